What follows belongs to an exercise in optimizing a design on an open flow for small area, a short achievable clock period and few clock cycles; a production flow would make more cautious choices.
Function was checked by simulation only, so behaviour that the tests miss may differ from the original.
The runs stand in the order in which they began. Some may have run side by side, so a run need not build on the results above it, and the first need not be the original design.
Not every run is shown, and edits may drop behaviour that the tests do not exercise.

File: flow/run.sh
#!/bin/bash
# synth_recipe.tcl (not shown) runs the flow's synth.tcl, then flattens the netlist and writes it again
# the make line also repeats each setting of config.mk as NAME=value (left out here)
make -C /OpenROAD-flow-scripts/flow DESIGN_CONFIG=/design/flow/config.mk WORK_HOME=/design/flow/orfs CLKGATE_MAP_FILE= SYNTH_SCRIPT=/design/flow/synth_recipe.tcl finish
File: flow/config.mk
export PLATFORM = sky130hd
export DESIGN_NAME = afb
export DESIGN_NICKNAME = afb
export VERILOG_FILES = /design/flow/design.v
export SDC_FILE = /design/flow/constraint.sdc
export NUM_CORES = 4
export LEC_CHECK = 0
export CAP_MARGIN = 20
export CORE_MARGIN = 2
export CORE_UTILIZATION = 30
export SLEW_MARGIN = 20
File: flow/constraint.sdc
create_clock -name core_clock -period 16.0 [get_ports {clk}]
set_input_delay 3.2000 -clock core_clock [delete_from_list [all_inputs] [get_ports {clk}]]
set_output_delay 3.2000 -clock core_clock [all_outputs]
set_load 0.01 [all_outputs]
File: flow/design.v
module afb_eval (
    input  wire [15:0] cnt,
    input  wire        busy_in,
    input  wire [3:0]  started_in,
    input  wire [7:0]  port_in,
    input  wire        cmpie,
    input  wire        cmpf_in,
    input  wire [15:0] cmp,
    input  wire [15:0] start0,
    input  wire [15:0] start1,
    input  wire [15:0] start2,
    input  wire [15:0] start3,
    output reg         busy_out,
    output reg  [3:0]  started_out,
    output reg  [7:0]  port_out,
    output reg         cmpf_out
);
    always @* begin
        busy_out    = busy_in;
        started_out = started_in;
        port_out    = port_in;
        cmpf_out    = cmpf_in;
        if (busy_in) begin
            if (cnt >= start0) begin started_out[0] = 1'b1; port_out[0] = 1'b1; end
            if (cnt >= start1) begin started_out[1] = 1'b1; port_out[1] = 1'b1; end
            if (cnt >= start2) begin started_out[2] = 1'b1; port_out[2] = 1'b1; end
            if (cnt >= start3) begin started_out[3] = 1'b1; port_out[3] = 1'b1; end
            if (started_out == 4'b1111) busy_out = 1'b0;
        end
        if (cnt == cmp) begin
            cmpf_out = 1'b1;
            if (cmpie) port_out[3:0] = 4'b0000;
        end
    end
endmodule
module afb (
    input  wire        clk,
    input  wire        rst,
    input  wire        req,
    input  wire        we,
    input  wire [1:0]  size,
    input  wire [8:0]  addr,
    input  wire [31:0] wdata,
    output wire        ack,
    output reg  [31:0] rdata,
    input  wire        tick,
    output wire [7:0]  port_o,
    output wire        irq,
    output wire        busy_o
);
    localparam [31:0] MARKER_EXPECTED = 32'h55AA1234;
    localparam [3:0] OP_NOP = 4'd0, OP_PID_INIT = 4'd1, OP_PID_UPDATE = 4'd2,
                     OP_MIX = 4'd3, OP_IDLE_PIN = 4'd4, OP_SCHEDULE = 4'd5,
                     OP_RUN = 4'd6, OP_VALIDATE = 4'd7;
    localparam [3:0] FC_ILLEGAL = 4'd1, FC_BUSY = 4'd2, FC_DIV_ZERO = 4'd3,
                     FC_RANGE = 4'd4, FC_BUS = 4'd5;
    localparam [3:0] S_IDLE = 4'd0, S_PID_A = 4'd1, S_DIV1 = 4'd2, S_MUL = 4'd3,
                     S_DIV2 = 4'd4, S_PID_WB = 4'd5, S_MIX_LD = 4'd6,
                     S_MIX_DIV = 4'd7, S_MIX_WB = 4'd8, S_DONE = 4'd9;
    reg [2:0]  mode;
    reg        lock, cfgok, busy, fault, ovf, cmpf, cmpie;
    reg [3:0]  fcode;
    reg [31:0] finfo;
    reg [1:0]  ctrl;
    reg [31:0] marker;
    reg [15:0] esc_div, thr_offset, engage_thr, pulse_base, thr_stick;
    reg [7:0]  idle_cmd, settle;
    reg [7:0]  port;
    reg [15:0] cnt, cmp;
    reg [7:0]  esc   [0:3];
    reg [15:0] start [0:3];
    reg [3:0]  started;
    reg [15:0] kp [0:2], ki [0:2], kd [0:2], kdiv [0:2], umul [0:2], udiv [0:2];
    reg [15:0] ref_r [0:2], rate [0:2];
    reg [31:0] integ [0:2], prev [0:2], u [0:2];
    reg [3:0]  state;
    reg [31:0] cmd_word;
    reg        cmd_run;         
    reg        cmd_all;         
    reg [1:0]  lane;
    reg [1:0]  ch;
    reg [63:0] dv_q;
    reg [15:0] dv_r;
    reg [15:0] dv_d;
    reg [6:0]  dv_cnt;
    reg        dv_neg;
    reg signed [48:0] raw_r;
    assign port_o = port;
    assign irq    = (ctrl[0] & cmpf) | (ctrl[1] & fault);
    assign busy_o = busy;
    wire acc_ok_fmt = (size == 2'd2) && (addr[1:0] == 2'b00);
    wire in_global  = (addr < 9'h060);
    wire in_bank    = (addr >= 9'h100) && (addr < 9'h1C0) && (addr[5:0] < 6'h2C);
    wire acc_legal  = acc_ok_fmt && (in_global || in_bank);
    wire [1:0] bank = addr[7:6];        
    wire [3:0] breg = addr[5:2];
    wire is_cmd_wr  = req && we && acc_legal && (addr == 9'h000);
    wire [3:0] c_op = wdata[3:0];
    wire [1:0] c_ax = wdata[5:4];
    wire c_illegal  = (wdata[31:6] != 26'd0) || c_op[3] ||
                      ((c_op != OP_PID_INIT) && (c_op != OP_PID_UPDATE) && (c_ax != 2'd0));
    wire c_busy     = busy && (c_op != OP_NOP);
    wire kdz0 = (kdiv[0] == 16'd0) || (udiv[0] == 16'd0);
    wire kdz1 = (kdiv[1] == 16'd0) || (udiv[1] == 16'd0);
    wire kdz2 = (kdiv[2] == 16'd0) || (udiv[2] == 16'd0);
    reg  pid_divzero;
    always @* begin
        case (c_ax)
            2'd0: pid_divzero = kdz0;
            2'd1: pid_divzero = kdz1;
            2'd2: pid_divzero = kdz2;
            default: pid_divzero = kdz0 | kdz1 | kdz2;
        endcase
    end
    wire run_divzero = kdz0 | kdz1 | kdz2 | (esc_div == 16'd0);
    wire c_valid = !c_illegal && !c_busy;
    wire go_pid  = c_valid && (c_op == OP_PID_UPDATE) && !pid_divzero;
    wire go_mix  = c_valid && (c_op == OP_MIX) && (esc_div != 16'd0);
    wire go_run  = c_valid && (c_op == OP_RUN) && (mode == 3'd5) && !run_divzero;
    wire go_multi = is_cmd_wr && (go_pid || go_mix || go_run);
    assign ack = (state == S_IDLE) ? (req && !go_multi) : (state == S_DONE);
    always @* begin
        rdata = 32'd0;
        if (acc_legal) begin
            if (in_global) begin
                case (addr[6:2])
                    5'h01: rdata = {18'd0, irq, cmpie, lock, cfgok, cmpf, ovf, fcode, 2'b00, fault, busy};
                    5'h02: rdata = finfo;
                    5'h03: rdata = {30'd0, ctrl};
                    5'h04: rdata = {29'd0, mode};
                    5'h05: rdata = marker;
                    5'h06: rdata = {16'd0, esc_div};
                    5'h07: rdata = {16'd0, thr_offset};
                    5'h08: rdata = {24'd0, idle_cmd};
                    5'h09: rdata = {16'd0, engage_thr};
                    5'h0A: rdata = {24'd0, settle};
                    5'h0B: rdata = {16'd0, pulse_base};
                    5'h0C: rdata = {16'd0, thr_stick};
                    5'h0D: rdata = {24'd0, port};
                    5'h0E: rdata = {16'd0, cnt};
                    5'h0F: rdata = {16'd0, cmp};
                    5'h10: rdata = {24'd0, esc[0]};
                    5'h11: rdata = {24'd0, esc[1]};
                    5'h12: rdata = {24'd0, esc[2]};
                    5'h13: rdata = {24'd0, esc[3]};
                    5'h14: rdata = {16'd0, start[0]};
                    5'h15: rdata = {16'd0, start[1]};
                    5'h16: rdata = {16'd0, start[2]};
                    5'h17: rdata = {16'd0, start[3]};
                    default: rdata = 32'd0;
                endcase
            end else begin
                case (breg)
                    4'h0: rdata = {{16{kp[bank][15]}},   kp[bank]};
                    4'h1: rdata = {{16{ki[bank][15]}},   ki[bank]};
                    4'h2: rdata = {{16{kd[bank][15]}},   kd[bank]};
                    4'h3: rdata = {{16{kdiv[bank][15]}}, kdiv[bank]};
                    4'h4: rdata = {{16{umul[bank][15]}}, umul[bank]};
                    4'h5: rdata = {{16{udiv[bank][15]}}, udiv[bank]};
                    4'h6: rdata = {16'd0, ref_r[bank]};
                    4'h7: rdata = {16'd0, rate[bank]};
                    4'h8: rdata = integ[bank];
                    4'h9: rdata = prev[bank];
                    4'hA: rdata = u[bank];
                    default: rdata = 32'd0;
                endcase
            end
        end
    end
    wire signed [17:0] pe     = $signed({2'b00, ref_r[lane]}) - $signed({2'b00, rate[lane]});
    wire signed [32:0] pisum  = $signed({integ[lane][31], integ[lane]}) + pe;
    wire signed [31:0] pinteg = pisum[31:0];
    wire               povf1  = pisum[32] ^ pisum[31];
    wire signed [33:0] pd     = pe - $signed({{2{prev[lane][31]}}, prev[lane]});
    wire signed [49:0] pnum   = $signed(kp[lane]) * pe
                              + $signed(ki[lane]) * pinteg
                              + $signed(kd[lane]) * pd;
    wire [49:0]        pnum_mag  = pnum[49] ? -pnum : pnum;
    wire [15:0]        kdiv_mag  = kdiv[lane][15] ? -kdiv[lane] : kdiv[lane];
    wire [15:0]        udiv_mag  = udiv[lane][15] ? -udiv[lane] : udiv[lane];
    wire signed [64:0] pprod     = raw_r * $signed(umul[lane]);
    wire [64:0]        pprod_mag = pprod[64] ? -pprod : pprod;
    wire [16:0] dv_rs   = {dv_r, dv_q[63]};
    wire        dv_ge   = (dv_rs >= {1'b0, dv_d});
    wire [16:0] dv_sub  = dv_rs - {1'b0, dv_d};
    wire [63:0] dv_qneg = -dv_q;
    wire [63:0] dv_qs   = dv_neg ? dv_qneg : dv_q;    
    wire        out_fits = (dv_qs[63:31] == {33{1'b0}}) || (dv_qs[63:31] == {33{1'b1}});
    wire signed [34:0] mt = $signed({19'd0, thr_stick}) - $signed({19'd0, thr_offset});
    wire signed [34:0] mr = $signed(u[0]);
    wire signed [34:0] mp = $signed(u[1]);
    wire signed [34:0] my = $signed(u[2]);
    reg  signed [34:0] msum;
    always @* begin
        case (ch)
            2'd0: msum = mt - mr + mp - my;
            2'd1: msum = mt + mr + mp + my;
            2'd2: msum = mt - mr - mp + my;
            default: msum = mt + mr - mp - my;
        endcase
    end
    wire [34:0] msum_mag = msum[34] ? -msum : msum;
    wire [7:0]  mclamp   = dv_neg ? 8'd0 :
                           (dv_q[63:8] != 56'd0) ? 8'd250 :
                           (dv_q[7:0] > 8'd250) ? 8'd250 : dv_q[7:0];
    reg        sched_en;
    reg        sched_pin;        
    reg [2:0]  sched_mode;
    wire [7:0] se0 = sched_pin ? idle_cmd : esc[0];
    wire [7:0] se1 = sched_pin ? idle_cmd : esc[1];
    wire [7:0] se2 = sched_pin ? idle_cmd : esc[2];
    wire [7:0] se3 = sched_pin ? idle_cmd : esc[3];
    wire [7:0] smax01 = (se0 > se1) ? se0 : se1;
    wire [7:0] smax23 = (se2 > se3) ? se2 : se3;
    wire [7:0] smax   = (smax01 > smax23) ? smax01 : smax23;
    wire [15:0] speak = {8'd0, smax} + {8'd0, settle};
    wire [16:0] scmpv = {1'b0, speak} + {1'b0, pulse_base};
    wire        sarm  = (sched_mode >= 3'd4) && !scmpv[16];
    wire        srange = (sched_mode >= 3'd4) && scmpv[16];
    wire [15:0] sst0 = speak - {8'd0, se0};
    wire [15:0] sst1 = speak - {8'd0, se1};
    wire [15:0] sst2 = speak - {8'd0, se2};
    wire [15:0] sst3 = speak - {8'd0, se3};
    wire        s_busy;
    wire [3:0]  s_started;
    wire [7:0]  s_port;
    wire        s_cmpf;
    afb_eval u_eval_arm (
        .cnt(16'd0), .busy_in(1'b1), .started_in(4'b0000),
        .port_in({port[7:4], 4'b0000}), .cmpie(1'b1), .cmpf_in(1'b0),
        .cmp(scmpv[15:0]), .start0(sst0), .start1(sst1), .start2(sst2), .start3(sst3),
        .busy_out(s_busy), .started_out(s_started), .port_out(s_port), .cmpf_out(s_cmpf)
    );
    wire [15:0] cnt_inc = cnt + 16'd1;
    wire        t_busy;
    wire [3:0]  t_started;
    wire [7:0]  t_port;
    wire        t_cmpf;
    afb_eval u_eval_tick (
        .cnt(cnt_inc), .busy_in(busy), .started_in(started),
        .port_in(port), .cmpie(cmpie), .cmpf_in(cmpf),
        .cmp(cmp), .start0(start[0]), .start1(start[1]), .start2(start[2]), .start3(start[3]),
        .busy_out(t_busy), .started_out(t_started), .port_out(t_port), .cmpf_out(t_cmpf)
    );
    always @* begin
        sched_en   = 1'b0;
        sched_pin  = 1'b0;
        sched_mode = mode;
        if (state == S_IDLE) begin
            if (is_cmd_wr && c_valid) begin
                if (c_op == OP_SCHEDULE) sched_en = 1'b1;
                if (c_op == OP_RUN && mode != 3'd5) begin
                    sched_en = 1'b1;
                    if (mode == 3'd4) sched_pin = 1'b1;
                end
            end
        end else if (state == S_DONE && cmd_run) begin
            sched_en = 1'b1;
        end
    end
    integer i;
    always @(posedge clk) begin
        if (rst) begin
            mode <= 3'd0; lock <= 1'b0; cfgok <= 1'b0; busy <= 1'b0; fault <= 1'b0;
            ovf <= 1'b0; cmpf <= 1'b0; cmpie <= 1'b0; fcode <= 4'd0; finfo <= 32'd0;
            ctrl <= 2'd0; marker <= 32'd0; esc_div <= 16'd0; thr_offset <= 16'd0;
            idle_cmd <= 8'd0; engage_thr <= 16'd1200; settle <= 8'd1;
            pulse_base <= 16'd250; thr_stick <= 16'd0; port <= 8'd0;
            cnt <= 16'd0; cmp <= 16'd0; started <= 4'd0;
            for (i = 0; i < 4; i = i + 1) begin
                esc[i] <= 8'd0;
                start[i] <= 16'd0;
            end
            for (i = 0; i < 3; i = i + 1) begin
                kp[i] <= 16'd0; ki[i] <= 16'd0; kd[i] <= 16'd0;
                kdiv[i] <= 16'd0; umul[i] <= 16'd0; udiv[i] <= 16'd0;
                ref_r[i] <= 16'd0; rate[i] <= 16'd0;
                integ[i] <= 32'd0; prev[i] <= 32'd0; u[i] <= 32'd0;
            end
            state <= S_IDLE; cmd_word <= 32'd0; cmd_run <= 1'b0; cmd_all <= 1'b0;
            lane <= 2'd0; ch <= 2'd0;
            dv_q <= 64'd0; dv_r <= 16'd0; dv_d <= 16'd0; dv_cnt <= 7'd0; dv_neg <= 1'b0;
            raw_r <= 49'sd0;
        end else begin
            if (tick) begin
                cnt     <= cnt_inc;
                busy    <= t_busy;
                started <= t_started;
                port    <= t_port;
                cmpf    <= t_cmpf;
            end
            case (state)
            S_IDLE: begin
                if (req) begin
                    if (!acc_legal) begin
                        if (!fault) begin
                            fault <= 1'b1; fcode <= FC_BUS;
                            finfo <= {we, 1'b0, size, 19'd0, addr};
                        end
                    end else if (we) begin
                        if (in_global) begin
                            case (addr[6:2])
                            5'h00: begin
                                if (c_illegal) begin
                                    if (!fault) begin fault <= 1'b1; fcode <= FC_ILLEGAL; finfo <= wdata; end
                                end else if (c_busy) begin
                                    if (!fault) begin fault <= 1'b1; fcode <= FC_BUSY; finfo <= wdata; end
                                end else begin
                                    case (c_op)
                                    OP_PID_INIT: begin
                                        for (i = 0; i < 3; i = i + 1)
                                            if (c_ax == 2'd3 || c_ax == i[1:0]) begin
                                                integ[i] <= 32'd0; prev[i] <= 32'd0; u[i] <= 32'd0;
                                            end
                                    end
                                    OP_PID_UPDATE: begin
                                        if (pid_divzero) begin
                                            if (!fault) begin fault <= 1'b1; fcode <= FC_DIV_ZERO; finfo <= wdata; end
                                        end else begin
                                            cmd_word <= wdata; cmd_run <= 1'b0;
                                            cmd_all  <= (c_ax == 2'd3);
                                            lane     <= (c_ax == 2'd3) ? 2'd0 : c_ax;
                                            state    <= S_PID_A;
                                        end
                                    end
                                    OP_MIX: begin
                                        if (esc_div == 16'd0) begin
                                            if (!fault) begin fault <= 1'b1; fcode <= FC_DIV_ZERO; finfo <= wdata; end
                                        end else begin
                                            cmd_word <= wdata; cmd_run <= 1'b0;
                                            ch <= 2'd0; state <= S_MIX_LD;
                                        end
                                    end
                                    OP_IDLE_PIN: begin
                                        for (i = 0; i < 4; i = i + 1) esc[i] <= idle_cmd;
                                    end
                                    OP_RUN: begin
                                        if (mode == 3'd5) begin
                                            if (run_divzero) begin
                                                if (!fault) begin fault <= 1'b1; fcode <= FC_DIV_ZERO; finfo <= wdata; end
                                                cmpie <= 1'b0; cmpf <= 1'b0; port <= {port[7:4], 4'b0000};
                                                started <= 4'd0; busy <= 1'b0;
                                            end else begin
                                                cmd_word <= wdata; cmd_run <= 1'b1; cmd_all <= 1'b1;
                                                lane <= 2'd0; state <= S_PID_A;
                                            end
                                        end else if (mode == 3'd4) begin
                                            if (thr_stick >= engage_thr) mode <= 3'd5;
                                            for (i = 0; i < 4; i = i + 1) esc[i] <= idle_cmd;
                                        end
                                    end
                                    OP_VALIDATE: begin
                                        if ((marker == MARKER_EXPECTED) && (esc_div != 16'd0) &&
                                            !kdz0 && !kdz1 && !kdz2 &&
                                            ({8'd0, settle} + {1'b0, pulse_base} + 17'd250 <= 17'h0FFFF)) begin
                                            cfgok <= 1'b1;
                                            if (mode == 3'd0) mode <= 3'd2;
                                        end else begin
                                            cfgok <= 1'b0;
                                            if (mode == 3'd0) begin mode <= 3'd1; lock <= 1'b1; end
                                        end
                                    end
                                    default: ;  
                                    endcase
                                end
                            end
                            5'h01: begin
                                if (wdata[1]) begin fault <= 1'b0; fcode <= 4'd0; finfo <= 32'd0; end
                                if (wdata[8]) ovf <= 1'b0;
                                if (wdata[9]) cmpf <= 1'b0;
                            end
                            5'h03: ctrl <= wdata[1:0];
                            5'h04: begin
                                if (!lock && (wdata[2:0] < 3'd6)) begin
                                    mode <= wdata[2:0];
                                    if (wdata[2:0] == 3'd1) lock <= 1'b1;
                                end
                            end
                            5'h05: marker <= wdata;
                            5'h06: esc_div <= wdata[15:0];
                            5'h07: thr_offset <= wdata[15:0];
                            5'h08: idle_cmd <= (wdata[7:0] > 8'd250) ? 8'd250 : wdata[7:0];
                            5'h09: engage_thr <= wdata[15:0];
                            5'h0A: settle <= wdata[7:0];
                            5'h0B: pulse_base <= wdata[15:0];
                            5'h0C: thr_stick <= wdata[15:0];
                            5'h0D: port <= {wdata[7:4], port[3:0]};
                            5'h10: esc[0] <= (wdata[7:0] > 8'd250) ? 8'd250 : wdata[7:0];
                            5'h11: esc[1] <= (wdata[7:0] > 8'd250) ? 8'd250 : wdata[7:0];
                            5'h12: esc[2] <= (wdata[7:0] > 8'd250) ? 8'd250 : wdata[7:0];
                            5'h13: esc[3] <= (wdata[7:0] > 8'd250) ? 8'd250 : wdata[7:0];
                            default: ;  
                            endcase
                        end else begin
                            case (breg)
                            4'h0: kp[bank]    <= wdata[15:0];
                            4'h1: ki[bank]    <= wdata[15:0];
                            4'h2: kd[bank]    <= wdata[15:0];
                            4'h3: kdiv[bank]  <= wdata[15:0];
                            4'h4: umul[bank]  <= wdata[15:0];
                            4'h5: udiv[bank]  <= wdata[15:0];
                            4'h6: ref_r[bank] <= wdata[15:0];
                            4'h7: rate[bank]  <= wdata[15:0];
                            default: ;  
                            endcase
                        end
                    end
                end
            end
            S_PID_A: begin
                integ[lane] <= pinteg;
                prev[lane]  <= {{14{pe[17]}}, pe};
                if (povf1) ovf <= 1'b1;
                dv_q   <= {pnum_mag[47:0], 16'd0};
                dv_r   <= 16'd0;
                dv_d   <= kdiv_mag;
                dv_neg <= pnum[49] ^ kdiv[lane][15];
                dv_cnt <= 7'd48;
                state  <= S_DIV1;
            end
            S_DIV1: begin
                dv_q   <= {dv_q[62:0], dv_ge};
                dv_r   <= dv_ge ? dv_sub[15:0] : dv_rs[15:0];
                dv_cnt <= dv_cnt - 7'd1;
                if (dv_cnt == 7'd1) state <= S_MUL;
            end
            S_MUL: begin
                raw_r  <= dv_qs[48:0];
                state  <= S_DIV2;
                dv_cnt <= 7'd0;
            end
            S_DIV2: begin
                if (dv_cnt == 7'd0) begin
                    dv_q   <= {pprod_mag[62:0], 1'b0};
                    dv_r   <= 16'd0;
                    dv_d   <= udiv_mag;
                    dv_neg <= pprod[64] ^ udiv[lane][15];
                    dv_cnt <= 7'd64;
                end else begin
                    dv_q   <= {dv_q[62:0], dv_ge};
                    dv_r   <= dv_ge ? dv_sub[15:0] : dv_rs[15:0];
                    dv_cnt <= dv_cnt - 7'd1;
                    if (dv_cnt == 7'd2) state <= S_PID_WB;
                end
            end
            S_PID_WB: begin
                u[lane] <= dv_qs[31:0];
                if (!out_fits) ovf <= 1'b1;
                if (cmd_all && lane != 2'd2) begin
                    lane  <= lane + 2'd1;
                    state <= S_PID_A;
                end else if (cmd_run) begin
                    ch    <= 2'd0;
                    state <= S_MIX_LD;
                end else begin
                    state <= S_DONE;
                end
            end
            S_MIX_LD: begin
                dv_q   <= {msum_mag[33:0], 30'd0};
                dv_r   <= 16'd0;
                dv_d   <= esc_div;
                dv_neg <= msum[34];
                dv_cnt <= 7'd34;
                state  <= S_MIX_DIV;
            end
            S_MIX_DIV: begin
                dv_q   <= {dv_q[62:0], dv_ge};
                dv_r   <= dv_ge ? dv_sub[15:0] : dv_rs[15:0];
                dv_cnt <= dv_cnt - 7'd1;
                if (dv_cnt == 7'd1) state <= S_MIX_WB;
            end
            S_MIX_WB: begin
                esc[ch] <= mclamp;
                if (ch == 2'd3) state <= S_DONE;
                else begin
                    ch    <= ch + 2'd1;
                    state <= S_MIX_LD;
                end
            end
            S_DONE: begin
                state <= S_IDLE;
            end
            default: state <= S_IDLE;
            endcase
            if (sched_en) begin
                cmpie   <= 1'b0;
                cmpf    <= 1'b0;
                port    <= {port[7:4], 4'b0000};
                started <= 4'd0;
                busy    <= 1'b0;
                if (srange) begin
                    if (!fault) begin fault <= 1'b1; fcode <= FC_RANGE; finfo <= (state == S_IDLE) ? wdata : cmd_word; end
                end else if (sarm) begin
                    start[0] <= sst0; start[1] <= sst1; start[2] <= sst2; start[3] <= sst3;
                    cmp     <= scmpv[15:0];
                    cnt     <= 16'd0;
                    cmpie   <= 1'b1;
                    busy    <= s_busy;
                    started <= s_started;
                    port    <= s_port;
                    cmpf    <= s_cmpf;
                end
            end
        end
    end
endmodule
==> results.json, run 1 <==
{
  "whs_path_depth": 2,
  "worst-r2r-cell-count": 48,
  "regArea_um2": 35200,
  "synth_cells": 17900,
  "ctsHtreeMaxLevel": 4,
  "die_h_um": 751,
  "synth_flop_cell": "edfxtp_1",
  "grt_pass1_wl_mm": 932,
  "synth.most_common_cell": "inv_1",
  "port_buffers": 90,
  "worstMarginPinSlew_ns": 1.30,
  "required_ns": 16.74,
  "synth_top_area_share": 0.280,
  "drv_cap": 0,
  "worst-r2r-setup-slack_ns": 0.57,
  "rsz0062_at_grt": "false",
  "synth_seq_cells": 1325,
  "numCtsBuffers": 163,
  "max_slew_margin": 0.134,
  "cp.arrival_ns": 16.17,
  "syn_area_um2": 168000,
  "layout.nets": 21000,
  "avgViaCountPerCell": 5.36,
  "synthTopCellsByCount": "inv_1, fa_1, nand2_1",
  "finalClockSkew_ns": 0.0864,
  "critPathKind": "flip-flop to flip-flop",
  "ioPinCount": 91,
  "grt-ovfl-total": 0,
  "synth_area_leaders": "fa_1, edfxtp_1, ha_1",
  "tritoncts": "done",
  "dr.pass1.iters": 10,
  "gp_congestion": 0.976,
  "report.final.slew_viol_count": 0,
  "reg2reg_to": "dv_q[57]$_SDFFE_PP0P_",
  "num_vias": 136000,
  "fp.dieW_um": 751,
  "synth.largest_area_cell": "fa_1",
  "synth_warnings": 4,
  "max_stage_delay_ns": 0.58,
  "syn-mean-instance-area_um2": 9.34,
  "cpMostUsedCell": "fa_1",
  "async_reset_ff_frac": 0,
  "post-route-cell-area_um2": 184000,
  "seq_area_frac_synth": 0.210,
  "routed_wirelength_mm": 636,
  "first_iter_violations": 15400,
  "initial_core_util": 0.301,
  "min_period_over_period": 0.964,
  "run_status": "no timing/DRC/antenna violations",
  "synth_edf_count": 868,
  "cp_max_fo": 13,
  "fin_util": 0.330,
  "grtUsageTotal": 0.222,
  "std_cell_rows": 274,
  "fin_tns_setup_ns": 0,
  "ys_types": 121,
  "min_to": "dv_d[1]$_SDFFE_PP0P_",
  "dp_hpwl_mm": 499,
  "setup_viol": 0,
  "clock.fmax_mhz": 64.8,
  "hp-class": "flip-flop to flip-flop",
  "final_hold_viol_count": 0,
  "drive_above_1_share": 0.0761,
  "critPathCaptureType": "flip-flop",
  "cp-start-kind": "flip-flop",
  "drc": 0,
  "multiInputGateArea_um2": 119000,
  "antenna_found_initial": 45,
  "worstHoldStart": "dv_d[1]$_SDFFE_PP0P_",
  "period_needed_ns": 15.43,
  "placed_area_um2": 178000,
  "antenna_left": 0,
  "critical-path-slowest-cell": "or4_1",
  "num-fill-cells": 57500,
  "clk_latency_ns": 0.91,
  "wire_per_inst_um": 25.1,
  "path_clk_slew_ns": 0.06,
  "core-area_um2": 557000,
  "ctsLongestPathBuffers": 4,
  "area_growth_pct": 9.74,
  "numClockSinks": 1325,
  "grt_pass1_vias": 136000,
  "die-area_um2": 565000,
  "cts-root-buf": "clkbuf_16",
  "grt_max_degree": 161
}
-- worst max path at each step --
stage | from | end | slack [ns]
detailed placement | flip-flop | dv_q[62]$_SDFFE_PP0P_ | 0.07
global route | flip-flop | dv_q[31]$_SDFFE_PP0P_ | 0.006
finish | flip-flop | dv_q[57]$_SDFFE_PP0P_ | 0.57
global placement | flip-flop | dv_q[22]$_SDFFE_PP0P_ | 0.17
CTS | flip-flop | dv_q[34]$_SDFFE_PP0P_ | 0.04
floorplan | flip-flop | dv_q[57]$_SDFFE_PP0P_ | 0.04
-- metal layers --
metal | global-route usage | wire [um] | vias to the layer above
met2 | 0.339 | 277000 | 6999
met4 | 0.113 | 41000 | 6
met5 | 0 | 38 | -
met1 | 0.298 | 256000 | 69200
li1 | - | - | 58400
met3 | 0.0436 | 61700 | 1290
-- placed cells by master (no fill, tap or decap), types with 168 or more instances in the layout --
master    count
dfxtp_1     452
a211oi_1    169
nand2_1    2129
nor2_1     1366
a22oi_1     168
mux4_2      356
o21ai_0     428
xnor2_1     371
and2_1      801
nor3_1      245
edfxtp_1    868
xor2_1      217
a21oi_1     778
fa_1       2339
inv_1      2844
ha_1        859
nand2b_1    187
buf_4       421
a21o_1      209
-- state kept, by name (all words and copies together) (netlist names), 32 cells and up, named ones only --
name	cells
cmd_word	32
dv_q	64
esc	32
finfo	32
integ	128
kd	64
kdiv	64
ki	64
kp	64
marker	32
prev	68
rate	64
raw_r	49
ref_r	64
start	40
u	128
udiv	64
umul	64
-- metrics by stage --
stage	hold slack, ns	setup slack, ns	instances
2_1_floorplan	0.421	0.0447	18100
3_3_place_gp	0.434	0.168	25000
3_5_place_dp	0.438	0.0714	25000
4_1_cts	0.452	0.0354	25300
5_1_grt	0.468	0.00570	25400
6_report	0.453	0.571	25400
-- area by class of cell --
class                      instances  share of cell area
tap                             7452              0.0507
clock buffer                     211              0.0237
antenna                           23            0.000313
multi-input combinational      12900               0.648
sequential                      1325               0.192
clock inverter                    80             0.00429
inverter                        2867              0.0586
timing repair buffer             526              0.0231
-- critical path, delay by kind of cell (launching register included) --
family	cells	cell delay, ns
AO/OA/AOI/OAI	11	3.26
XOR/XNOR	4	0.97
adder cells (fa/ha/maj)	13	5.96
buffers and inverters	10	1.31
flip-flops	1	0.42
multiplexers	1	0.50
AND/OR/NAND/NOR	9	2.82
-- timing repair --
item | in CTS | in global routing
hold buffers | 0 | 0
setup endpoints to repair | 1 | 48
pin swaps | 0 | 7
cloned | 0 | 1
setup buffers | 0 | 19
endpoints found under the hold margin | 0 | 0
resized for setup | 1 | 38
-- cells by family after synthesis --
group           Yosys count  share of synthesized area
compound gates         2756                      0.109
buf+inv                3854                     0.0868
simple gates           5628                      0.157
flops                  1325                      0.210
mux                     550                     0.0603
xor+xnor                617                     0.0325
other cells               1                  0.0000224
fa+ha+maj              3205                      0.344
Testbench counts, summed over its fixed seeds: cycles 134,835.
Power of run 1 is not shown: default switching activity piles up to over one toggle a cycle in this logic, so the estimate is an artifact.
==> run 2: changes to the inputs <==
--- a/flow/design.v
+++ b/flow/design.v
@@ -54,10 +54,10 @@
                      OP_RUN = 4'd6, OP_VALIDATE = 4'd7;
-    localparam [3:0] FC_ILLEGAL = 4'd1, FC_BUSY = 4'd2, FC_DIV_ZERO = 4'd3,
-                     FC_RANGE = 4'd4, FC_BUS = 4'd5;
-    localparam [3:0] S_IDLE = 4'd0, S_PID_A = 4'd1, S_DIV1 = 4'd2, S_MUL = 4'd3,
-                     S_DIV2 = 4'd4, S_PID_WB = 4'd5, S_MIX_LD = 4'd6,
-                     S_MIX_DIV = 4'd7, S_MIX_WB = 4'd8, S_DONE = 4'd9;
+    localparam [2:0] FC_ILLEGAL = 3'd1, FC_BUSY = 3'd2, FC_DIV_ZERO = 3'd3,
+                     FC_RANGE = 3'd4, FC_BUS = 3'd5;
+    localparam [3:0] S_IDLE = 4'd0, S_E = 4'd1, S_N1 = 4'd2, S_D1 = 4'd3,
+                     S_P = 4'd4, S_D2 = 4'd6,
+                     S_MIXN = 4'd8, S_MIXD = 4'd9, S_DONE = 4'd10;
     reg [2:0]  mode;
     reg        lock, cfgok, busy, fault, ovf, cmpf, cmpie;
-    reg [3:0]  fcode;
+    reg [2:0]  fcode;
     reg [31:0] finfo;
@@ -70,19 +70,59 @@
     reg [7:0]  esc   [0:3];
-    reg [15:0] start [0:3];
+    reg [8:0]  start [0:3];
     reg [3:0]  started;
-    reg [15:0] kp [0:2], ki [0:2], kd [0:2], kdiv [0:2], umul [0:2], udiv [0:2];
-    reg [15:0] ref_r [0:2], rate [0:2];
-    reg [31:0] integ [0:2], prev [0:2], u [0:2];
+    reg [47:0] kp, ki, kd, kdiv, umul, udiv;
+    reg [47:0] ref_r, rate;
+    reg [95:0] integ, u;
+    reg [53:0] prev;
+    function [15:0] s16;
+        input [47:0] v;
+        input [1:0]  a;
+        case (a)
+            2'd0: s16 = v[15:0];
+            2'd1: s16 = v[31:16];
+            default: s16 = v[47:32];
+        endcase
+    endfunction
+    function [31:0] s32;
+        input [95:0] v;
+        input [1:0]  a;
+        case (a)
+            2'd0: s32 = v[31:0];
+            2'd1: s32 = v[63:32];
+            default: s32 = v[95:64];
+        endcase
+    endfunction
+    function [17:0] s18;
+        input [53:0] v;
+        input [1:0]  a;
+        case (a)
+            2'd0: s18 = v[17:0];
+            2'd1: s18 = v[35:18];
+            default: s18 = v[53:36];
+        endcase
+    endfunction
     reg [3:0]  state;
-    reg [31:0] cmd_word;
     reg        cmd_run;         
     reg        cmd_all;         
+    reg        cmd_mix;         
     reg [1:0]  lane;
     reg [1:0]  ch;
-    reg [63:0] dv_q;
-    reg [15:0] dv_r;
-    reg [15:0] dv_d;
-    reg [6:0]  dv_cnt;
-    reg        dv_neg;
-    reg signed [48:0] raw_r;
+    reg        wbp;             
+    reg [1:0]  wlane;
+    reg        dfirst;          
+    reg        mrun, mdone;
+    reg [1:0]  mlane;
+    reg [62:0] pacc;            
+    reg signed [16:0] xe;       
+    reg signed [17:0] xd;       
+    reg [48:0] macc, maccc;       
+    reg [2:0]  mh;              
+    reg        mfirst;
+    reg        sgn;             
+    reg [15:0] dR;
+    reg [63:0] dQ;
+    reg [15:0] dD;
+    reg [17:0] dD3;
+    reg [4:0]  dcnt;
+    reg        mzero, mbig;     
     assign port_o = port;
@@ -102,5 +142,5 @@
     wire c_busy     = busy && (c_op != OP_NOP);
-    wire kdz0 = (kdiv[0] == 16'd0) || (udiv[0] == 16'd0);
-    wire kdz1 = (kdiv[1] == 16'd0) || (udiv[1] == 16'd0);
-    wire kdz2 = (kdiv[2] == 16'd0) || (udiv[2] == 16'd0);
+    wire kdz0 = (kdiv[15:0] == 16'd0)  || (udiv[15:0] == 16'd0);
+    wire kdz1 = (kdiv[31:16] == 16'd0) || (udiv[31:16] == 16'd0);
+    wire kdz2 = (kdiv[47:32] == 16'd0) || (udiv[47:32] == 16'd0);
     reg  pid_divzero;
@@ -121,2 +161,5 @@
     assign ack = (state == S_IDLE) ? (req && !go_multi) : (state == S_DONE);
+    wire [15:0] b_kp = s16(kp, bank), b_ki = s16(ki, bank), b_kd = s16(kd, bank);
+    wire [15:0] b_kdiv = s16(kdiv, bank), b_umul = s16(umul, bank), b_udiv = s16(udiv, bank);
+    wire [17:0] b_prev = s18(prev, bank);
     always @* begin
@@ -126,3 +169,3 @@
                 case (addr[6:2])
-                    5'h01: rdata = {18'd0, irq, cmpie, lock, cfgok, cmpf, ovf, fcode, 2'b00, fault, busy};
+                    5'h01: rdata = {18'd0, irq, cmpie, lock, cfgok, cmpf, ovf, 1'b0, fcode, 2'b00, fault, busy};
                     5'h02: rdata = finfo;
@@ -145,6 +188,6 @@
                     5'h13: rdata = {24'd0, esc[3]};
-                    5'h14: rdata = {16'd0, start[0]};
-                    5'h15: rdata = {16'd0, start[1]};
-                    5'h16: rdata = {16'd0, start[2]};
-                    5'h17: rdata = {16'd0, start[3]};
+                    5'h14: rdata = {23'd0, start[0]};
+                    5'h15: rdata = {23'd0, start[1]};
+                    5'h16: rdata = {23'd0, start[2]};
+                    5'h17: rdata = {23'd0, start[3]};
                     default: rdata = 32'd0;
@@ -153,13 +196,13 @@
                 case (breg)
-                    4'h0: rdata = {{16{kp[bank][15]}},   kp[bank]};
-                    4'h1: rdata = {{16{ki[bank][15]}},   ki[bank]};
-                    4'h2: rdata = {{16{kd[bank][15]}},   kd[bank]};
-                    4'h3: rdata = {{16{kdiv[bank][15]}}, kdiv[bank]};
-                    4'h4: rdata = {{16{umul[bank][15]}}, umul[bank]};
-                    4'h5: rdata = {{16{udiv[bank][15]}}, udiv[bank]};
-                    4'h6: rdata = {16'd0, ref_r[bank]};
-                    4'h7: rdata = {16'd0, rate[bank]};
-                    4'h8: rdata = integ[bank];
-                    4'h9: rdata = prev[bank];
-                    4'hA: rdata = u[bank];
+                    4'h0: rdata = {{16{b_kp[15]}},   b_kp};
+                    4'h1: rdata = {{16{b_ki[15]}},   b_ki};
+                    4'h2: rdata = {{16{b_kd[15]}},   b_kd};
+                    4'h3: rdata = {{16{b_kdiv[15]}}, b_kdiv};
+                    4'h4: rdata = {{16{b_umul[15]}}, b_umul};
+                    4'h5: rdata = {{16{b_udiv[15]}}, b_udiv};
+                    4'h6: rdata = {16'd0, s16(ref_r, bank)};
+                    4'h7: rdata = {16'd0, s16(rate, bank)};
+                    4'h8: rdata = s32(integ, bank);
+                    4'h9: rdata = {{14{b_prev[17]}}, b_prev};
+                    4'hA: rdata = s32(u, bank);
                     default: rdata = 32'd0;
@@ -169,38 +212,129 @@
     end
-    wire signed [17:0] pe     = $signed({2'b00, ref_r[lane]}) - $signed({2'b00, rate[lane]});
-    wire signed [32:0] pisum  = $signed({integ[lane][31], integ[lane]}) + pe;
-    wire signed [31:0] pinteg = pisum[31:0];
-    wire               povf1  = pisum[32] ^ pisum[31];
-    wire signed [33:0] pd     = pe - $signed({{2{prev[lane][31]}}, prev[lane]});
-    wire signed [49:0] pnum   = $signed(kp[lane]) * pe
-                              + $signed(ki[lane]) * pinteg
-                              + $signed(kd[lane]) * pd;
-    wire [49:0]        pnum_mag  = pnum[49] ? -pnum : pnum;
-    wire [15:0]        kdiv_mag  = kdiv[lane][15] ? -kdiv[lane] : kdiv[lane];
-    wire [15:0]        udiv_mag  = udiv[lane][15] ? -udiv[lane] : udiv[lane];
-    wire signed [64:0] pprod     = raw_r * $signed(umul[lane]);
-    wire [64:0]        pprod_mag = pprod[64] ? -pprod : pprod;
-    wire [16:0] dv_rs   = {dv_r, dv_q[63]};
-    wire        dv_ge   = (dv_rs >= {1'b0, dv_d});
-    wire [16:0] dv_sub  = dv_rs - {1'b0, dv_d};
-    wire [63:0] dv_qneg = -dv_q;
-    wire [63:0] dv_qs   = dv_neg ? dv_qneg : dv_q;    
-    wire        out_fits = (dv_qs[63:31] == {33{1'b0}}) || (dv_qs[63:31] == {33{1'b1}});
+    wire [1:0] elane = (state == S_IDLE) ? 2'd0 : (state == S_E) ? mlane : (mlane + 2'd1);
+    wire [31:0] e_integ = s32(integ, elane);
+    wire signed [17:0] ee    = $signed({2'b00, s16(ref_r, elane)}) - $signed({2'b00, s16(rate, elane)});
+    wire signed [32:0] eisum = $signed({e_integ[31], e_integ}) + ee;
+    wire               eovf  = eisum[32] ^ eisum[31];
+    wire signed [17:0] ed    = ee - $signed(s18(prev, elane));
+    wire [15:0] umul_l = s16(umul, lane);
+    wire [31:0] integ_l = s32(integ, mlane);
+    wire [15:0] umag_l = umul_l[15] ? (16'd0 - umul_l) : umul_l;
+    wire [15:0] c1 = s16(kp, mlane);
+    wire [15:0] c2 = s16(ki, mlane);
+    wire [15:0] c3 = s16(kd, mlane);
+    wire [48:0] x1 = {{32{xe[16]}}, xe};
+    wire [48:0] x2 = {{17{integ_l[31]}}, integ_l};
+    wire [48:0] x3 = {{31{xd[17]}}, xd};
+    wire [3:0]  mj1 = {mh, 1'b1};
+    wire [3:0]  mj0 = {mh, 1'b0};
+    wire        mneg = mfirst;               
+    wire [48:0] pa1 = {49{mneg}} ^ (c1[mj1] ? x1 : 49'd0);
+    wire [48:0] pa2 = {49{mneg}} ^ (c2[mj1] ? x2 : 49'd0);
+    wire [48:0] pa3 = {49{mneg}} ^ (c3[mj1] ? x3 : 49'd0);
+    wire [48:0] ka1 = pa1 ^ pa2 ^ pa3;
+    wire [47:0] kb1m = (pa1[47:0] & pa2[47:0]) | (pa1[47:0] & pa3[47:0]) | (pa2[47:0] & pa3[47:0]);
+    wire [48:0] kb1 = {kb1m, mneg};
+    wire [48:0] as1 = {macc[47:0], mneg};
+    wire [48:0] ac1 = {maccc[47:0], 1'b0};
+    wire [48:0] ka2 = as1 ^ ac1 ^ ka1;
+    wire [48:0] kb2 = {((as1 & ac1) | (as1 & ka1) | (ac1 & ka1)), mneg};
+    wire [48:0] ms1 = ka2 ^ kb2 ^ kb1;
+    wire [48:0] mc1 = {((ka2 & kb2) | (ka2 & kb1) | (kb2 & kb1)), 1'b0};
+    wire [48:0] pb1 = c1[mj0] ? x1 : 49'd0;
+    wire [48:0] pb2 = c2[mj0] ? x2 : 49'd0;
+    wire [48:0] pb3 = c3[mj0] ? x3 : 49'd0;
+    wire [48:0] kc1 = pb1 ^ pb2 ^ pb3;
+    wire [48:0] kd1 = {((pb1 & pb2) | (pb1 & pb3) | (pb2 & pb3)), 1'b0};
+    wire [48:0] as2 = {ms1[47:0], 1'b0};
+    wire [48:0] ac2 = {mc1[47:0], 1'b0};
+    wire [48:0] kc2 = as2 ^ ac2 ^ kc1;
+    wire [48:0] kd2 = {((as2 & ac2) | (as2 & kc1) | (ac2 & kc1)), 1'b0};
+    wire [48:0] ms2 = kc2 ^ kd2 ^ kd1;
+    wire [48:0] mc2 = {((kc2 & kd2) | (kc2 & kd1) | (kd2 & kd1)), 1'b0};
+    wire [23:0] pbyte = dQ[7:0] * umag_l;
+    wire [62:0] pacc_n = {pacc[54:0], 8'd0} + {39'd0, pbyte};
+    function [2:0] msb_pair;           
+        input [15:0] v;
+        integer b;
+        begin
+            msb_pair = 3'd0;
+            for (b = 0; b < 16; b = b + 1)
+                if (v[b]) msb_pair = b[3:1];
+        end
+    endfunction
+    wire [15:0] e_kp = s16(kp, elane), e_ki = s16(ki, elane), e_kd = s16(kd, elane);
+    wire [15:0] sv1 = {1'b0, e_kp[15:1] ^ e_kp[14:0]} |
+                      {1'b0, e_ki[15:1] ^ e_ki[14:0]} |
+                      {1'b0, e_kd[15:1] ^ e_kd[14:0]};
+    wire [15:0] sv1s = {sv1[14:0], 1'b0};
+    wire [2:0]  mh_m1 = msb_pair(sv1s | 16'd1);
+    wire [15:0] udiv_w = s16(udiv, wlane);
+    wire        wsg    = sgn ^ udiv_w[15];
+    wire        wfits  = wsg ? ((dQ[63:32] == 32'd0) && (!dQ[31] || (dQ[30:0] == 31'd0)))
+                             : (dQ[63:31] == 33'd0);
+    wire [31:0] wval   = wsg ? (32'd0 - dQ[31:0]) : dQ[31:0];
     wire signed [34:0] mt = $signed({19'd0, thr_stick}) - $signed({19'd0, thr_offset});
-    wire signed [34:0] mr = $signed(u[0]);
-    wire signed [34:0] mp = $signed(u[1]);
-    wire signed [34:0] my = $signed(u[2]);
-    reg  signed [34:0] msum;
+    wire signed [34:0] mr = $signed((wbp && wlane == 2'd0) ? wval : u[31:0]);
+    wire signed [34:0] mp = $signed((wbp && wlane == 2'd1) ? wval : u[63:32]);
+    wire signed [34:0] my = $signed((wbp && wlane == 2'd2) ? wval : u[95:64]);
+    reg  [1:0] nch;
+    reg        nr, np, ny;           
     always @* begin
-        case (ch)
-            2'd0: msum = mt - mr + mp - my;
-            2'd1: msum = mt + mr + mp + my;
-            2'd2: msum = mt - mr - mp + my;
-            default: msum = mt + mr - mp - my;
+        nch = (state == S_MIXD) ? (ch + 2'd1) : ch;
+        case (nch)
+            2'd0: begin nr = 1'b1; np = 1'b0; ny = 1'b1; end
+            2'd1: begin nr = 1'b0; np = 1'b0; ny = 1'b0; end
+            2'd2: begin nr = 1'b1; np = 1'b1; ny = 1'b0; end
+            default: begin nr = 1'b0; np = 1'b1; ny = 1'b1; end
         endcase
     end
-    wire [34:0] msum_mag = msum[34] ? -msum : msum;
-    wire [7:0]  mclamp   = dv_neg ? 8'd0 :
-                           (dv_q[63:8] != 56'd0) ? 8'd250 :
-                           (dv_q[7:0] > 8'd250) ? 8'd250 : dv_q[7:0];
+    wire signed [34:0] msum = mt + (mr ^ {35{nr}}) + (mp ^ {35{np}}) + (my ^ {35{ny}})
+                            + {33'd0, {1'b0, nr} + {1'b0, np} + {1'b0, ny}};
+    wire [15:0] kdiv_l = s16(kdiv, mlane), udiv_l = s16(udiv, lane);
+    wire [15:0] umul_m = s16(umul, mlane);
+    wire        umul_m15 = umul_m[15];
+    wire        n_m1  = (state == S_N1);
+    wire [48:0] num_p = macc + maccc;
+    wire [48:0] num_n = ~macc + ~maccc + 49'd2;        
+    wire        num_s = num_p[48];
+    wire [48:0] nnum  = num_s ? num_n : num_p;
+    wire [63:0] nN = n_m1 ? {16'd0, nnum[47:0]} : {1'b0, pacc_n};
+    wire [15:0] nD = n_m1 ? (kdiv_l[15] ? (16'd0 - kdiv_l) : kdiv_l) :
+                            (udiv_l[15] ? (16'd0 - udiv_l) : udiv_l);
+    wire        nfast = (nN[63:24] == 40'd0) && (nN[23:8] < nD);
+    wire [15:0] nR    = nfast ? nN[23:8] : 16'd0;
+    wire [63:0] nQ    = nfast ? {nN[7:0], 56'd0} : nN;
+    wire [4:0]  nkc   = nfast ? 5'd1 : 5'd8;
+    wire        mxbig  = (msum[33:8] >= {10'd0, esc_div});
+    wire        mxzero = msum[34] || (msum == 35'd0);
+    reg [15:0] sR;
+    reg [63:0] sQ;
+    reg [17:0] sR4;
+    reg [18:0] sT1, sT2, sT3;
+    integer k;
+    always @* begin
+        sR = dR;
+        sQ = dQ;
+        for (k = 0; k < 4; k = k + 1) begin
+            sR4 = {sR, sQ[63:62]};
+            sT1 = {1'b0, sR4} - {3'b000, dD};
+            sT2 = {1'b0, sR4} - {2'b00, dD, 1'b0};
+            sT3 = {1'b0, sR4} - {1'b0, dD3};
+            if (!sT3[18]) begin
+                sR = sT3[15:0];
+                sQ = {sQ[61:0], 2'd3};
+            end else if (!sT2[18]) begin
+                sR = sT2[15:0];
+                sQ = {sQ[61:0], 2'd2};
+            end else if (!sT1[18]) begin
+                sR = sT1[15:0];
+                sQ = {sQ[61:0], 2'd1};
+            end else begin
+                sR = sR4[15:0];
+                sQ = {sQ[61:0], 2'd0};
+            end
+        end
+    end
+    wire [7:0] mix_q   = mzero ? 8'd0 : mbig ? 8'd250 :
+                         (sQ[7:0] > 8'd250) ? 8'd250 : sQ[7:0];
     reg        sched_en;
@@ -208,6 +342,6 @@
     reg [2:0]  sched_mode;
-    wire [7:0] se0 = sched_pin ? idle_cmd : esc[0];
-    wire [7:0] se1 = sched_pin ? idle_cmd : esc[1];
-    wire [7:0] se2 = sched_pin ? idle_cmd : esc[2];
-    wire [7:0] se3 = sched_pin ? idle_cmd : esc[3];
+    wire [7:0] se0 = esc[0];
+    wire [7:0] se1 = esc[1];
+    wire [7:0] se2 = esc[2];
+    wire [7:0] se3 = esc[3];
     wire [7:0] smax01 = (se0 > se1) ? se0 : se1;
@@ -215,14 +349,12 @@
     wire [7:0] smax   = (smax01 > smax23) ? smax01 : smax23;
-    wire [15:0] speak = {8'd0, smax} + {8'd0, settle};
-    wire [16:0] scmpv = {1'b0, speak} + {1'b0, pulse_base};
-    wire        sarm  = (sched_mode >= 3'd4) && !scmpv[16];
-    wire        srange = (sched_mode >= 3'd4) && scmpv[16];
-    wire [15:0] sst0 = speak - {8'd0, se0};
-    wire [15:0] sst1 = speak - {8'd0, se1};
-    wire [15:0] sst2 = speak - {8'd0, se2};
-    wire [15:0] sst3 = speak - {8'd0, se3};
-    wire        s_busy;
-    wire [3:0]  s_started;
-    wire [7:0]  s_port;
-    wire        s_cmpf;
+    wire [8:0] epeak = {1'b0, smax} + {1'b0, settle};
+    wire [16:0] ecmpv = {8'd0, epeak} + {1'b0, pulse_base};
+    wire [8:0] est0 = epeak - {1'b0, se0};
+    wire [8:0] est1 = epeak - {1'b0, se1};
+    wire [8:0] est2 = epeak - {1'b0, se2};
+    wire [8:0] est3 = epeak - {1'b0, se3};
+    wire        e_busy;
+    wire [3:0]  e_started;
+    wire [7:0]  e_port;
+    wire        e_cmpf;
     afb_eval u_eval_arm (
@@ -230,5 +362,31 @@
         .port_in({port[7:4], 4'b0000}), .cmpie(1'b1), .cmpf_in(1'b0),
-        .cmp(scmpv[15:0]), .start0(sst0), .start1(sst1), .start2(sst2), .start3(sst3),
-        .busy_out(s_busy), .started_out(s_started), .port_out(s_port), .cmpf_out(s_cmpf)
+        .cmp(ecmpv[15:0]), .start0({7'd0, est0}), .start1({7'd0, est1}),
+        .start2({7'd0, est2}), .start3({7'd0, est3}),
+        .busy_out(e_busy), .started_out(e_started), .port_out(e_port), .cmpf_out(e_cmpf)
+    );
+    wire [8:0] ppeak = {1'b0, idle_cmd} + {1'b0, settle};
+    wire [16:0] pcmpv = {8'd0, ppeak} + {1'b0, pulse_base};
+    wire [8:0] pst   = {1'b0, settle};
+    wire        p_busy;
+    wire [3:0]  p_started;
+    wire [7:0]  p_port;
+    wire        p_cmpf;
+    afb_eval u_eval_pin (
+        .cnt(16'd0), .busy_in(1'b1), .started_in(4'b0000),
+        .port_in({port[7:4], 4'b0000}), .cmpie(1'b1), .cmpf_in(1'b0),
+        .cmp(pcmpv[15:0]), .start0({7'd0, pst}), .start1({7'd0, pst}),
+        .start2({7'd0, pst}), .start3({7'd0, pst}),
+        .busy_out(p_busy), .started_out(p_started), .port_out(p_port), .cmpf_out(p_cmpf)
     );
+    wire [16:0] scmpv = sched_pin ? pcmpv : ecmpv;
+    wire        sarm  = (sched_mode >= 3'd4) && !scmpv[16];
+    wire        srange = (sched_mode >= 3'd4) && scmpv[16];
+    wire [8:0] sst0 = sched_pin ? pst : est0;
+    wire [8:0] sst1 = sched_pin ? pst : est1;
+    wire [8:0] sst2 = sched_pin ? pst : est2;
+    wire [8:0] sst3 = sched_pin ? pst : est3;
+    wire        s_busy    = sched_pin ? p_busy : e_busy;
+    wire [3:0]  s_started = sched_pin ? p_started : e_started;
+    wire [7:0]  s_port    = sched_pin ? p_port : e_port;
+    wire        s_cmpf    = sched_pin ? p_cmpf : e_cmpf;
     wire [15:0] cnt_inc = cnt + 16'd1;
@@ -241,3 +399,4 @@
         .port_in(port), .cmpie(cmpie), .cmpf_in(cmpf),
-        .cmp(cmp), .start0(start[0]), .start1(start[1]), .start2(start[2]), .start3(start[3]),
+        .cmp(cmp), .start0({7'd0, start[0]}), .start1({7'd0, start[1]}),
+        .start2({7'd0, start[2]}), .start3({7'd0, start[3]}),
         .busy_out(t_busy), .started_out(t_started), .port_out(t_port), .cmpf_out(t_cmpf)
@@ -264,3 +423,3 @@
             mode <= 3'd0; lock <= 1'b0; cfgok <= 1'b0; busy <= 1'b0; fault <= 1'b0;
-            ovf <= 1'b0; cmpf <= 1'b0; cmpie <= 1'b0; fcode <= 4'd0; finfo <= 32'd0;
+            ovf <= 1'b0; cmpf <= 1'b0; cmpie <= 1'b0; fcode <= 3'd0; finfo <= 32'd0;
             ctrl <= 2'd0; marker <= 32'd0; esc_div <= 16'd0; thr_offset <= 16'd0;
@@ -271,14 +430,11 @@
                 esc[i] <= 8'd0;
-                start[i] <= 16'd0;
+                start[i] <= 9'd0;
             end
-            for (i = 0; i < 3; i = i + 1) begin
-                kp[i] <= 16'd0; ki[i] <= 16'd0; kd[i] <= 16'd0;
-                kdiv[i] <= 16'd0; umul[i] <= 16'd0; udiv[i] <= 16'd0;
-                ref_r[i] <= 16'd0; rate[i] <= 16'd0;
-                integ[i] <= 32'd0; prev[i] <= 32'd0; u[i] <= 32'd0;
-            end
-            state <= S_IDLE; cmd_word <= 32'd0; cmd_run <= 1'b0; cmd_all <= 1'b0;
-            lane <= 2'd0; ch <= 2'd0;
-            dv_q <= 64'd0; dv_r <= 16'd0; dv_d <= 16'd0; dv_cnt <= 7'd0; dv_neg <= 1'b0;
-            raw_r <= 49'sd0;
+            kp <= 48'd0; ki <= 48'd0; kd <= 48'd0;
+            kdiv <= 48'd0; umul <= 48'd0; udiv <= 48'd0;
+            ref_r <= 48'd0; rate <= 48'd0;
+            integ <= 96'd0; prev <= 54'd0; u <= 96'd0;
+            state <= S_IDLE; cmd_run <= 1'b0; cmd_all <= 1'b0; cmd_mix <= 1'b0;
+            lane <= 2'd0; ch <= 2'd0; wbp <= 1'b0; wlane <= 2'd0;
+            mrun <= 1'b0; mdone <= 1'b0; mlane <= 2'd0;
         end else begin
@@ -312,3 +468,3 @@
                                             if (c_ax == 2'd3 || c_ax == i[1:0]) begin
-                                                integ[i] <= 32'd0; prev[i] <= 32'd0; u[i] <= 32'd0;
+                                                integ[i*32 +: 32] <= 32'd0; prev[i*18 +: 18] <= 18'd0; u[i*32 +: 32] <= 32'd0;
                                             end
@@ -319,6 +475,7 @@
                                         end else begin
-                                            cmd_word <= wdata; cmd_run <= 1'b0;
-                                            cmd_all  <= (c_ax == 2'd3);
-                                            lane     <= (c_ax == 2'd3) ? 2'd0 : c_ax;
-                                            state    <= S_PID_A;
+                                            cmd_run <= 1'b0; cmd_mix <= 1'b0;
+                                            cmd_all <= (c_ax == 2'd3);
+                                            mlane   <= (c_ax == 2'd3) ? 2'd0 : c_ax;
+                                            wbp     <= 1'b0;
+                                            state   <= S_E;
                                         end
@@ -329,4 +486,4 @@
                                         end else begin
-                                            cmd_word <= wdata; cmd_run <= 1'b0;
-                                            ch <= 2'd0; state <= S_MIX_LD;
+                                            cmd_run <= 1'b0; cmd_mix <= 1'b1;
+                                            ch <= 2'd0; state <= S_MIXN;
                                         end
@@ -343,4 +500,12 @@
                                             end else begin
-                                                cmd_word <= wdata; cmd_run <= 1'b1; cmd_all <= 1'b1;
-                                                lane <= 2'd0; state <= S_PID_A;
+                                                cmd_run <= 1'b1; cmd_all <= 1'b1; cmd_mix <= 1'b1;
+                                                ch <= 2'd0;
+                                                integ[31:0] <= eisum[31:0];
+                                                prev[17:0]  <= ee;
+                                                if (eovf) ovf <= 1'b1;
+                                                xe <= ee[16:0]; xd <= ed;
+                                                macc <= 49'd0; maccc <= 49'd0; mfirst <= 1'b1; mh <= mh_m1;
+                                                mrun <= 1'b1; mdone <= 1'b0; mlane <= 2'd0;
+                                                wbp <= 1'b0;
+                                                state <= S_N1;
                                             end
@@ -367,3 +532,3 @@
                             5'h01: begin
-                                if (wdata[1]) begin fault <= 1'b0; fcode <= 4'd0; finfo <= 32'd0; end
+                                if (wdata[1]) begin fault <= 1'b0; fcode <= 3'd0; finfo <= 32'd0; end
                                 if (wdata[8]) ovf <= 1'b0;
@@ -394,13 +559,16 @@
                         end else begin
-                            case (breg)
-                            4'h0: kp[bank]    <= wdata[15:0];
-                            4'h1: ki[bank]    <= wdata[15:0];
-                            4'h2: kd[bank]    <= wdata[15:0];
-                            4'h3: kdiv[bank]  <= wdata[15:0];
-                            4'h4: umul[bank]  <= wdata[15:0];
-                            4'h5: udiv[bank]  <= wdata[15:0];
-                            4'h6: ref_r[bank] <= wdata[15:0];
-                            4'h7: rate[bank]  <= wdata[15:0];
-                            default: ;  
-                            endcase
+                            for (i = 0; i < 3; i = i + 1)
+                                if (bank == i[1:0]) begin
+                                    case (breg)
+                                    4'h0: kp[i*16 +: 16]    <= wdata[15:0];
+                                    4'h1: ki[i*16 +: 16]    <= wdata[15:0];
+                                    4'h2: kd[i*16 +: 16]    <= wdata[15:0];
+                                    4'h3: kdiv[i*16 +: 16]  <= wdata[15:0];
+                                    4'h4: umul[i*16 +: 16]  <= wdata[15:0];
+                                    4'h5: udiv[i*16 +: 16]  <= wdata[15:0];
+                                    4'h6: ref_r[i*16 +: 16] <= wdata[15:0];
+                                    4'h7: rate[i*16 +: 16]  <= wdata[15:0];
+                                    default: ;  
+                                    endcase
+                                end
                         end
@@ -409,71 +577,89 @@
             end
-            S_PID_A: begin
-                integ[lane] <= pinteg;
-                prev[lane]  <= {{14{pe[17]}}, pe};
-                if (povf1) ovf <= 1'b1;
-                dv_q   <= {pnum_mag[47:0], 16'd0};
-                dv_r   <= 16'd0;
-                dv_d   <= kdiv_mag;
-                dv_neg <= pnum[49] ^ kdiv[lane][15];
-                dv_cnt <= 7'd48;
-                state  <= S_DIV1;
-            end
-            S_DIV1: begin
-                dv_q   <= {dv_q[62:0], dv_ge};
-                dv_r   <= dv_ge ? dv_sub[15:0] : dv_rs[15:0];
-                dv_cnt <= dv_cnt - 7'd1;
-                if (dv_cnt == 7'd1) state <= S_MUL;
-            end
-            S_MUL: begin
-                raw_r  <= dv_qs[48:0];
-                state  <= S_DIV2;
-                dv_cnt <= 7'd0;
-            end
-            S_DIV2: begin
-                if (dv_cnt == 7'd0) begin
-                    dv_q   <= {pprod_mag[62:0], 1'b0};
-                    dv_r   <= 16'd0;
-                    dv_d   <= udiv_mag;
-                    dv_neg <= pprod[64] ^ udiv[lane][15];
-                    dv_cnt <= 7'd64;
-                end else begin
-                    dv_q   <= {dv_q[62:0], dv_ge};
-                    dv_r   <= dv_ge ? dv_sub[15:0] : dv_rs[15:0];
-                    dv_cnt <= dv_cnt - 7'd1;
-                    if (dv_cnt == 7'd2) state <= S_PID_WB;
+            S_E: begin
+                for (i = 0; i < 3; i = i + 1) if (elane == i[1:0]) integ[i*32 +: 32] <= eisum[31:0];
+                for (i = 0; i < 3; i = i + 1) if (elane == i[1:0]) prev[i*18 +: 18] <= ee;
+                if (eovf) ovf <= 1'b1;
+                xe <= ee[16:0]; xd <= ed;
+                macc <= 49'd0; maccc <= 49'd0; mfirst <= 1'b1; mh <= mh_m1;
+                mrun <= 1'b1; mdone <= 1'b0;
+                state <= S_N1;
+            end
+            S_N1: begin
+                if (wbp) begin
+                    for (i = 0; i < 3; i = i + 1) if (wlane == i[1:0]) u[i*32 +: 32] <= wval;
+                    if (!wfits) ovf <= 1'b1;
+                    wbp <= 1'b0;
+                end
+                if (mdone) begin
+                    lane   <= mlane;
+                    dR     <= nR;
+                    dQ     <= nQ;
+                    dD     <= nD;
+                    dD3    <= {2'b00, nD} + {1'b0, nD, 1'b0};
+                    dcnt   <= nkc;
+                    dfirst <= 1'b1;
+                    pacc   <= 63'd0;
+                    sgn    <= num_s ^ kdiv_l[15] ^ umul_m15;
+                    state  <= S_D1;
+                    mdone  <= 1'b0;
+                    if (cmd_all && mlane != 2'd2) begin
+                        for (i = 0; i < 3; i = i + 1) if (elane == i[1:0]) integ[i*32 +: 32] <= eisum[31:0];
+                        for (i = 0; i < 3; i = i + 1) if (elane == i[1:0]) prev[i*18 +: 18] <= ee;
+                        if (eovf) ovf <= 1'b1;
+                        xe <= ee[16:0]; xd <= ed;
+                        macc <= 49'd0; maccc <= 49'd0; mfirst <= 1'b1; mh <= mh_m1;
+                        mrun <= 1'b1; mlane <= elane;
+                    end
                 end
             end
-            S_PID_WB: begin
-                u[lane] <= dv_qs[31:0];
-                if (!out_fits) ovf <= 1'b1;
-                if (cmd_all && lane != 2'd2) begin
-                    lane  <= lane + 2'd1;
-                    state <= S_PID_A;
-                end else if (cmd_run) begin
-                    ch    <= 2'd0;
-                    state <= S_MIX_LD;
-                end else begin
-                    state <= S_DONE;
+            S_D1, S_D2: begin
+                dR     <= sR;
+                dQ     <= sQ;
+                dcnt   <= dcnt - 5'd1;
+                dfirst <= 1'b0;
+                if (state == S_D1 && !dfirst) pacc <= pacc_n;    
+                if (dcnt == 5'd1) begin
+                    if (state == S_D1)
+                        state <= S_P;
+                    else begin
+                        wbp   <= 1'b1;      
+                        state <= (cmd_all && lane != 2'd2) ? S_N1 :
+                                 cmd_mix ? S_MIXN : S_DONE;
+                    end
                 end
             end
-            S_MIX_LD: begin
-                dv_q   <= {msum_mag[33:0], 30'd0};
-                dv_r   <= 16'd0;
-                dv_d   <= esc_div;
-                dv_neg <= msum[34];
-                dv_cnt <= 7'd34;
-                state  <= S_MIX_DIV;
-            end
-            S_MIX_DIV: begin
-                dv_q   <= {dv_q[62:0], dv_ge};
-                dv_r   <= dv_ge ? dv_sub[15:0] : dv_rs[15:0];
-                dv_cnt <= dv_cnt - 7'd1;
-                if (dv_cnt == 7'd1) state <= S_MIX_WB;
-            end
-            S_MIX_WB: begin
-                esc[ch] <= mclamp;
-                if (ch == 2'd3) state <= S_DONE;
-                else begin
-                    ch    <= ch + 2'd1;
-                    state <= S_MIX_LD;
+            S_P: begin
+                dR    <= nR;
+                dQ    <= nQ;
+                dD    <= nD;
+                dD3   <= {2'b00, nD} + {1'b0, nD, 1'b0};
+                dcnt  <= nkc;
+                wlane <= lane;
+                state <= S_D2;
+            end
+            S_MIXN, S_MIXD: begin
+                if (wbp) begin
+                    for (i = 0; i < 3; i = i + 1) if (wlane == i[1:0]) u[i*32 +: 32] <= wval;
+                    if (!wfits) ovf <= 1'b1;
+                    wbp <= 1'b0;
+                end
+                if (state == S_MIXD && dcnt != 5'd1) begin
+                    dR   <= sR;
+                    dQ   <= sQ;
+                    dcnt <= dcnt - 5'd1;
+                end else begin
+                    if (state == S_MIXD) esc[ch] <= mix_q;
+                    if (state == S_MIXD && ch == 2'd3) begin
+                        state <= S_DONE;
+                    end else begin
+                        ch    <= nch;
+                        dR    <= msum[23:8];
+                        dQ    <= {msum[7:0], 56'd0};
+                        dD    <= esc_div;
+                        dD3   <= {2'b00, esc_div} + {1'b0, esc_div, 1'b0};
+                        dcnt  <= 5'd1;
+                        mzero <= mxzero;
+                        mbig  <= mxbig;
+                        state <= S_MIXD;
+                    end
                 end
@@ -481,2 +667,7 @@
             S_DONE: begin
+                if (wbp) begin
+                    for (i = 0; i < 3; i = i + 1) if (wlane == i[1:0]) u[i*32 +: 32] <= wval;
+                    if (!wfits) ovf <= 1'b1;
+                    wbp <= 1'b0;
+                end
                 state <= S_IDLE;
@@ -485,2 +676,12 @@
             endcase
+            if (mrun) begin
+                macc   <= ms2;
+                maccc  <= mc2;
+                mfirst <= 1'b0;
+                mh     <= mh - 3'd1;
+                if (mh == 3'd0) begin
+                    mrun  <= 1'b0;
+                    mdone <= 1'b1;
+                end
+            end
             if (sched_en) begin
@@ -492,3 +693,3 @@
                 if (srange) begin
-                    if (!fault) begin fault <= 1'b1; fcode <= FC_RANGE; finfo <= (state == S_IDLE) ? wdata : cmd_word; end
+                    if (!fault) begin fault <= 1'b1; fcode <= FC_RANGE; finfo <= (state == S_IDLE) ? wdata : 32'h6; end
                 end else if (sarm) begin
==> results.json, run 2 <==
{
  "synth.largest_area_cell": "dfxtp_1",
  "die_h_um": 602,
  "wl_met2_mm": 189,
  "fin_ws_ns": 1.04,
  "cp.arrival_ns": 15.55,
  "regArea_um2": 28400,
  "layoutNonFillerInstCount": 18400,
  "cp_num_buf_inv": 2,
  "routed_wirelength_mm": 452,
  "rsz0062_at_grt": "false",
  "max_slew_margin": 0.0971,
  "path_clk_slew_ns": 0.06,
  "clk_latency_ns": 0.87,
  "postCtsSetupBuffers": 0,
  "cp_max_fo": 12,
  "worst-r2r-setup-slack_ns": 1.04,
  "placed_area_um2": 114000,
  "die-area_um2": 362000,
  "async_reset_ff_frac": 0,
  "synthTopCellsByCount": "nand2_1, a21oi_1, nor2_1",
  "post-place-ws_ns": 1.11,
  "synth_cells": 13800,
  "worstHoldStart": "start[1][2]$_SDFFE_PP0P_",
  "gp_congestion": 1.01,
  "worstMarginPinSlew_ns": 1.34,
  "area_growth_pct": 11.0,
  "tritoncts": "done",
  "drc": 0,
  "whs_path_depth": 2,
  "critical-path-slowest-cell": "a221oi_1",
  "met1_length_mm": 185,
  "hp-class": "flip-flop to flip-flop",
  "report.final.slew_viol_count": 0,
  "final_common_cell": "nand2_1",
  "grt-ovfl-total": 0,
  "run_status": "no timing/DRC/antenna violations",
  "critPathCaptureType": "flip-flop",
  "synth.most_common_cell": "nand2_1",
  "synth_seq_cells": 1244,
  "initial_core_util": 0.301,
  "dp_hpwl_mm": 337,
  "ctsLongestPathBuffers": 4,
  "final_hold_viol_count": 0,
  "syn-mean-instance-area_um2": 7.77,
  "dp_cells": 18100,
  "cts-root-buf": "clkbuf_16",
  "grtUsageTotal": 0.241,
  "grt_pass1_vias": 97300,
  "synth_warnings": 3,
  "largestRegisters": "integ: 96 flops, u: 96 flops, dQ: 64 flops",
  "cts.repair.resized": 0,
  "grt_max_degree": 147,
  "synth_area_leaders": "dfxtp_1, edfxtp_1, ha_1",
  "syn_area_um2": 107000,
  "numCtsBuffers": 161,
  "post-route-cell-area_um2": 119000,
  "num-fill-cells": 37900,
  "setup_viol": 0,
  "seq_area_frac_synth": 0.265,
  "drive_above_1_share": 0.0559,
  "min_to": "start[1][2]$_SDFFE_PP0P_",
  "min_period_over_period": 0.935,
  "cp_top_family": "compound AO/OA/AOI/OAI gates",
  "numClockSinks": 1244,
  "drv_cap": 0,
  "num_vias": 104000,
  "std_cell_rows": 219,
  "fin_tns_setup_ns": 0,
  "synth_edf_count": 344,
  "worstReg2RegStart": "dD[1]$_DFFE_PP_",
  "ioPinCount": 91,
  "hold_buffers": 0,
  "max_stage_delay_ns": 0.82,
  "wire_per_inst_um": 24.5,
  "cp-start-kind": "flip-flop",
  "port_buffers": 90,
  "avgViaCountPerCell": 5.65,
  "antenna_left": 0,
  "multiInputGateArea_um2": 72800,
  "wl_met3_mm": 50.4,
  "ys_types": 118,
  "final_cell_mix": "nand2_1, a21oi_1, nor2_1",
  "dr.pass1.iters": 9,
  "first_iter_violations": 13900,
  "synth_flop_cell": "dfxtp_1",
  "worst-r2r-cell-count": 48,
  "period_needed_ns": 14.96,
  "fp.dieW_um": 602,
  "layout.nets": 14800,
  "finalClockSkew_ns": 0.0740,
  "reg2reg_to": "esc[3][0]$_DFFE_PP_",
  "core-area_um2": 356000,
  "dr.max_layer_used": "met5",
  "critPathKind": "flip-flop to flip-flop",
  "grt_pass1_wl_mm": 660,
  "required_ns": 16.59,
  "synth_top_area_share": 0.168,
  "antenna_found_initial": 21,
  "clock.fmax_mhz": 66.9,
  "ctsHtreeMaxLevel": 4
}
[run 2: cell types whose count changed in the layout (fill, tap and decap cells not counted), moves of 128 or more]
cell      before   now
a21oi_1      778  1579
and2_1       801   181
buf_4        421   278
conb_1       128     0
dfxtp_1      452   897
edfxtp_1     868   344
fa_1        2339   443
inv_1       2844   938
mux2i_1      144   305
mux4_2       356     0
nand2_1     2129  2312
nor2_1      1366  1183
o21ai_0      428   577
[run 2: metal layers]
layer | global-route usage | up-vias
met5 | 0 | -
met4 | 0.124 | 12
met3 | 0.0540 | 1066
met2 | 0.361 | 5524
met1 | 0.322 | 50000
li1 | - | 47500
[run 2: worst min-delay path: stages, from the launching register on]
cell and delay, ns:
dfxtp_1 0.31, nand2_1 0.05, a21oi_1 0.05
[run 2: worst max-delay path by stage]
stage | cells after the start | start | end
finish | 48 | dD[1]$_DFFE_PP_ | esc[3][0]$_DFFE_PP_
floorplan | 53 | dD[1]$_DFFE_PP_ | dR[14]$_DFFE_PP_
CTS | 48 | dD[1]$_DFFE_PP_ | dR[14]$_DFFE_PP_
global placement | 50 | dD[1]$_DFFE_PP_ | esc[2][0]$_DFFE_PP_
detailed placement | 48 | dD[1]$_DFFE_PP_ | dR[14]$_DFFE_PP_
global route | 49 | dD3[0]$_DFFE_PP_ | dR[14]$_DFFE_PP_
[run 2: metrics by stage]
stage	hold WS (ns)	util
finish	0.452	0.335
global route	0.461	0.334
CTS	0.452	0.334
detailed placement	0.444	0.319
global placement	0.441	0.319
floorplan	0.432	-
[run 2: logic make-up (layout without fill, tap and decap cells)]
group / Yosys count / in the layout / share of synthesized area
AND/OR/NAND/NOR: 4791 / 4791 / 0.195
AO/OA/AOI/OAI: 3823 / 3823 / 0.222
other: 0 / 8 / 0
buffers and inverters: 1724 / 1599 / 0.0610
adder cells (fa/ha/maj): 1192 / 1192 / 0.170
flip-flops: 1244 / 1244 / 0.265
multiplexers: 320 / 320 / 0.0302
XOR/XNOR: 695 / 695 / 0.0568
[run 2: area by class of cell]
cell class / count / area share
antenna: 8 / 0.000168
inverter: 944 / 0.0298
clock inverter: 49 / 0.00479
sequential: 1244 / 0.238
multi-input combinational: 10800 / 0.612
tap: 4751 / 0.0500
timing repair buffer: 373 / 0.0252
clock buffer: 233 / 0.0399
Testbench counts for the RTL of run 2, summed over its fixed seeds: cycles 14,611.
Power of run 2 is not shown: the default activity estimate is doubtful for this run.
==> run 3: changes to the inputs <==
--- a/flow/design.v
+++ b/flow/design.v
@@ -56,3 +56,3 @@
                      FC_RANGE = 3'd4, FC_BUS = 3'd5;
-    localparam [3:0] S_IDLE = 4'd0, S_E = 4'd1, S_N1 = 4'd2, S_D1 = 4'd3,
+    localparam [3:0] S_IDLE = 4'd0, S_N1 = 4'd2, S_D1 = 4'd3,
                      S_P = 4'd4, S_D2 = 4'd6,
@@ -117,3 +117,3 @@
     reg signed [17:0] xd;       
-    reg [48:0] macc, maccc;       
+    reg [48:0] macc;
     reg [2:0]  mh;              
@@ -124,3 +124,2 @@
     reg [15:0] dD;
-    reg [17:0] dD3;
     reg [4:0]  dcnt;
@@ -212,3 +211,3 @@
     end
-    wire [1:0] elane = (state == S_IDLE) ? 2'd0 : (state == S_E) ? mlane : (mlane + 2'd1);
+    wire [1:0] elane = (state == S_IDLE) ? ((c_ax == 2'd3) ? 2'd0 : c_ax) : (mlane + 2'd1);
     wire [31:0] e_integ = s32(integ, elane);
@@ -233,11 +232,3 @@
     wire [48:0] pa3 = {49{mneg}} ^ (c3[mj1] ? x3 : 49'd0);
-    wire [48:0] ka1 = pa1 ^ pa2 ^ pa3;
-    wire [47:0] kb1m = (pa1[47:0] & pa2[47:0]) | (pa1[47:0] & pa3[47:0]) | (pa2[47:0] & pa3[47:0]);
-    wire [48:0] kb1 = {kb1m, mneg};
-    wire [48:0] as1 = {macc[47:0], mneg};
-    wire [48:0] ac1 = {maccc[47:0], 1'b0};
-    wire [48:0] ka2 = as1 ^ ac1 ^ ka1;
-    wire [48:0] kb2 = {((as1 & ac1) | (as1 & ka1) | (ac1 & ka1)), mneg};
-    wire [48:0] ms1 = ka2 ^ kb2 ^ kb1;
-    wire [48:0] mc1 = {((ka2 & kb2) | (ka2 & kb1) | (kb2 & kb1)), 1'b0};
+    wire [48:0] macc1 = {macc[47:0], 1'b0} + pa1 + pa2 + pa3 + {47'd0, mneg, mneg};
     wire [48:0] pb1 = c1[mj0] ? x1 : 49'd0;
@@ -245,10 +236,3 @@
     wire [48:0] pb3 = c3[mj0] ? x3 : 49'd0;
-    wire [48:0] kc1 = pb1 ^ pb2 ^ pb3;
-    wire [48:0] kd1 = {((pb1 & pb2) | (pb1 & pb3) | (pb2 & pb3)), 1'b0};
-    wire [48:0] as2 = {ms1[47:0], 1'b0};
-    wire [48:0] ac2 = {mc1[47:0], 1'b0};
-    wire [48:0] kc2 = as2 ^ ac2 ^ kc1;
-    wire [48:0] kd2 = {((as2 & ac2) | (as2 & kc1) | (ac2 & kc1)), 1'b0};
-    wire [48:0] ms2 = kc2 ^ kd2 ^ kd1;
-    wire [48:0] mc2 = {((kc2 & kd2) | (kc2 & kd1) | (kd2 & kd1)), 1'b0};
+    wire [48:0] macc2 = {macc1[47:0], 1'b0} + pb1 + pb2 + pb3;
     wire [23:0] pbyte = dQ[7:0] * umag_l;
@@ -296,6 +280,3 @@
     wire        n_m1  = (state == S_N1);
-    wire [48:0] num_p = macc + maccc;
-    wire [48:0] num_n = ~macc + ~maccc + 49'd2;        
-    wire        num_s = num_p[48];
-    wire [48:0] nnum  = num_s ? num_n : num_p;
+    wire [48:0] nnum  = macc[48] ? (49'd0 - macc[48:0]) : macc[48:0];
     wire [63:0] nN = n_m1 ? {16'd0, nnum[47:0]} : {1'b0, pacc_n};
@@ -306,3 +287,3 @@
     wire [63:0] nQ    = nfast ? {nN[7:0], 56'd0} : nN;
-    wire [4:0]  nkc   = nfast ? 5'd1 : 5'd8;
+    wire [4:0]  nkc   = nfast ? 5'd2 : 5'd16;
     wire        mxbig  = (msum[33:8] >= {10'd0, esc_div});
@@ -311,4 +292,4 @@
     reg [63:0] sQ;
-    reg [17:0] sR4;
-    reg [18:0] sT1, sT2, sT3;
+    reg [16:0] sR2;
+    reg [17:0] sDf;
     integer k;
@@ -318,18 +299,10 @@
         for (k = 0; k < 4; k = k + 1) begin
-            sR4 = {sR, sQ[63:62]};
-            sT1 = {1'b0, sR4} - {3'b000, dD};
-            sT2 = {1'b0, sR4} - {2'b00, dD, 1'b0};
-            sT3 = {1'b0, sR4} - {1'b0, dD3};
-            if (!sT3[18]) begin
-                sR = sT3[15:0];
-                sQ = {sQ[61:0], 2'd3};
-            end else if (!sT2[18]) begin
-                sR = sT2[15:0];
-                sQ = {sQ[61:0], 2'd2};
-            end else if (!sT1[18]) begin
-                sR = sT1[15:0];
-                sQ = {sQ[61:0], 2'd1};
+            sR2 = {sR, sQ[63]};
+            sDf = {1'b0, sR2} - {2'b00, dD};
+            if (!sDf[17]) begin
+                sR = sDf[15:0];
+                sQ = {sQ[62:0], 1'b1};
             end else begin
-                sR = sR4[15:0];
-                sQ = {sQ[61:0], 2'd0};
+                sR = sR2[15:0];
+                sQ = {sQ[62:0], 1'b0};
             end
@@ -477,5 +450,10 @@
                                             cmd_all <= (c_ax == 2'd3);
-                                            mlane   <= (c_ax == 2'd3) ? 2'd0 : c_ax;
-                                            wbp     <= 1'b0;
-                                            state   <= S_E;
+                                            for (i = 0; i < 3; i = i + 1) if (elane == i[1:0]) integ[i*32 +: 32] <= eisum[31:0];
+                                            for (i = 0; i < 3; i = i + 1) if (elane == i[1:0]) prev[i*18 +: 18] <= ee;
+                                            if (eovf) ovf <= 1'b1;
+                                            xe <= ee[16:0]; xd <= ed;
+                                            macc <= 49'd0; mfirst <= 1'b1; mh <= mh_m1;
+                                            mrun <= 1'b1; mdone <= 1'b0; mlane <= elane;
+                                            wbp <= 1'b0;
+                                            state <= S_N1;
                                         end
@@ -506,3 +484,3 @@
                                                 xe <= ee[16:0]; xd <= ed;
-                                                macc <= 49'd0; maccc <= 49'd0; mfirst <= 1'b1; mh <= mh_m1;
+                                                macc <= 49'd0; mfirst <= 1'b1; mh <= mh_m1;
                                                 mrun <= 1'b1; mdone <= 1'b0; mlane <= 2'd0;
@@ -577,11 +555,2 @@
             end
-            S_E: begin
-                for (i = 0; i < 3; i = i + 1) if (elane == i[1:0]) integ[i*32 +: 32] <= eisum[31:0];
-                for (i = 0; i < 3; i = i + 1) if (elane == i[1:0]) prev[i*18 +: 18] <= ee;
-                if (eovf) ovf <= 1'b1;
-                xe <= ee[16:0]; xd <= ed;
-                macc <= 49'd0; maccc <= 49'd0; mfirst <= 1'b1; mh <= mh_m1;
-                mrun <= 1'b1; mdone <= 1'b0;
-                state <= S_N1;
-            end
             S_N1: begin
@@ -597,3 +566,2 @@
                     dD     <= nD;
-                    dD3    <= {2'b00, nD} + {1'b0, nD, 1'b0};
                     dcnt   <= nkc;
@@ -601,3 +569,3 @@
                     pacc   <= 63'd0;
-                    sgn    <= num_s ^ kdiv_l[15] ^ umul_m15;
+                    sgn    <= macc[48] ^ kdiv_l[15] ^ umul_m15;
                     state  <= S_D1;
@@ -609,3 +577,3 @@
                         xe <= ee[16:0]; xd <= ed;
-                        macc <= 49'd0; maccc <= 49'd0; mfirst <= 1'b1; mh <= mh_m1;
+                        macc <= 49'd0; mfirst <= 1'b1; mh <= mh_m1;
                         mrun <= 1'b1; mlane <= elane;
@@ -619,3 +587,3 @@
                 dfirst <= 1'b0;
-                if (state == S_D1 && !dfirst) pacc <= pacc_n;    
+                if (state == S_D1 && !dfirst && !dcnt[0]) pacc <= pacc_n;    
                 if (dcnt == 5'd1) begin
@@ -634,3 +602,2 @@
                 dD    <= nD;
-                dD3   <= {2'b00, nD} + {1'b0, nD, 1'b0};
                 dcnt  <= nkc;
@@ -658,4 +625,3 @@
                         dD    <= esc_div;
-                        dD3   <= {2'b00, esc_div} + {1'b0, esc_div, 1'b0};
-                        dcnt  <= 5'd1;
+                        dcnt  <= 5'd2;
                         mzero <= mxzero;
@@ -677,4 +643,3 @@
             if (mrun) begin
-                macc   <= ms2;
-                maccc  <= mc2;
+                macc   <= macc2;
                 mfirst <= 1'b0;
==> results.json, run 3 <==
{
  "run_status": "no timing/DRC/antenna violations",
  "std_cell_rows": 206,
  "synth_edf_count": 280,
  "setup_viol": 0,
  "area_growth_pct": 11.1,
  "required_ns": 16.52,
  "cpMostUsedCell": "nor2b_1",
  "min_period_over_period": 0.898,
  "cts.repair.resized": 0,
  "layout.nets": 13100,
  "whs_path_depth": 2,
  "synth_seq_cells": 1183,
  "report.final.slew_viol_count": 0,
  "postCtsSetupBuffers": 0,
  "rsz0062_at_grt": "false",
  "post-route-cell-area_um2": 106000,
  "antenna_left": 0,
  "critical-path-slowest-cell": "a2111oi_0",
  "cp_max_fo": 21,
  "gp_congestion": 0.996,
  "wire_per_inst_um": 23.6,
  "clk_latency_ns": 0.82,
  "syn_area_um2": 95200,
  "routed_wirelength_mm": 388,
  "fp.dieW_um": 567,
  "initial_core_util": 0.302,
  "drive_above_1_share": 0.0514,
  "cts-root-buf": "clkbuf_16",
  "grt-ovfl-total": 0,
  "cp-start-kind": "flip-flop",
  "drc": 0,
  "max_stage_delay_ns": 0.77,
  "ctsLongestPathBuffers": 3,
  "seq_area_frac_synth": 0.278,
  "grt_max_degree": 202,
  "critPathCaptureType": "flip-flop",
  "cp.arrival_ns": 14.89,
  "hp-class": "flip-flop to flip-flop",
  "synth_flop_cell": "dfxtp_1",
  "fin_tns_setup_ns": 0,
  "hold_buffers": 0,
  "tritoncts": "done",
  "dp_hpwl_mm": 280,
  "synth_cells": 12400,
  "ioPinCount": 91,
  "numClockSinks": 1183,
  "ys_types": 94,
  "placed_area_um2": 101000,
  "avgViaCountPerCell": 5.62,
  "final_common_cell": "nand2_1",
  "synth.largest_area_cell": "dfxtp_1",
  "period_needed_ns": 14.37,
  "die-area_um2": 322000,
  "dr.pass1.iters": 10,
  "largestRegisters": "integ: 96 flops, u: 96 flops, dQ: 64 flops",
  "die_h_um": 567,
  "drv_cap": 0,
  "final_cell_mix": "nand2_1, a21oi_1, nor2_1",
  "synthTopCellsByCount": "nand2_1, a21oi_1, nor2_1",
  "port_buffers": 90,
  "synth_area_leaders": "dfxtp_1, nand2_1, edfxtp_1",
  "first_iter_violations": 11900,
  "synth.most_common_cell": "nand2_1",
  "max_slew_margin": 0.130,
  "grt_pass1_vias": 84600,
  "clock.fmax_mhz": 69.6,
  "worst-r2r-cell-count": 42,
  "synth_warnings": 3,
  "final_hold_viol_count": 0,
  "fin_util": 0.335,
  "synth_top_area_share": 0.190,
  "antenna_found_initial": 16,
  "core-area_um2": 315000,
  "numCtsBuffers": 148,
  "grtUsageTotal": 0.231,
  "path_clk_slew_ns": 0.06,
  "async_reset_ff_frac": 0,
  "critPathKind": "flip-flop to flip-flop",
  "finalClockSkew_ns": 0.0462,
  "num_vias": 92400,
  "worstMarginPinSlew_ns": 1.30,
  "ctsHtreeMaxLevel": 4,
  "grt_pass1_wl_mm": 570,
  "syn-mean-instance-area_um2": 7.67
}
-- run 3: area by class of cell --
cell class / instances / area (um2)
antenna: 8 / 20.0
clock buffer: 211 / 4420
clock inverter: 62 / 609
fill: 33400 / 210000
inverter: 767 / 2880
multi-input combinational: 9708 / 63500
sequential: 1183 / 26500
tap: 4160 / 5200
timing repair buffer: 326 / 2730
-- run 3: final timing paths --
| path | slack [ns] | from | endpoint |
|---|---|---|---|
| max reg2reg | 1.63 | dD[1]$_DFFE_PP_ | esc[3][0]$_DFFE_PP_ |
| min | 0.46 | ref_r[9]$_SDFFE_PP0P_ | ref_r[9]$_SDFFE_PP0P_ |
| max | 1.63 | dD[1]$_DFFE_PP_ | esc[3][0]$_DFFE_PP_ |
| min reg2reg | 0.46 | ref_r[9]$_SDFFE_PP0P_ | ref_r[9]$_SDFFE_PP0P_ |
-- run 3: logic make-up after synthesis --
logic type,Yosys count,synth area share
AO/OA/AOI/OAI,3366,0.219
XOR/XNOR,672,0.0620
adder cells (fa/ha/maj),903,0.148
buffers and inverters,1515,0.0602
flip-flops,1183,0.278
multiplexers,298,0.0314
AND/OR/NAND/NOR,4469,0.201
-- run 3: worst max-delay path: cells and delay by family (launching register included) --
kind	cells	cell delay, ns
DFF	1	0.50
and+or+nand+nor	10	3.25
muxes	2	0.76
AOI/OAI and AO/OA	22	7.71
adders and majority gates	4	1.05
buffers and inverters	4	0.78
-- run 3: through the flow --
stage          hold WS [ns]  std cells  worst slack, ns
6_report              0.464      16400             1.63
2_1_floorplan         0.439      12400             4.25
5_1_grt               0.479      16400            0.703
4_1_cts               0.466      16400             1.62
3_3_place_gp          0.450      16100             1.68
3_5_place_dp          0.459      16100             1.73
-- run 3: routing by layer --
layer	wire length, um	share of wire	vias to the layer above	global-route usage
li1	-	-	42500	-
met1	162000	0.42	44200	0.315
met2	162000	0.42	4697	0.340
met3	39100	0.10	915	0.0463
met4	25400	0.065	16	0.130
met5	108	0.00028	-	0
Testbench counts for the RTL of run 3, summed over its fixed seeds: cycles 17,171.
Power of run 3 is not shown: the default activity estimate is doubtful for this run.
==> run 4: changes to the inputs <==
--- a/flow/design.v
+++ b/flow/design.v
@@ -56,3 +56,3 @@
                      FC_RANGE = 3'd4, FC_BUS = 3'd5;
-    localparam [3:0] S_IDLE = 4'd0, S_N1 = 4'd2, S_D1 = 4'd3,
+    localparam [3:0] S_IDLE = 4'd0, S_E = 4'd1, S_N1 = 4'd2, S_D1 = 4'd3,
                      S_P = 4'd4, S_D2 = 4'd6,
@@ -113,2 +113,4 @@
     reg        mrun, mdone;
+    reg [31:0] xi;              
+    reg        sdirty;          
     reg [1:0]  mlane;
@@ -117,3 +119,3 @@
     reg signed [17:0] xd;       
-    reg [48:0] macc;
+    reg [48:0] macc, maccc;       
     reg [2:0]  mh;              
@@ -124,2 +126,3 @@
     reg [15:0] dD;
+    reg [17:0] dD3;
     reg [4:0]  dcnt;
@@ -136,2 +139,3 @@
     wire is_cmd_wr  = req && we && acc_legal && (addr == 9'h000);
+    wire s_dirty_now = req && we && acc_legal && ((addr == 9'h000) || (in_bank && addr[7:6] == 2'd0));
     wire [3:0] c_op = wdata[3:0];
@@ -211,3 +215,3 @@
     end
-    wire [1:0] elane = (state == S_IDLE) ? ((c_ax == 2'd3) ? 2'd0 : c_ax) : (mlane + 2'd1);
+    wire [1:0] elane = (state == S_IDLE) ? 2'd0 : (state == S_E) ? mlane : (mlane + 2'd1);
     wire [31:0] e_integ = s32(integ, elane);
@@ -218,3 +222,2 @@
     wire [15:0] umul_l = s16(umul, lane);
-    wire [31:0] integ_l = s32(integ, mlane);
     wire [15:0] umag_l = umul_l[15] ? (16'd0 - umul_l) : umul_l;
@@ -224,3 +227,3 @@
     wire [48:0] x1 = {{32{xe[16]}}, xe};
-    wire [48:0] x2 = {{17{integ_l[31]}}, integ_l};
+    wire [48:0] x2 = {{17{xi[31]}}, xi};
     wire [48:0] x3 = {{31{xd[17]}}, xd};
@@ -232,3 +235,11 @@
     wire [48:0] pa3 = {49{mneg}} ^ (c3[mj1] ? x3 : 49'd0);
-    wire [48:0] macc1 = {macc[47:0], 1'b0} + pa1 + pa2 + pa3 + {47'd0, mneg, mneg};
+    wire [48:0] ka1 = pa1 ^ pa2 ^ pa3;
+    wire [47:0] kb1m = (pa1[47:0] & pa2[47:0]) | (pa1[47:0] & pa3[47:0]) | (pa2[47:0] & pa3[47:0]);
+    wire [48:0] kb1 = {kb1m, mneg};
+    wire [48:0] as1 = {macc[47:0], mneg};
+    wire [48:0] ac1 = {maccc[47:0], 1'b0};
+    wire [48:0] ka2 = as1 ^ ac1 ^ ka1;
+    wire [48:0] kb2 = {((as1 & ac1) | (as1 & ka1) | (ac1 & ka1)), mneg};
+    wire [48:0] ms1 = ka2 ^ kb2 ^ kb1;
+    wire [48:0] mc1 = {((ka2 & kb2) | (ka2 & kb1) | (kb2 & kb1)), 1'b0};
     wire [48:0] pb1 = c1[mj0] ? x1 : 49'd0;
@@ -236,3 +247,10 @@
     wire [48:0] pb3 = c3[mj0] ? x3 : 49'd0;
-    wire [48:0] macc2 = {macc1[47:0], 1'b0} + pb1 + pb2 + pb3;
+    wire [48:0] kc1 = pb1 ^ pb2 ^ pb3;
+    wire [48:0] kd1 = {((pb1 & pb2) | (pb1 & pb3) | (pb2 & pb3)), 1'b0};
+    wire [48:0] as2 = {ms1[47:0], 1'b0};
+    wire [48:0] ac2 = {mc1[47:0], 1'b0};
+    wire [48:0] kc2 = as2 ^ ac2 ^ kc1;
+    wire [48:0] kd2 = {((as2 & ac2) | (as2 & kc1) | (ac2 & kc1)), 1'b0};
+    wire [48:0] ms2 = kc2 ^ kd2 ^ kd1;
+    wire [48:0] mc2 = {((kc2 & kd2) | (kc2 & kd1) | (kd2 & kd1)), 1'b0};
     wire [23:0] pbyte = dQ[7:0] * umag_l;
@@ -280,3 +298,6 @@
     wire        n_m1  = (state == S_N1);
-    wire [48:0] nnum  = macc[48] ? (49'd0 - macc[48:0]) : macc[48:0];
+    wire [48:0] num_p = macc + maccc;
+    wire [48:0] num_n = ~macc + ~maccc + 49'd2;        
+    wire        num_s = num_p[48];
+    wire [48:0] nnum  = num_s ? num_n : num_p;
     wire [63:0] nN = n_m1 ? {16'd0, nnum[47:0]} : {1'b0, pacc_n};
@@ -287,3 +308,3 @@
     wire [63:0] nQ    = nfast ? {nN[7:0], 56'd0} : nN;
-    wire [4:0]  nkc   = nfast ? 5'd2 : 5'd16;
+    wire [4:0]  nkc   = nfast ? 5'd1 : 5'd8;
     wire        mxbig  = (msum[33:8] >= {10'd0, esc_div});
@@ -292,4 +313,4 @@
     reg [63:0] sQ;
-    reg [16:0] sR2;
-    reg [17:0] sDf;
+    reg [17:0] sR4;
+    reg [18:0] sT1, sT2, sT3;
     integer k;
@@ -299,10 +320,18 @@
         for (k = 0; k < 4; k = k + 1) begin
-            sR2 = {sR, sQ[63]};
-            sDf = {1'b0, sR2} - {2'b00, dD};
-            if (!sDf[17]) begin
-                sR = sDf[15:0];
-                sQ = {sQ[62:0], 1'b1};
+            sR4 = {sR, sQ[63:62]};
+            sT1 = {1'b0, sR4} - {3'b000, dD};
+            sT2 = {1'b0, sR4} - {2'b00, dD, 1'b0};
+            sT3 = {1'b0, sR4} - {1'b0, dD3};
+            if (!sT3[18]) begin
+                sR = sT3[15:0];
+                sQ = {sQ[61:0], 2'd3};
+            end else if (!sT2[18]) begin
+                sR = sT2[15:0];
+                sQ = {sQ[61:0], 2'd2};
+            end else if (!sT1[18]) begin
+                sR = sT1[15:0];
+                sQ = {sQ[61:0], 2'd1};
             end else begin
-                sR = sR2[15:0];
-                sQ = {sQ[62:0], 1'b0};
+                sR = sR4[15:0];
+                sQ = {sQ[61:0], 2'd0};
             end
@@ -411,3 +440,3 @@
             lane <= 2'd0; ch <= 2'd0; wbp <= 1'b0; wlane <= 2'd0;
-            mrun <= 1'b0; mdone <= 1'b0; mlane <= 2'd0;
+            mrun <= 1'b0; mdone <= 1'b0; mlane <= 2'd0; sdirty <= 1'b1;
         end else begin
@@ -420,4 +449,22 @@
             end
+            if (mrun) begin
+                macc   <= ms2;
+                maccc  <= mc2;
+                mfirst <= 1'b0;
+                mh     <= mh - 3'd1;
+                if (mh == 3'd0) begin
+                    mrun  <= 1'b0;
+                    mdone <= 1'b1;
+                end
+            end
             case (state)
             S_IDLE: begin
+                if (s_dirty_now)
+                    sdirty <= 1'b1;
+                else if (sdirty) begin
+                    sdirty <= 1'b0;
+                    xe <= ee[16:0]; xd <= ed; xi <= eisum[31:0];
+                    macc <= 49'd0; maccc <= 49'd0; mfirst <= 1'b1; mh <= mh_m1;
+                    mrun <= 1'b1; mdone <= 1'b0; mlane <= 2'd0;
+                end
                 if (req) begin
@@ -450,10 +497,5 @@
                                             cmd_all <= (c_ax == 2'd3);
-                                            for (i = 0; i < 3; i = i + 1) if (elane == i[1:0]) integ[i*32 +: 32] <= eisum[31:0];
-                                            for (i = 0; i < 3; i = i + 1) if (elane == i[1:0]) prev[i*18 +: 18] <= ee;
-                                            if (eovf) ovf <= 1'b1;
-                                            xe <= ee[16:0]; xd <= ed;
-                                            macc <= 49'd0; mfirst <= 1'b1; mh <= mh_m1;
-                                            mrun <= 1'b1; mdone <= 1'b0; mlane <= elane;
-                                            wbp <= 1'b0;
-                                            state <= S_N1;
+                                            mlane   <= (c_ax == 2'd3) ? 2'd0 : c_ax;
+                                            wbp     <= 1'b0;
+                                            state   <= S_E;
                                         end
@@ -483,5 +525,7 @@
                                                 if (eovf) ovf <= 1'b1;
-                                                xe <= ee[16:0]; xd <= ed;
-                                                macc <= 49'd0; mfirst <= 1'b1; mh <= mh_m1;
-                                                mrun <= 1'b1; mdone <= 1'b0; mlane <= 2'd0;
+                                                if (sdirty) begin
+                                                    xe <= ee[16:0]; xd <= ed; xi <= eisum[31:0];
+                                                    macc <= 49'd0; maccc <= 49'd0; mfirst <= 1'b1; mh <= mh_m1;
+                                                    mrun <= 1'b1; mdone <= 1'b0; mlane <= 2'd0;
+                                                end
                                                 wbp <= 1'b0;
@@ -555,2 +599,11 @@
             end
+            S_E: begin
+                for (i = 0; i < 3; i = i + 1) if (elane == i[1:0]) integ[i*32 +: 32] <= eisum[31:0];
+                for (i = 0; i < 3; i = i + 1) if (elane == i[1:0]) prev[i*18 +: 18] <= ee;
+                if (eovf) ovf <= 1'b1;
+                xe <= ee[16:0]; xd <= ed; xi <= eisum[31:0];
+                macc <= 49'd0; maccc <= 49'd0; mfirst <= 1'b1; mh <= mh_m1;
+                mrun <= 1'b1; mdone <= 1'b0;
+                state <= S_N1;
+            end
             S_N1: begin
@@ -566,2 +619,3 @@
                     dD     <= nD;
+                    dD3    <= {2'b00, nD} + {1'b0, nD, 1'b0};
                     dcnt   <= nkc;
@@ -569,3 +623,3 @@
                     pacc   <= 63'd0;
-                    sgn    <= macc[48] ^ kdiv_l[15] ^ umul_m15;
+                    sgn    <= num_s ^ kdiv_l[15] ^ umul_m15;
                     state  <= S_D1;
@@ -576,4 +630,4 @@
                         if (eovf) ovf <= 1'b1;
-                        xe <= ee[16:0]; xd <= ed;
-                        macc <= 49'd0; mfirst <= 1'b1; mh <= mh_m1;
+                        xe <= ee[16:0]; xd <= ed; xi <= eisum[31:0];
+                        macc <= 49'd0; maccc <= 49'd0; mfirst <= 1'b1; mh <= mh_m1;
                         mrun <= 1'b1; mlane <= elane;
@@ -587,3 +641,3 @@
                 dfirst <= 1'b0;
-                if (state == S_D1 && !dfirst && !dcnt[0]) pacc <= pacc_n;    
+                if (state == S_D1 && !dfirst) pacc <= pacc_n;    
                 if (dcnt == 5'd1) begin
@@ -602,2 +656,3 @@
                 dD    <= nD;
+                dD3   <= {2'b00, nD} + {1'b0, nD, 1'b0};
                 dcnt  <= nkc;
@@ -625,3 +680,4 @@
                         dD    <= esc_div;
-                        dcnt  <= 5'd2;
+                        dD3   <= {2'b00, esc_div} + {1'b0, esc_div, 1'b0};
+                        dcnt  <= 5'd1;
                         mzero <= mxzero;
@@ -642,11 +698,2 @@
             endcase
-            if (mrun) begin
-                macc   <= macc2;
-                mfirst <= 1'b0;
-                mh     <= mh - 3'd1;
-                if (mh == 3'd0) begin
-                    mrun  <= 1'b0;
-                    mdone <= 1'b1;
-                end
-            end
             if (sched_en) begin
--- a/flow/config.mk
+++ b/flow/config.mk
@@ -9,3 +9,5 @@
 export CORE_MARGIN = 2
-export CORE_UTILIZATION = 30
+export CORE_UTILIZATION = 45
+export SETUP_SLACK_MARGIN = 5
 export SLEW_MARGIN = 20
+export TNS_END_PERCENT = 100
==> results.json, run 4 <==
{
  "run_status": "no timing/DRC/antenna violations",
  "drc": 0,
  "fp.dieW_um": 497,
  "final_cell_mix": "nand2_1, a21oi_1, nor2_1",
  "synth_edf_count": 378,
  "antenna_found_initial": 14,
  "cts-root-buf": "clkbuf_16",
  "critical-path-slowest-cell": "edfxtp_1",
  "antenna_left": 0,
  "rsz0062_at_grt": "true",
  "placed_area_um2": 114000,
  "num_vias": 106000,
  "synth_flop_cell": "dfxtp_1",
  "min_period_over_period": 0.704,
  "synth_cells": 13800,
  "fin_ws_ns": 4.73,
  "synth_top_area_share": 0.165,
  "ctsLongestPathBuffers": 3,
  "synth_comb_area_leader": "compound AO/OA/AOI/OAI gates",
  "max_slew_margin": 0.130,
  "finalClockSkew_ns": 0.0594,
  "clock.fmax_mhz": 88.7,
  "synth_area_leaders": "dfxtp_1, edfxtp_1, ha_1",
  "report.final.slew_viol_count": 0,
  "numClockSinks": 1279,
  "fin_hold_ws_ns": 0.456,
  "synth_seq_cells": 1279,
  "drv_cap": 0,
  "layout.nets": 15000,
  "drive_above_1_share": 0.0780,
  "path_clk_slew_ns": 0.06,
  "fin_tns_setup_ns": 0,
  "die-area_um2": 247000,
  "synthTopCellsByCount": "nand2_1, a21oi_1, nor2_1",
  "synth-compound-area-share": 0.205,
  "grt-ovfl-total": 0,
  "initial_core_util": 0.453,
  "synth_warnings": 3,
  "worstMarginPinSlew_ns": 1.29,
  "dp_hpwl_mm": 339,
  "synth_xor_area_frac": 0.0573,
  "cp.arrival_ns": 11.94,
  "dr.pass1.iters": 9,
  "final_hold_viol_count": 0,
  "hp-class": "flip-flop to flip-flop",
  "cp_top_family": "compound AO/OA/AOI/OAI gates",
  "syn-mean-instance-area_um2": 7.92,
  "first_iter_violations": 13500,
  "avgViaCountPerCell": 6.25,
  "tritoncts": "done",
  "critPathKind": "flip-flop to flip-flop",
  "hold_buffers": 0,
  "grt_pass1_vias": 100000,
  "cp_num_buf_inv": 8,
  "cp_max_fo": 12,
  "setup_viol": 0,
  "post-place-ws_ns": 1.30,
  "wire_per_inst_um": 27.1,
  "required_ns": 16.67,
  "muxShareOfSynthArea": 0.0544,
  "num-fill-cells": 23200,
  "max_stage_delay_ns": 0.49,
  "ctsHtreeMaxLevel": 4,
  "port_buffers": 90,
  "gp_congestion": 0.998,
  "synth_simple_gate_area_frac": 0.189,
  "synth.most_common_cell": "nand2_1",
  "cpMostUsedCell": "a21oi_2",
  "critPathCaptureType": "flip-flop",
  "die_h_um": 497,
  "ys_types": 105,
  "area_growth_pct": 11.9,
  "syn_area_um2": 109000,
  "numCtsBuffers": 160,
  "core-area_um2": 241000,
  "cp-start-kind": "flip-flop",
  "async_reset_ff_frac": 0,
  "ioPinCount": 91,
  "routed_wirelength_mm": 462,
  "clk_latency_ns": 0.85,
  "final_common_cell": "nand2_1",
  "synth.largest_area_cell": "dfxtp_1",
  "seq_area_frac_synth": 0.269,
  "synth-adder-area-share": 0.168,
  "grt_pass1_wl_mm": 669,
  "largestRegisters": "integ: 96 flops, u: 96 flops, dQ: 64 flops",
  "period_needed_ns": 11.27,
  "post-route-cell-area_um2": 122000,
  "std_cell_rows": 180,
  "grt_max_degree": 209,
  "grtUsageTotal": 0.361
}
==> run 4: changes by cell type after synthesis, sizes merged, moves of 68 or more <==
cell and delta:
ha +224, and2 +68, fa +71, o21ai +234, mux2i +288, nor2 +92
inv +110, a22oi -90, edfxtp +98
==> run 4: repair_timing <==
action                                  4_1_cts  5_1_grt
endpoints found under the setup margin       79       81
gates resized for setup                     199      124
cloned                                        4        1
endpoints found under the hold margin         0        0
setup buffers                                76       73
pin swaps                                    71       68
==> run 4: per-layer routing <==
metal,GRT usage,vias up,share of wire
li1,-,47900,-
met1,0.487,51600,0.41
met2,0.543,5731,0.43
met3,0.0702,1167,0.099
met4,0.198,2,0.063
met5,0,-,0.000026
==> run 4: cell type report <==
type,count,area (um2),share of cell area
antenna,4,10.0,0.0000819
clock buffer,219,4580,0.0375
clock inverter,72,923,0.00756
inverter,877,3320,0.0271
multi-input combinational,10900,75500,0.618
sequential,1279,29400,0.241
tap,3185,3990,0.0326
timing repair buffer,527,4480,0.0367
==> run 4: kinds of logic (layout without fill, tap and decap cells) <==
family / Yosys count / after routing
simple gates: 4746 / 4746
compound gates: 3613 / 3616
buf+inv: 1651 / 1695
flops: 1279 / 1279
fa+ha+maj: 1198 / 1198
xor+xnor: 713 / 713
mux: 592 / 592
other cells: 0 / 4
==> run 4: path summary, 6_finish.rpt <==
path,start,end,slack [ns],cells after the start
setup reg to reg,dR[9]$_DFFE_PP_,esc[0][0]$_DFFE_PP_,4.73,57
setup / recovery,dR[9]$_DFFE_PP_,esc[0][0]$_DFFE_PP_,4.73,57
hold / removal,thr_offset[2]$_SDFFE_PP0P_,thr_offset[2]$_SDFFE_PP0P_,0.46,2
hold reg to reg,thr_offset[2]$_SDFFE_PP0P_,thr_offset[2]$_SDFFE_PP0P_,0.46,2
==> run 4: worst reg2reg max path: cells and delay by family (launching register included) <==
| kind | cells | cell delay [ns] |
|---|---|---|
| flops | 1 | 0.49 |
| simple gates | 5 | 1.06 |
| compound gates | 39 | 7.09 |
| mux | 1 | 0.35 |
| buf+inv | 8 | 1.24 |
| fa+ha+maj | 4 | 0.90 |
==> run 4: metrics by stage <==
step           std cells   util
3_3_place_gp       16600  0.472
5_1_grt            17000  0.507
2_1_floorplan      13800      -
4_1_cts            16900  0.502
6_report           17000  0.507
3_5_place_dp       16600  0.472
Testbench counts for the RTL of run 4, summed over its fixed seeds: cycles 14,003.
Power of run 4 is not shown: the default activity estimate is doubtful for this run.
==> run 5: changes to the inputs <==
--- a/flow/config.mk
+++ b/flow/config.mk
@@ -9,3 +9,3 @@
 export CORE_MARGIN = 2
-export CORE_UTILIZATION = 45
+export CORE_UTILIZATION = 55
 export SETUP_SLACK_MARGIN = 5
==> results.json, run 5 <==
{
  "numClockSinks": 1279,
  "hp-class": "flip-flop to flip-flop",
  "drive_above_1_share": 0.0782,
  "die-area_um2": 202000,
  "grtUsageTotal": 0.435,
  "hold_buffers": 0,
  "gp_congestion": 1.06,
  "critPathKind": "flip-flop to flip-flop",
  "synth_simple_gate_area_frac": 0.189,
  "port_buffers": 90,
  "cts-root-buf": "clkbuf_16",
  "synth.largest_area_cell": "dfxtp_1",
  "critical-path-slowest-cell": "edfxtp_1",
  "reg2reg_to": "dR[1]$_DFFE_PP_",
  "synth_comb_area_leader": "compound AO/OA/AOI/OAI gates",
  "post-place-ws_ns": 2.04,
  "layout.nets": 15000,
  "drc": 0,
  "synth_seq_cells": 1279,
  "worst-r2r-setup-slack_ns": 4.72,
  "final_cell_mix": "nand2_1, a21oi_1, nor2_1",
  "cp_num_buf_inv": 8,
  "synth_area_leaders": "dfxtp_1, edfxtp_1, ha_1",
  "grt-ovfl-total": 0,
  "worstReg2RegStart": "dD3[0]$_DFFE_PP_",
  "num_vias": 108000,
  "fin_tns_setup_ns": 0,
  "synth-adder-area-share": 0.168,
  "ioPinCount": 91,
  "initial_core_util": 0.553,
  "ctsLongestPathBuffers": 3,
  "synth_edf_count": 378,
  "path_clk_slew_ns": 0.06,
  "ys_types": 105,
  "routed_wirelength_mm": 457,
  "clock.fmax_mhz": 88.7,
  "max_slew_margin": 0.138,
  "rsz0062_at_grt": "true",
  "antenna_left": 0,
  "cp-startpoint": "dD3[0]$_DFFE_PP_",
  "numCtsBuffers": 153,
  "syn-mean-instance-area_um2": 7.92,
  "ctsHtreeMaxLevel": 4,
  "worst-r2r-cell-count": 56,
  "std_cell_rows": 163,
  "syn_area_um2": 109000,
  "muxShareOfSynthArea": 0.0544,
  "worstMarginPinSlew_ns": 1.28,
  "num-fill-cells": 17700,
  "final_common_cell": "nand2_1",
  "regArea_um2": 29400,
  "area_growth_pct": 11.0,
  "cp.arrival_ns": 11.80,
  "clk_latency_ns": 0.86,
  "synth_warnings": 3,
  "critPathCaptureType": "flip-flop",
  "multiInputGateArea_um2": 75400,
  "post-route-cell-area_um2": 121000,
  "dp_hpwl_mm": 334,
  "grt_max_degree": 209,
  "final_hold_viol_count": 0,
  "setup_viol": 0,
  "dr.pass1.iters": 12,
  "largestRegisters": "integ: 96 flops, u: 96 flops, dQ: 64 flops",
  "async_reset_ff_frac": 0,
  "fp.dieW_um": 450,
  "avgViaCountPerCell": 6.54,
  "report.final.slew_viol_count": 0,
  "grt_pass1_vias": 102000,
  "finalClockSkew_ns": 0.0551,
  "seq_area_frac_synth": 0.269,
  "max_stage_delay_ns": 0.46,
  "crit_cells": 56,
  "crit_end": "dR[1]$_DFFE_PP_",
  "period_needed_ns": 11.28,
  "cp-start-kind": "flip-flop",
  "synth-compound-area-share": 0.205,
  "min_period_over_period": 0.705,
  "drv_cap": 0,
  "die_h_um": 450,
  "antenna_found_initial": 19,
  "grt_pass1_wl_mm": 665,
  "synth.most_common_cell": "nand2_1",
  "cp_top_family": "compound AO/OA/AOI/OAI gates",
  "wire_per_inst_um": 27.7,
  "run_status": "no timing/DRC/antenna violations",
  "first_iter_violations": 14800,
  "tritoncts": "done",
  "synth_xor_area_frac": 0.0573,
  "synth_cells": 13800,
  "core-area_um2": 197000,
  "synth_top_area_share": 0.165,
  "fin_ws_ns": 4.72,
  "required_ns": 16.52,
  "synthTopCellsByCount": "nand2_1, a21oi_1, nor2_1",
  "cp_max_fo": 6,
  "synth_flop_cell": "dfxtp_1",
  "placed_area_um2": 113000
}
## run 5: layout make-up
type,instances,share of cell area
Inverter,877,0.0274
Antenna cell,10,0.000206
Sequential cell,1279,0.242
Multi-Input combinational cell,10900,0.622
Clock inverter,63,0.00713
Clock buffer,212,0.0364
Timing Repair Buffer,548,0.0375
Tap cell,2640,0.0272
## run 5: repair_timing
item / 4_1_cts / 5_1_grt
setup endpoints to repair: 63 / 88
resized for setup: 155 / 155
pin swaps: 63 / 91
setup buffers: 89 / 65
gates cloned: 2 / 4
## run 5: worst min path at each step
stage | from | to | cells after the start
after floorplan | thr_offset[1]$_SDFFE_PP0P_ | thr_offset[1]$_SDFFE_PP0P_ | 2
after global placement | thr_offset[2]$_SDFFE_PP0P_ | thr_offset[2]$_SDFFE_PP0P_ | 2
after detailed placement | thr_offset[2]$_SDFFE_PP0P_ | thr_offset[2]$_SDFFE_PP0P_ | 2
after CTS | thr_offset[2]$_SDFFE_PP0P_ | thr_offset[2]$_SDFFE_PP0P_ | 2
after global routing | prev[28]$_SDFFE_PP0P_ | prev[28]$_SDFFE_PP0P_ | 2
final | u[2]$_SDFFE_PP0P_ | u[2]$_SDFFE_PP0P_ | 2
## run 5: routing by layer
layer / vias to the layer above / GRT usage / part of all wire
met1: 51800 / 0.562 / 0.38
met5: - / 0 / 0.000094
met3: 1571 / 0.128 / 0.13
li1: 47900 / - / -
met2: 6751 / 0.636 / 0.42
met4: 6 / 0.272 / 0.075
## run 5: cells by family after synthesis
group / Yosys count
flops: 1279
simple gates: 4746
xor+xnor: 713
mux: 592
fa+ha+maj: 1198
buf+inv: 1651
compound gates: 3613
## run 5: through the flow
stage          cells  hold slack (ns)  utilization
2_1_floorplan  13800            0.436            -
3_3_place_gp   16000            0.444        0.573
3_5_place_dp   16000            0.456        0.573
4_1_cts        16400            0.464        0.607
5_1_grt        16500            0.484        0.614
6_report       16500            0.469        0.614
## run 5: worst register-to-register path, delay by kind of cell (launching register included)
kind / cells / cell delay, ns
AO/OA/AOI/OAI: 32 / 6.31
AND/OR/NAND/NOR: 10 / 1.54
adder cells (fa/ha/maj): 5 / 1.24
buffers and inverters: 8 / 1.06
flip-flops: 1 / 0.46
multiplexers: 1 / 0.37
Power of run 5 is not shown: the default activity estimate is doubtful for this run.

## what the ideal ports hide
In the flow no input, the clock included, has a driving cell. The finished layouts below were timed again as built, in two steps.
Step 1 (the two cells are an assumption about what drives the block):
set clk [get_ports {clk}]
set_driving_cell -lib_cell sky130_fd_sc_hd__clkbuf_16 $clk
set_driving_cell -lib_cell sky130_fd_sc_hd__buf_2 [delete_from_list [all_inputs] $clk]
Step 2 times the ports against the registers' clock, not the clock port: input delays grow and output delays shrink by t, the midpoint of the rising clock arrivals with the driver on.
Slacks: ideal ports / drivers / drivers and shift; pairs: ideal ports / drivers.
run | shift t [ns] | setup slack, ns | cell pins on the clock port's net
run 1 | 0.966 | 0.571 / 0.571 / 0.571 | 1
run 2 | 0.933 | 1.045 / 1.045 / 1.045 | 1
run 3 | 0.889 | 1.629 / 1.629 / 1.629 | 1
run 4 | 0.923 | 4.730 / 4.730 / 4.730 | 1
run 5 | 0.924 | 4.720 / 4.720 / 4.720 | 1
After both steps setup and hold are still met in every run listed.
